What follows belongs to an exercise in optimizing a design on an open flow for small area; a production flow would make more cautious choices.
RTL that was checked went through simulation tests only; none was proved equivalent to the original.
Order is by start time. A run may have started before the one above it ended, and the first run may already hold edits.
Some runs may be left out. An edit can pass the tests and still lose a function that they never use.
Function not checked in run 1: the RTL went through the layout flow alone.
Power figures rest on the tool's default switching activity, not on a simulated workload.

`constraint.sdc`:
```
create_clock -name core_clock -period 10.0 [get_ports {clk}]
set_input_delay 2.0000 -clock core_clock [delete_from_list [all_inputs] [get_ports {clk}]]
set_output_delay 2.0000 -clock core_clock [all_outputs]
set_load 0.01 [all_outputs]
```
`design.v`:
```
module pf_bus_codec (
    input  wire        clk,
    input  wire        rst,
    input  wire        breq_valid,
    input  wire [1:0]  breq_slot,
    output reg         tx_req_v,
    output reg  [63:0] tx_req_data,
    input  wire        brx_valid,
    input  wire [10:0] brx_id,
    input  wire [3:0]  brx_len,
    input  wire        req_active,
    output wire        rx_pass
);
    localparam [10:0] RSP_ID = 11'h7E8;
    reg [63:0] tpl;
    always @(*) begin
        case (breq_slot)
            2'd0:    tpl = {8'h00, 8'h00, 8'h00, 8'h00, 8'h00, 8'h0C, 8'h01, 8'h02};
            2'd1:    tpl = {8'h00, 8'h00, 8'h00, 8'h00, 8'h5B, 8'h01, 8'h22, 8'h03};
            2'd2:    tpl = {8'h00, 8'h00, 8'h00, 8'h00, 8'h00, 8'hC3, 8'h21, 8'h02};
            default: tpl = 64'd0;
        endcase
    end
    always @(posedge clk) begin
        if (rst) begin
            tx_req_v <= 1'b0;
        end else begin
            tx_req_v <= breq_valid;
            if (breq_valid)
                tx_req_data <= tpl;
        end
    end
    assign rx_pass = brx_valid && (brx_id == RSP_ID) && (brx_len == 4'd8) && req_active;
endmodule
module pf_decode_table (
    input  wire [1:0]   slot,
    input  wire [103:0] v,       
    output reg  [31:0]  value
);
    always @(*) begin
        case (slot)
            2'd0:    value = {16'd0, v[7:0], v[15:8]};
            2'd1:    value = {{16{v[23]}}, v[23:16], v[31:24]};
            2'd2:    value = {24'd0, v[39:32]} - 32'd40;
            default: value = 32'd0;
        endcase
    end
endmodule
module pf_reassembler (
    input  wire         clk,
    input  wire         rst,
    input  wire         ra_abort,
    input  wire         brx_valid,    
    input  wire         rx_pass,      
    input  wire [63:0]  brx_data,
    input  wire [1:0]   req_slot,
    output reg          rx_result_v,
    output reg  [1:0]   rx_result,
    output reg          tx_fc_v,
    output reg          dec_valid,
    output reg  [1:0]   dec_slot,
    output reg  [3:0]   dec_vlen,
    output reg  [103:0] dec_v,
    output reg  [31:0]  dec_value
);
    localparam [1:0] T_NONE = 2'd0, T_FF = 2'd1;
    localparam [1:0] R_IGNORED = 2'd0, R_MORE = 2'd1, R_DONE = 2'd2;
    reg [1:0] ra_type;
    reg [3:0] ra_next_sn;
    reg [7:0] ra_buf [0:5];
    reg [2:0] ra_cnt;
    reg [1:0] ra_slot;
    wire [7:0] d [0:7];
    genvar g;
    generate
        for (g = 0; g < 8; g = g + 1) begin : g_bytes
            assign d[g] = brx_data[8*g+7:8*g];
        end
    endgenerate
    wire [3:0] pcn = d[0][7:4];
    wire [3:0] sn  = d[0][3:0];
    wire [1:0] type_now = ra_abort ? T_NONE : ra_type;
    reg [2:0] echo_len;
    always @(*) begin
        case (req_slot)
            2'd1:    echo_len = 3'd3;
            default: echo_len = 3'd2;
        endcase
    end
    reg echo_sf, echo_ff;
    always @(*) begin
        case (req_slot)
            2'd0: begin
                echo_sf = (d[1] == 8'h41) && (d[2] == 8'h0C);
                echo_ff = (d[2] == 8'h41) && (d[3] == 8'h0C);
            end
            2'd1: begin
                echo_sf = (d[1] == 8'h62) && (d[2] == 8'h01) && (d[3] == 8'h5B);
                echo_ff = (d[2] == 8'h62) && (d[3] == 8'h01) && (d[4] == 8'h5B);
            end
            2'd2: begin
                echo_sf = (d[1] == 8'h61) && (d[2] == 8'hC3);
                echo_ff = (d[2] == 8'h61) && (d[3] == 8'hC3);
            end
            default: begin
                echo_sf = 1'b0;
                echo_ff = 1'b0;
            end
        endcase
    end
    wire is_sf = rx_pass && (pcn == 4'h0);
    wire is_ff = rx_pass && (pcn == 4'h1);
    wire is_cf = rx_pass && (pcn == 4'h2);
    wire sf_done = is_sf && echo_sf;
    wire ff_ok   = is_ff && echo_ff;
    wire cf_done = is_cf && (type_now == T_FF) && (sn == 4'd1);
    reg [7:0]  v_sf [0:12];
    reg [7:0]  v_cf [0:12];
    reg [103:0] v_sf_flat, v_cf_flat;
    integer i;
    always @(*) begin
        for (i = 0; i < 13; i = i + 1) begin
            if (i < 7 - echo_len)
                v_sf[i] = d[1 + echo_len + i];
            else
                v_sf[i] = 8'h00;
            if (i < ra_cnt)
                v_cf[i] = ra_buf[i];
            else if (i < ra_cnt + 7)
                v_cf[i] = d[1 + i - ra_cnt];
            else
                v_cf[i] = 8'h00;
            v_sf_flat[8*i +: 8] = v_sf[i];
            v_cf_flat[8*i +: 8] = v_cf[i];
        end
    end
    wire [31:0] value_sf, value_cf;
    pf_decode_table u_dec_sf (.slot(req_slot), .v(v_sf_flat), .value(value_sf));
    pf_decode_table u_dec_cf (.slot(ra_slot),  .v(v_cf_flat), .value(value_cf));
    always @(posedge clk) begin
        if (rst) begin
            ra_type    <= T_NONE;
            ra_next_sn <= 4'd0;
            ra_cnt     <= 3'd0;
            ra_slot    <= 2'd0;
        end else begin
            if (sf_done || cf_done)
                ra_type <= T_NONE;
            else if (ff_ok)
                ra_type <= T_FF;
            else
                ra_type <= type_now;
            if (ff_ok) begin
                ra_next_sn <= 4'd1;
                ra_cnt     <= 3'd6 - echo_len;
                ra_slot    <= req_slot;
            end
        end
    end
    always @(posedge clk) begin
        if (!rst && ff_ok) begin
            for (i = 0; i < 6; i = i + 1)
                if (i < 6 - echo_len)
                    ra_buf[i] <= d[2 + echo_len + i];
        end
    end
    always @(posedge clk) begin
        if (rst) begin
            rx_result_v <= 1'b0;
            rx_result   <= R_IGNORED;
            tx_fc_v     <= 1'b0;
            dec_valid   <= 1'b0;
        end else begin
            rx_result_v <= brx_valid;
            if (sf_done || cf_done)
                rx_result <= R_DONE;
            else if (ff_ok)
                rx_result <= R_MORE;
            else
                rx_result <= R_IGNORED;
            tx_fc_v   <= is_ff;
            dec_valid <= sf_done || cf_done;
            if (sf_done) begin
                dec_slot  <= req_slot;
                dec_vlen  <= 4'd7 - {1'b0, echo_len};
                dec_v     <= v_sf_flat;
                dec_value <= value_sf;
            end else if (cf_done) begin
                dec_slot  <= ra_slot;
                dec_vlen  <= {1'b0, ra_cnt} + 4'd7;
                dec_v     <= v_cf_flat;
                dec_value <= value_cf;
            end
        end
    end
endmodule
module pf_link_encode (
    input  wire         clk,
    input  wire         rst,
    input  wire         ltx_req,
    input  wire [79:0]  ltx_rec,
    input  wire [8:0]   tx_space,
    output reg          ltx_ack,
    output reg          ltx_sent,
    output reg  [103:0] ltx_frame
);
    localparam [7:0] START   = 8'hAA;
    localparam [7:0] RECSIZE = 8'd10;
    reg [7:0] chk;
    integer i;
    always @(*) begin
        chk = 8'h00;
        for (i = 0; i < 10; i = i + 1)
            chk = chk ^ ltx_rec[8*i +: 8];
    end
    always @(posedge clk) begin
        if (rst) begin
            ltx_ack  <= 1'b0;
            ltx_sent <= 1'b0;
        end else begin
            ltx_ack <= ltx_req;
            if (ltx_req) begin
                ltx_sent  <= (tx_space >= 9'd13);
                ltx_frame <= {chk, ltx_rec, RECSIZE, START};
            end
        end
    end
endmodule
module pf_link_decode (
    input  wire        clk,
    input  wire        rst,
    input  wire        lrx_valid,
    input  wire [7:0]  lrx_byte,
    input  wire [31:0] now,
    output reg  [79:0] rec_data,
    output reg         rec_valid,
    output reg  [31:0] rec_ts,
    output reg         rec_pub,
    output wire        fresh
);
    localparam [1:0] S_START = 2'd0, S_LEN = 2'd1, S_PAYLOAD = 2'd2, S_CHK = 2'd3;
    localparam [7:0] START    = 8'hAA;
    localparam [7:0] RECSIZE  = 8'd10;
    localparam [7:0] MAXBUF   = 8'd32;
    localparam [31:0] STALE_MS = 32'd1000;
    reg [1:0] lrx_state;
    reg [7:0] lrx_len;
    reg [7:0] lrx_fill;
    reg [7:0] lrx_buf [0:31];
    reg [7:0] chk;
    integer i;
    always @(*) begin
        chk = 8'h00;
        for (i = 0; i < 32; i = i + 1)
            if (i < lrx_len)
                chk = chk ^ lrx_buf[i];
    end
    wire chk_ok = (lrx_byte == chk) && (lrx_len == RECSIZE);
    always @(posedge clk) begin
        if (rst) begin
            lrx_state <= S_START;
            lrx_len   <= 8'd0;
            lrx_fill  <= 8'd0;
            rec_valid <= 1'b0;
            rec_ts    <= 32'd0;
            rec_pub   <= 1'b0;
        end else begin
            rec_pub <= 1'b0;
            if (lrx_valid) begin
                case (lrx_state)
                    S_START: begin
                        if (lrx_byte == START)
                            lrx_state <= S_LEN;
                    end
                    S_LEN: begin
                        if (lrx_byte != 8'd0 && lrx_byte <= MAXBUF) begin
                            lrx_len   <= lrx_byte;
                            lrx_fill  <= 8'd0;
                            lrx_state <= S_PAYLOAD;
                        end else begin
                            lrx_state <= S_START;
                        end
                    end
                    S_PAYLOAD: begin
                        lrx_fill <= lrx_fill + 8'd1;
                        if (lrx_fill + 8'd1 == lrx_len)
                            lrx_state <= S_CHK;
                    end
                    S_CHK: begin
                        if (chk_ok) begin
                            rec_valid <= 1'b1;
                            rec_ts    <= now;
                            rec_pub   <= 1'b1;
                        end
                        lrx_state <= S_START;
                    end
                endcase
            end
        end
    end
    always @(posedge clk) begin
        if (!rst && lrx_valid) begin
            if (lrx_state == S_PAYLOAD)
                lrx_buf[lrx_fill[4:0]] <= lrx_byte;
            if (lrx_state == S_CHK && chk_ok)
                for (i = 0; i < 10; i = i + 1)
                    rec_data[8*i +: 8] <= lrx_buf[i];
        end
    end
    assign fresh = rec_valid && ((now - rec_ts) < STALE_MS);
endmodule
module priuscan_framer (
    input  wire         clk,
    input  wire         rst,
    input  wire [31:0]  now,
    input  wire         req_active,
    input  wire [1:0]   req_slot,
    input  wire         breq_valid,
    input  wire [1:0]   breq_slot,
    input  wire         ra_abort,
    input  wire         brx_valid,
    input  wire [10:0]  brx_id,
    input  wire [3:0]   brx_len,
    input  wire [63:0]  brx_data,
    input  wire         lrx_valid,
    input  wire [7:0]   lrx_byte,
    input  wire         ltx_req,
    input  wire [79:0]  ltx_rec,
    input  wire [8:0]   tx_space,
    output wire         tx_req_v,
    output wire [63:0]  tx_req_data,
    output wire         tx_fc_v,
    output wire         rx_result_v,
    output wire [1:0]   rx_result,
    output wire         dec_valid,
    output wire [1:0]   dec_slot,
    output wire [3:0]   dec_vlen,
    output wire [103:0] dec_v,
    output wire [31:0]  dec_value,
    output wire         ltx_ack,
    output wire         ltx_sent,
    output wire [103:0] ltx_frame,
    output wire [79:0]  rec_data,
    output wire         rec_valid,
    output wire [31:0]  rec_ts,
    output wire         rec_pub,
    output wire         fresh
);
    wire rx_pass;
    pf_bus_codec u_codec (
        .clk(clk), .rst(rst),
        .breq_valid(breq_valid), .breq_slot(breq_slot),
        .tx_req_v(tx_req_v), .tx_req_data(tx_req_data),
        .brx_valid(brx_valid), .brx_id(brx_id), .brx_len(brx_len),
        .req_active(req_active), .rx_pass(rx_pass)
    );
    pf_reassembler u_ra (
        .clk(clk), .rst(rst), .ra_abort(ra_abort),
        .brx_valid(brx_valid), .rx_pass(rx_pass), .brx_data(brx_data),
        .req_slot(req_slot),
        .rx_result_v(rx_result_v), .rx_result(rx_result), .tx_fc_v(tx_fc_v),
        .dec_valid(dec_valid), .dec_slot(dec_slot), .dec_vlen(dec_vlen),
        .dec_v(dec_v), .dec_value(dec_value)
    );
    pf_link_encode u_enc (
        .clk(clk), .rst(rst), .ltx_req(ltx_req), .ltx_rec(ltx_rec),
        .tx_space(tx_space), .ltx_ack(ltx_ack), .ltx_sent(ltx_sent),
        .ltx_frame(ltx_frame)
    );
    pf_link_decode u_dec (
        .clk(clk), .rst(rst), .lrx_valid(lrx_valid), .lrx_byte(lrx_byte),
        .now(now), .rec_data(rec_data), .rec_valid(rec_valid), .rec_ts(rec_ts),
        .rec_pub(rec_pub), .fresh(fresh)
    );
endmodule
```
`config.mk`:
```
export PLATFORM = sky130hd
export DESIGN_NAME = priuscan_framer
export DESIGN_NICKNAME = priuscan_framer
export VERILOG_FILES = /design/flow/design.v
export SDC_FILE = /design/flow/constraint.sdc
export NUM_CORES = 4
export LEC_CHECK = 0
export CAP_MARGIN = 20
export CORE_MARGIN = 2
export CORE_UTILIZATION = 40
export SLEW_MARGIN = 20
```
`run.sh`:
```
#!/bin/bash
# synth_recipe.tcl (not shown) runs the flow's synth.tcl, then flattens the netlist and writes it again
# the make line also repeats each setting of config.mk as NAME=value (left out here)
make -C /OpenROAD-flow-scripts/flow DESIGN_CONFIG=/design/flow/config.mk WORK_HOME=/design/flow/orfs CLKGATE_MAP_FILE= SYNTH_SCRIPT=/design/flow/synth_recipe.tcl finish
```
==> results.yml, run 1 <==
route:
  post_drt_via_cell_ratio: 5.73
  first_pass_iters: 10
  drt-wirelength-per-cell_um: 27.1
  drtIter0Drc: 3352
  drc: 0
  ant_nets: 0
  finalWirelength_um: 120000
  vias: 25400
sta:
  post-route-min-period_ns: 8.09
  worst_pin_slew_ns: 1.11
  fmax_ghz: 0.124
  period_share_pct: 80.9
  slew_viol_final: 0
  hold_violations: 0
  finalSetupTns_ns: 0
  rsz0062_at_grt: "false"
  setup_viol: 0
  hold_slack_ns: 0.452
  fin_skew_ns: 0.0259
  worst_slew_margin_rel_pct: 25.7
floorplanning:
  rows: 104
  io_pins: 653
  die-area_sq_um: 82900
  fp.dieW_um: 288
  core_area_sq_um: 80200
  start_util_pct: 40.2
  die_h_um: 288
global_routing:
  grt_max_degree: 77
  grt_pass1_vias: 24100
  antenna_found_initial: 9
  grt_pass1_wl_um: 169000
  grt_use_total_pct: 27.9
  grt-ovfl-total: 0
synth:
  syn_area_sq_um: 32200
  synth_top_area_share_pct: 53.8
  synth.distinct_cells: 91
  synth_seq_cells: 643
  syn_area_per_cell_sq_um: 11.5
  yosys-top-cells-area: "edfxtp_1 (54%), xnor2_1 (4.6%), dfxtp_1 (4.0%), nand2_1 (3.2%), nor2_1 (2.8%)"
  ys_async_sr_fraction_pct: 0
  yosys.area.top_type: "edfxtp_1"
  syn_inst: 2798
  ys_seq_area_share_pct: 57.9
  synthFlopType: "edfxtp_1"
  yosysWarnings: 8
  synth_most_common_cell: "edfxtp_1"
  synth_commonest_cells: "edfxtp_1 (578), nand2_1 (274), nor2_1 (237)"
  synth_edf_count: 578
placed_design:
  dpl_cell_area_sq_um: 38600
  port_buffers: 588
  gp_congestion: 0.916
  dp_hpwl_um: 86000
setup_path:
  path_class: "in2out"
  r2r_end: "u_dec.rec_data[63]"
  r2r-start: "u_dec.lrx_len[5]"
  worst-r2r-setup-slack_ns: 3.80
  cp.required_ns: 8.00
  crit_chain: "clkdlybuf4s50_1, ha_1, a21o_1, a221oi_1, o21ai_0, o22ai_1, nor3_1, a21oi_1, o21bai_1, mux2i_1, a2111oi_0, nand4_1, nor3_1, clkdlybuf4s50_1"
  crit_path_end_kind: "output port"
  cpMaxStageDelayCell: "clkdlybuf4s50_1"
  crit_buf_inv: 2
  reg2regPathDepth: 13
  cp_max_fo: 3
  crit_cells: 14
  endpoint: "fresh"
  critPathLaunch: "now[8]"
  cp_top_family: "compound AO/OA/AOI/OAI gates"
  worst_path_largest_cell_delay_ns: 0.66
  crit_arrival_ns: 6.09
  cp-start-kind: "primary input"
cells_and_area:
  drive_gt1_share_pct: 6.61
  fillers: 7019
  fin_area_sq_um: 41100
  finalNetCount: 3585
  area_delta_synth_final_pct: 27.4
cts:
  cts-root-buf: "clkbuf_16"
  ctsResizeCount: 0
  cts_hold_buf: 0
  insertion_delay_ns: 0.63
  clk_pin_slew_ns: 0.06
  htree_num_levels: 3
  numCtsBuffers: 74
  clkSinkCount: 643
  cts.path.max_buffers: 3
  post_cts_buffers: 0
  cts_tree: "done"
run:
  max_cap_viol_count: 0
pwr:
  power.density_nw_per_um2: 152
  power.total_mw: 6.23
  p_leak_nw: 14.2
  vdd_drop_max_mv: 0.101
hold_path:
  worstHoldPathType: "reg2reg"
outcome:
  status: "no timing/DRC/antenna violations"
## per-layer routing
metal / up-vias / track usage (%) / share of wire (%)
met4: 12 / 9.91 / 3.5
met2: 1470 / 43.0 / 45
met5: - / 0 / 0.063
li1: 11200 / - / -
met3: 235 / 5.97 / 10
met1: 12500 / 38.9 / 41
## power by group
part	total (mW)	internal, mW	switching, mW
Sequential	2.97	2.96	0.0105
Combinational	0.536	0.236	0.300
Clock	2.73	1.57	1.16
## worst reg2reg max path: stages (launching register included)
cell and delay [ns]:
dfxtp_1 0.54, nor4_4 0.72, buf_4 0.50, and4_1 0.59, a21oi_1 0.16, xnor2_1 0.48
xnor2_1 0.27, xnor3_1 0.40, xnor2_1 0.27, nand4_1 0.20, buf_4 0.31, nor3_2 0.33
buf_4 0.22, buf_4 0.73
## metrics by stage
step           setup WS, ns  util, %  cells
2_1_floorplan         0.226        -   2860
3_3_place_gp           1.88     48.2   4300
3_5_place_dp           1.91     48.2   4300
4_1_cts                1.89     51.2   4433
5_1_grt                1.47     51.2   4436
6_report               1.91     51.2   4439
## kinds of logic after synthesis
logic type	count (synthesis)	synth area share, %
AND/OR/NAND/NOR	797	11.7
buffers and inverters	336	5.46
AO/OA/AOI/OAI	628	12.5
flip-flops	643	57.9
XOR/XNOR	260	7.79
adder cells (fa/ha/maj)	50	1.93
other	2	0.0233
multiplexers	82	2.67
## final cells by class
class / count / area, sq um / share of cell area [%]
Tap cell: 1060 / 1330 / 3.23
Multi-Input combinational cell: 1881 / 12100 / 29.5
Clock buffer: 88 / 1910 / 4.66
Antenna cell: 5 / 12.5 / 0.0305
Sequential cell: 643 / 18700 / 45.4
Inverter: 81 / 304 / 0.740
Clock inverter: 45 / 504 / 1.23
Timing Repair Buffer: 636 / 6240 / 15.2
## worst min path at each step
stage / from / endpoint / slack [ns] / cells past startpoint
CTS: u_dec.lrx_buf[7][4] / u_dec.rec_data[60] / 0.45 / 0
finish: u_dec.lrx_buf[8][7] / u_dec.rec_data[71] / 0.45 / 0
global route: u_dec.lrx_buf[8][7] / u_dec.rec_data[71] / 0.45 / 0
floorplan: u_dec.lrx_buf[5][4] / u_dec.rec_data[44] / 0.42 / 0
global placement: u_dec.lrx_buf[5][4] / u_dec.rec_data[44] / 0.43 / 0
detailed placement: u_dec.lrx_buf[4][5] / u_dec.rec_data[37] / 0.43 / 0
## cell usage in the layout, fill, tap and decap left out, types with 16 or more instances in the layout
master / Yosys / routed
xnor3_1: 17 / 17
o21ai_1: 46 / 46
a31oi_1: 19 / 19
a21o_1: 18 / 18
nor3b_1: 16 / 16
xor2_1: 72 / 72
dfxtp_1: 65 / 64
a22oi_1: 20 / 20
ha_1: 48 / 45
nor2b_1: 19 / 17
a222oi_1: 46 / 46
mux2_2: 21 / 21
and3_1: 19 / 19
o211ai_1: 27 / 27
nand3_1: 71 / 71
mux2i_1: 60 / 60
o22ai_1: 18 / 18
a211oi_1: 19 / 19
edfxtp_1: 578 / 578
xnor2_1: 171 / 171
o21a_1: 18 / 18
o21ai_0: 138 / 138
nor3_1: 27 / 24
buf_4: 98 / 48
a21oi_1: 163 / 163
nand3b_1: 27 / 27
clkdlybuf4s50_1: 0 / 587
nand2_1: 274 / 274
conb_1: 2 / 64
inv_1: 81 / 81
nor2_1: 237 / 234
clkbuf_16: 0 / 74
## registers in the layout (all words and copies together) (netlist names), 2 cells and up, named ones only
signal and cells:
u_dec.lrx_buf 245, u_ra.dec_v 104, u_enc.ltx_frame 88, u_dec.rec_data 80, u_dec.rec_ts 32, u_ra.ra_buf 32
u_ra.dec_value 17, u_dec.lrx_fill 8, u_dec.lrx_len 8, u_codec.tx_req_data 6, u_ra.dec_vlen 4, u_ra.dec_slot 2
u_ra.ra_cnt 2, u_ra.ra_slot 2, u_ra.ra_type 2
==> run 2, diff against run 1 <==
==> design.v (replaced) <==
module pf_bus_codec (
    input  wire        clk,
    input  wire        rst,
    input  wire        breq_valid,
    input  wire [1:0]  breq_slot,
    output reg         tx_req_v,
    output wire [63:0] tx_req_data,
    input  wire        brx_valid,
    input  wire [10:0] brx_id,
    input  wire [3:0]  brx_len,
    input  wire        req_active,
    output wire        rx_pass
);
    localparam [10:0] RSP_ID = 11'h7E8;
    reg [1:0] tx_slot;
    always @(posedge clk) begin
        if (rst)
            tx_req_v <= 1'b0;
        else
            tx_req_v <= breq_valid;
        tx_slot <= breq_slot;
    end
    reg [63:0] tpl;
    always @(*) begin
        case (tx_slot)
            2'd0:    tpl = {8'h00, 8'h00, 8'h00, 8'h00, 8'h00, 8'h0C, 8'h01, 8'h02};
            2'd1:    tpl = {8'h00, 8'h00, 8'h00, 8'h00, 8'h5B, 8'h01, 8'h22, 8'h03};
            2'd2:    tpl = {8'h00, 8'h00, 8'h00, 8'h00, 8'h00, 8'hC3, 8'h21, 8'h02};
            default: tpl = 64'd0;
        endcase
    end
    assign tx_req_data = tpl;
    assign rx_pass = brx_valid && (brx_id == RSP_ID) && (brx_len == 4'd8) && req_active;
endmodule
module pf_decode_table (
    input  wire [1:0]  slot,
    input  wire [39:0] v,       
    output reg  [31:0] value
);
    wire [8:0] d2 = {1'b0, v[39:32]} - 9'd40;
    always @(*) begin
        if (slot[1])
            value = {{24{d2[8]}}, d2[7:0]};
        else if (slot[0])
            value = {{16{v[23]}}, v[23:16], v[31:24]};
        else
            value = {16'd0, v[7:0], v[15:8]};
    end
endmodule
module pf_reassembler (
    input  wire         clk,
    input  wire         rst,
    input  wire         ra_abort,
    input  wire         brx_valid,
    input  wire         rx_pass,
    input  wire [63:0]  brx_data,
    input  wire [1:0]   req_slot,
    output reg          rx_result_v,
    output wire [1:0]   rx_result,
    output reg          tx_fc_v,
    output reg          dec_valid,
    output wire [1:0]   dec_slot,
    output wire [3:0]   dec_vlen,
    output wire [103:0] dec_v,
    output wire [31:0]  dec_value
);
    reg        ra_open;      
    reg [1:0]  ra_slot;      
    reg        res_more;     
    reg        dec_cf;       
    reg [7:0]  vb [0:10];    
    wire [7:0] d [0:7];
    genvar g;
    generate
        for (g = 0; g < 8; g = g + 1) begin : g_bytes
            assign d[g] = brx_data[8*g+7:8*g];
        end
    endgenerate
    wire [3:0] pcn = d[0][7:4];
    wire [3:0] sn  = d[0][3:0];
    wire open_now = ra_open && !ra_abort;
    wire e3r = (req_slot == 2'd1);       
    wire e3c = ra_slot[0];               
    reg echo_sf, echo_ff;
    always @(*) begin
        case (req_slot)
            2'd0: begin
                echo_sf = (d[1] == 8'h41) && (d[2] == 8'h0C);
                echo_ff = (d[2] == 8'h41) && (d[3] == 8'h0C);
            end
            2'd1: begin
                echo_sf = (d[1] == 8'h62) && (d[2] == 8'h01) && (d[3] == 8'h5B);
                echo_ff = (d[2] == 8'h62) && (d[3] == 8'h01) && (d[4] == 8'h5B);
            end
            2'd2: begin
                echo_sf = (d[1] == 8'h61) && (d[2] == 8'hC3);
                echo_ff = (d[2] == 8'h61) && (d[3] == 8'hC3);
            end
            default: begin
                echo_sf = 1'b0;
                echo_ff = 1'b0;
            end
        endcase
    end
    wire is_ff   = rx_pass && (pcn == 4'h1);
    wire sf_done = rx_pass && (pcn == 4'h0) && echo_sf;
    wire ff_ok   = is_ff && echo_ff;
    wire cf_done = rx_pass && (pcn == 4'h2) && (sn == 4'd1) && open_now;
    wire done    = sf_done || cf_done;
    always @(posedge clk) begin
        if (rst) begin
            rx_result_v <= 1'b0;
            tx_fc_v     <= 1'b0;
            dec_valid   <= 1'b0;
            ra_open     <= 1'b0;
        end else begin
            rx_result_v <= brx_valid;
            tx_fc_v     <= is_ff;
            dec_valid   <= done;
            ra_open     <= ff_ok || (open_now && !done);
        end
        res_more <= ff_ok;
        dec_cf   <= !pcn[1] ? 1'b0 : 1'b1;
        if (ff_ok || sf_done)
            ra_slot <= req_slot;
    end
    integer i;
    always @(posedge clk) begin
        if (ff_ok || sf_done)
            for (i = 0; i < 3; i = i + 1)
                vb[i] <= pcn[0] ? (e3r ? d[5+i] : d[4+i])
                                : (e3r ? d[4+i] : d[3+i]);
        if (ff_ok || sf_done || (cf_done && e3c))
            vb[3] <= pcn[1] ? d[1] : ((pcn[0] || e3r) ? d[7] : d[6]);
        vb[4] <= pcn[1] ? (e3c ? d[2] : d[1]) : d[7];
        for (i = 5; i < 10; i = i + 1)
            vb[i] <= e3c ? d[i-2] : d[i-3];
        vb[10] <= d[7];
    end
    assign rx_result = {dec_valid, res_more};
    assign dec_slot  = ra_slot;
    assign dec_vlen  = {dec_cf, !dec_cf, dec_cf, !e3c};
    generate
        for (g = 0; g < 11; g = g + 1) begin : g_v
            assign dec_v[8*g+7:8*g] = vb[g];
        end
    endgenerate
    assign dec_v[103:88] = 16'd0;
    pf_decode_table u_val (
        .slot(ra_slot),
        .v({vb[4], vb[3], vb[2], vb[1], vb[0]}),
        .value(dec_value)
    );
endmodule
module pf_link_encode (
    input  wire         clk,
    input  wire         rst,
    input  wire         ltx_req,
    input  wire [79:0]  ltx_rec,
    input  wire [8:0]   tx_space,
    output reg          ltx_ack,
    output reg          ltx_sent,
    output wire [103:0] ltx_frame
);
    localparam [7:0] START   = 8'hAA;
    localparam [7:0] RECSIZE = 8'd10;
    reg [79:0] rec;
    always @(posedge clk) begin
        if (rst)
            ltx_ack <= 1'b0;
        else
            ltx_ack <= ltx_req;
        ltx_sent <= (tx_space >= 9'd13);
        rec      <= ltx_rec;
    end
    reg [7:0] chk;
    integer i;
    always @(*) begin
        chk = 8'h00;
        for (i = 0; i < 10; i = i + 1)
            chk = chk ^ rec[8*i +: 8];
    end
    assign ltx_frame = {chk, rec, RECSIZE, START};
endmodule
module pf_link_decode (
    input  wire        clk,
    input  wire        rst,
    input  wire        lrx_valid,
    input  wire [7:0]  lrx_byte,
    input  wire [31:0] now,
    output reg  [79:0] rec_data,
    output reg         rec_valid,
    output reg  [31:0] rec_ts,
    output reg         rec_pub,
    output wire        fresh
);
    localparam [1:0] S_START = 2'd0, S_LEN = 2'd1, S_PAYLOAD = 2'd2, S_CHK = 2'd3;
    localparam [7:0] START    = 8'hAA;
    localparam [7:0] RECSIZE  = 8'd10;
    localparam [31:0] STALE_MS = 32'd1000;
    reg [1:0]  lrx_state;
    reg [4:0]  lrx_left;     
    reg        lrx_is10;     
    reg [7:0]  lrx_x;        
    reg [79:0] lrx_sh;       
    wire len_ok = (lrx_byte[7:6] == 2'b00) &&
                  (lrx_byte[5] ? (lrx_byte[4:0] == 5'd0) : (lrx_byte[4:0] != 5'd0));
    wire publish = lrx_valid && (lrx_state == S_CHK) && lrx_is10 && (lrx_byte == lrx_x);
    always @(posedge clk) begin
        if (rst) begin
            lrx_state <= S_START;
            rec_valid <= 1'b0;
            rec_pub   <= 1'b0;
        end else begin
            rec_pub <= publish;
            if (publish)
                rec_valid <= 1'b1;
            if (lrx_valid) begin
                case (lrx_state)
                    S_START:   if (lrx_byte == START) lrx_state <= S_LEN;
                    S_LEN:     lrx_state <= len_ok ? S_PAYLOAD : S_START;
                    S_PAYLOAD: if (lrx_left == 5'd1) lrx_state <= S_CHK;
                    S_CHK:     lrx_state <= S_START;
                endcase
            end
        end
        if (lrx_valid) begin
            lrx_sh <= {lrx_byte, lrx_sh[79:8]};
            if (lrx_state == S_LEN) begin
                lrx_left <= lrx_byte[4:0];
                lrx_is10 <= (lrx_byte == RECSIZE);
                lrx_x    <= 8'h00;
            end else begin
                lrx_left <= lrx_left - 5'd1;
                lrx_x    <= lrx_x ^ lrx_byte;
            end
        end
        if (publish) begin
            rec_data <= lrx_sh;
            rec_ts   <= now;
        end
    end
    assign fresh = rec_valid && ((now - rec_ts) < STALE_MS);
endmodule
module priuscan_framer (
    input  wire         clk,
    input  wire         rst,
    input  wire [31:0]  now,
    input  wire         req_active,
    input  wire [1:0]   req_slot,
    input  wire         breq_valid,
    input  wire [1:0]   breq_slot,
    input  wire         ra_abort,
    input  wire         brx_valid,
    input  wire [10:0]  brx_id,
    input  wire [3:0]   brx_len,
    input  wire [63:0]  brx_data,
    input  wire         lrx_valid,
    input  wire [7:0]   lrx_byte,
    input  wire         ltx_req,
    input  wire [79:0]  ltx_rec,
    input  wire [8:0]   tx_space,
    output wire         tx_req_v,
    output wire [63:0]  tx_req_data,
    output wire         tx_fc_v,
    output wire         rx_result_v,
    output wire [1:0]   rx_result,
    output wire         dec_valid,
    output wire [1:0]   dec_slot,
    output wire [3:0]   dec_vlen,
    output wire [103:0] dec_v,
    output wire [31:0]  dec_value,
    output wire         ltx_ack,
    output wire         ltx_sent,
    output wire [103:0] ltx_frame,
    output wire [79:0]  rec_data,
    output wire         rec_valid,
    output wire [31:0]  rec_ts,
    output wire         rec_pub,
    output wire         fresh
);
    wire rx_pass;
    pf_bus_codec u_codec (
        .clk(clk), .rst(rst),
        .breq_valid(breq_valid), .breq_slot(breq_slot),
        .tx_req_v(tx_req_v), .tx_req_data(tx_req_data),
        .brx_valid(brx_valid), .brx_id(brx_id), .brx_len(brx_len),
        .req_active(req_active), .rx_pass(rx_pass)
    );
    pf_reassembler u_ra (
        .clk(clk), .rst(rst), .ra_abort(ra_abort),
        .brx_valid(brx_valid), .rx_pass(rx_pass), .brx_data(brx_data),
        .req_slot(req_slot),
        .rx_result_v(rx_result_v), .rx_result(rx_result), .tx_fc_v(tx_fc_v),
        .dec_valid(dec_valid), .dec_slot(dec_slot), .dec_vlen(dec_vlen),
        .dec_v(dec_v), .dec_value(dec_value)
    );
    pf_link_encode u_enc (
        .clk(clk), .rst(rst), .ltx_req(ltx_req), .ltx_rec(ltx_rec),
        .tx_space(tx_space), .ltx_ack(ltx_ack), .ltx_sent(ltx_sent),
        .ltx_frame(ltx_frame)
    );
    pf_link_decode u_dec (
        .clk(clk), .rst(rst), .lrx_valid(lrx_valid), .lrx_byte(lrx_byte),
        .now(now), .rec_data(rec_data), .rec_valid(rec_valid), .rec_ts(rec_ts),
        .rec_pub(rec_pub), .fresh(fresh)
    );
endmodule
==> results.yml, run 2 <==
synth:
  synth_commonest_cells: "edfxtp_1 (240), dfxtp_1 (151), buf_4 (110)"
  synth_edf_count: 240
  synthFlopType: "edfxtp_1"
  syn_area_per_cell_sq_um: 13.1
  yosys.area.top_type: "edfxtp_1"
  yosysWarnings: 6
  yosys-top-cells-area: "edfxtp_1 (44%), dfxtp_1 (19%), buf_4 (5.1%), mux2i_1 (4.5%), xnor2_1 (4.4%)"
  synth.distinct_cells: 67
  synth_top_area_share_pct: 44.4
  synth_seq_cells: 391
  ys_seq_area_share_pct: 63.1
  syn_inst: 1240
  syn_area_sq_um: 16200
  ys_async_sr_fraction_pct: 0
  synth_most_common_cell: "edfxtp_1"
route:
  post_drt_via_cell_ratio: 4.75
  finalWirelength_um: 50500
  drt-wirelength-per-cell_um: 21.4
  ant_nets: 0
  drtIter0Drc: 599
  first_pass_iters: 6
  drc: 0
  vias: 11200
placed_design:
  dpl_cell_area_sq_um: 22000
  port_buffers: 572
  dp_cells: 2276
  gp_congestion: 0.860
  dp_hpwl_um: 39800
  pre_cts_ws_ns: 2.26
cts:
  insertion_delay_ns: 0.58
  htree_num_levels: 2
  cts_tree: "done"
  post_cts_buffers: 0
  clk_pin_slew_ns: 0.06
  numCtsBuffers: 44
  ctsResizeCount: 0
  clkSinkCount: 391
  cts_hold_buf: 0
  cts.path.max_buffers: 3
  cts-root-buf: "clkbuf_16"
floorplanning:
  die_h_um: 205
  core_area_sq_um: 39900
  io_pins: 653
  fp.dieW_um: 205
  die-area_sq_um: 42200
  start_util_pct: 40.6
  rows: 73
sta:
  post-route-min-period_ns: 7.72
  period_share_pct: 77.2
  fin_skew_ns: 0.0283
  hold_slack_ns: 0.416
  fin_ws_ns: 2.28
  rsz0062_at_grt: "false"
  worst_slew_margin_rel_pct: 29.3
  slew_viol_final: 0
  finalSetupTns_ns: 0
  hold_violations: 0
  fmax_ghz: 0.130
  worst_pin_slew_ns: 1.06
  setup_viol: 0
cells_and_area:
  final_util_pct: 58.7
  area_delta_synth_final_pct: 44.4
  finalNetCount: 2055
  fin_cells: 2360
  final_cell_mix: "clkdlybuf4s50_1 (571), edfxtp_1 (240), dfxtp_1 (151)"
  fillers: 3340
  drive_gt1_share_pct: 7.54
  largest_reg_flops: 88
  layout_commonest_cell: "clkdlybuf4s50_1"
  fin_area_sq_um: 23400
global_routing:
  grt_pass1_wl_um: 71400
  grt_use_total_pct: 23.2
  grt_max_degree: 72
  antenna_found_initial: 9
  grt_pass1_vias: 11200
  grt-ovfl-total: 0
setup_path:
  cp-start-kind: "primary input"
  cpMaxStageDelayCell: "clkdlybuf4s50_1"
  cp_max_fo: 9
  path_class: "in2out"
  crit_arrival_ns: 5.72
  crit_path_end_kind: "output port"
  worst-r2r-setup-slack_ns: 6.89
  cp.required_ns: 8.00
  crit_chain: "clkdlybuf4s50_1, ha_1, and2_1, nand2_1, nand2_1, a221o_1, a21oi_2, o21bai_2, a21o_1, a21oi_1, mux2_4, nor4_2, clkdlybuf4s50_1"
  worst_path_largest_cell_delay_ns: 0.67
outcome:
  status: "no timing/DRC/antenna violations"
pwr:
  power.total_mw: 3.86
  vdd_drop_max_mv: 0.113
  p_leak_nw: 8.78
  power.density_nw_per_um2: 165
run:
  max_cap_viol_count: 0
hold_path:
  worstHoldPathType: "reg2reg"
-- run 2: worst max-delay path: cells and delay by family --
| kind | cells | cell delay, ns |
|---|---|---|
| multiplexers | 1 | 0.32 |
| AND/OR/NAND/NOR | 4 | 0.77 |
| AO/OA/AOI/OAI | 5 | 1.07 |
| adder cells (fa/ha/maj) | 1 | 0.43 |
| buffers and inverters | 2 | 1.12 |
-- run 2: final timing paths --
path | startpoint | to | cells after the start
worst max-delay path | now[19] | fresh | 13
worst min-delay path | u_dec.lrx_sh[7] | u_dec.rec_data[7] | 0
worst max register to register | u_dec.lrx_x[1] | u_dec.rec_ts[7] | 6
worst min register to register | u_dec.lrx_sh[7] | u_dec.rec_data[7] | 0
-- run 2: cells by family (layout without fill, tap and decap cells) --
group | Yosys count | count (layout) | synth area share [%]
flops | 391 | 391 | 63.1
mux | 116 | 116 | 7.51
other cells | 2 | 84 | 0.0463
fa+ha+maj | 38 | 38 | 2.93
buf+inv | 197 | 710 | 7.16
compound gates | 162 | 162 | 6.33
xor+xnor | 103 | 103 | 5.56
simple gates | 231 | 231 | 7.38
-- run 2: layout make-up --
class                           count  area (sq um)  area share, %
Sequential cell                   391         10200           43.7
Inverter                           50           190          0.812
Multi-Input combinational cell    730          5130           21.9
Tap cell                          525           657           2.80
Clock buffer                       62          1250           5.34
Antenna cell                        4          10.0         0.0427
Timing Repair Buffer              580          5780           24.7
Clock inverter                     18           178          0.759
-- run 2: metal layers --
layer	track usage, %	part of all wire, %
met1	27.0	38
met4	8.66	3.1
met2	39.7	50
met3	7.70	8.7
met5	0	0.11
-- run 2: where the power goes --
group | switching, mW | internal [mW] | leakage, nW
combinational | 0.220 | 0.258 | 4.57
sequential | 0.0290 | 1.78 | 3.50
clock | 0.653 | 0.928 | 0.705
total | 0.902 | 2.96 | 8.78
==> run 3, diff against run 2 <==
--- a/design.v
+++ b/design.v
@@ -108,4 +108,7 @@
     wire cf_done = rx_pass && (pcn == 4'h2) && (sn == 4'd1) && open_now;
     wire done    = sf_done || cf_done;
+    wire s3 = !pcn[0] && !e3r;
+    wire s4 = pcn[0] != e3r;
+    wire s5 = pcn[0] && e3r;
     always @(posedge clk) begin
         if (rst) begin
@@ -129,6 +132,5 @@
         if (ff_ok || sf_done)
             for (i = 0; i < 3; i = i + 1)
-                vb[i] <= pcn[0] ? (e3r ? d[5+i] : d[4+i])
-                                : (e3r ? d[4+i] : d[3+i]);
+                vb[i] <= ({8{s3}} & d[3+i]) | ({8{s4}} & d[4+i]) | ({8{s5}} & d[5+i]);
         if (ff_ok || sf_done || (cf_done && e3c))
             vb[3] <= pcn[1] ? d[1] : ((pcn[0] || e3r) ? d[7] : d[6]);
@@ -241,5 +243,10 @@
         end
     end
-    assign fresh = rec_valid && ((now - rec_ts) < STALE_MS);
+    wire [10:0] lo_diff = {1'b0, now[9:0]} - {1'b0, rec_ts[9:0]};
+    wire [21:0] hi_a = now[31:10];
+    wire [21:0] hi_c = ~rec_ts[31:10];
+    wire [21:0] hi_x = hi_a ^ hi_c;
+    wire [21:0] hi_k = {hi_a[20:0] | hi_c[20:0], ~lo_diff[10]};
+    assign fresh = rec_valid && (hi_x == hi_k) && (lo_diff[9:0] < STALE_MS[9:0]);
 endmodule
 module priuscan_framer (
==> flow/run.sh (new file) <==
#!/bin/bash
# The standard layout (standard.sh: standard synthesis and the ORFS flow) with two
# layout choices changed:
# - the port buffers that global placement inserts on every input and output are made from
#   the smallest buffer cell (sky130_fd_sc_hd__buf_1) instead of the resizer's default pick;
# - clock tree synthesis uses clkbuf_8 leaf clusters of at most 16 sinks within 70 um and
#   inserts no dummy loads.
# All output of the run goes to standard_flow.log in the work folder; ORFS's per-step logs
# stay under orfs/logs/.
set -euo pipefail
cd "$(dirname "$0")/.."
CTS="-sink_clustering_enable -repair_clock_nets -buf_list sky130_fd_sc_hd__clkbuf_8"
CTS="$CTS -sink_clustering_size 16 -sink_clustering_max_diameter 70 -dont_use_dummy_load"
bash standard.sh \
  "BUFFER_PORTS_ARGS=-buffer_cell sky130_fd_sc_hd__buf_1" \
  "CTS_ARGS=$CTS" \
  finish > standard_flow.log 2>&1
==> standard.sh (new file) <==
#!/bin/bash
# synth_recipe.tcl (not shown) runs the flow's synth.tcl, then flattens the netlist and writes it again
# the make line also repeats each setting of config.mk as NAME=value (left out here)
make -C /OpenROAD-flow-scripts/flow DESIGN_CONFIG=/design/flow/config.mk WORK_HOME=/design/flow/orfs CLKGATE_MAP_FILE= SYNTH_SCRIPT=/design/flow/synth_recipe.tcl "${@:-finish}"
removed: run.sh
==> results.yml, run 3 <==
outcome:
  status: "no timing/DRC/antenna violations"
route:
  first_pass_iters: 9
  drc: 0
  drtIter0Drc: 763
  finalWirelength_um: 43100
  post_drt_via_cell_ratio: 4.70
  ant_nets: 0
  drt-wirelength-per-cell_um: 20.2
  vias: 10100
cells_and_area:
  drive_gt1_share_pct: 5.72
  fillers: 3503
  area_delta_synth_final_pct: 17.7
  final_cell_mix: "buf_1 (571), edfxtp_1 (240), dfxtp_1 (151)"
  seq_area_sq_um: 10200
  layout_commonest_cell: "buf_1"
  fin_area_sq_um: 17900
  largest_reg_flops: 88
  finalNetCount: 1887
  fin_cells: 2139
  multiInputGateArea_sq_um: 4030
sta:
  worst_pin_slew_ns: 0.985
  post-route-min-period_ns: 5.86
  period_share_pct: 58.6
  hold_violations: 0
  worst_slew_margin_rel_pct: 34.2
  slew_viol_final: 0
  finalSetupTns_ns: 0
  fmax_ghz: 0.171
  fin_skew_ns: 0.105
  rsz0062_at_grt: "false"
  setup_viol: 0
floorplanning:
  io_pins: 653
  rows: 71
  fp.dieW_um: 199
  die-area_sq_um: 39500
  core_area_sq_um: 37500
  die_h_um: 199
  start_util_pct: 40.5
placed_design:
  dp_cells: 2103
  gp_congestion: 0.855
  dp_hpwl_um: 33800
  port_buffers: 572
  dpl_cell_area_sq_um: 17400
hold_path:
  worstHoldPathType: "reg2reg"
synth:
  synth_commonest_cells: "edfxtp_1 (240), dfxtp_1 (151), buf_4 (110)"
  syn_area_per_cell_sq_um: 14.2
  ys_async_sr_fraction_pct: 0
  syn_inst: 1070
  synthAdderAreaFrac_pct: 3.21
  muxShareOfSynthArea_pct: 4.95
  synth_comb_area_leader: "buffers and inverters"
  yosys-top-cells-area: "edfxtp_1 (47%), dfxtp_1 (20%), buf_4 (5.4%), xnor2_1 (4.7%), ha_1 (3.2%)"
  ys_seq_area_share_pct: 67.4
  yosys.area.top_type: "edfxtp_1"
  synth_compound_area_share_pct: 4.50
  synth_xor_area_share_pct: 6.46
  synth_edf_count: 240
  syn_area_sq_um: 15200
  synth_most_common_cell: "edfxtp_1"
  synth_seq_cells: 391
  synthFlopType: "edfxtp_1"
  synth_top_area_share_pct: 47.5
  synth-simple-area-share_pct: 5.41
  yosysWarnings: 6
  synth.distinct_cells: 57
global_routing:
  grt_pass1_vias: 9628
  grt_use_total_pct: 20.5
  grt-ovfl-total: 0
  grt_pass1_wl_um: 59300
  grt_max_degree: 70
  antenna_found_initial: 3
cts:
  cts.path.max_buffers: 3
  numCtsBuffers: 34
  cts_hold_buf: 0
  post_cts_buffers: 0
  clk_pin_slew_ns: 0.09
  cts_tree: "done"
  ctsResizeCount: 0
  insertion_delay_ns: 0.60
  cts-root-buf: "clkbuf_8"
  clkSinkCount: 391
  htree_num_levels: 2
setup_path:
  path_class: "in2out"
  cp-start-kind: "primary input"
  cp_max_fo: 4
  cp.required_ns: 8.00
  crit_path_end_kind: "output port"
  crit_arrival_ns: 3.86
pwr:
  p_leak_nw: 6.45
  power_switching_uw: 702
  vdd_drop_max_mv: 0.127
  switching_share_pct: 24.2
  power.density_nw_per_um2: 162
  power.total_mw: 2.90
  p_int_mw: 2.20
  pwr-share-clk_pct: 27.3
  combinationalPowerShare_pct: 10.5
  power_frac_seq_pct: 62.2
run:
  max_cap_viol_count: 0
-- run 3: cell types whose count changed after synthesis, sizes merged, moves of 6 or more --
cell    before  now
inv         50   73
buf        128  119
xor2        21   30
a21o         8    1
a31oi        8    2
nand4       17   10
a211oi      16    4
nand3       19   11
a222oi       0   24
a21oi       55   16
mux2i       73   29
o21ai       45   33
nor2        55   34
nand2       67   30
-- run 3: cell families (layout without fill, tap and decap cells) --
group | after synthesis | after routing
AOI/OAI and AO/OA | 98 | 98
buffers and inverters | 210 | 688
other | 2 | 82
muxes | 70 | 70
and+or+nand+nor | 148 | 148
adders and majority gates | 39 | 39
xor gates and xnor gates | 112 | 112
DFF | 391 | 391
-- run 3: power by group through the flow --
stage	Combinational (mW)	Sequential [mW]	Clock [mW]
6_report	0.304	1.80	0.792
5_1_grt	0.335	1.81	0.880
4_1_cts	0.306	1.80	0.827
3_5_place_dp	0.304	1.84	0
3_3_place_gp	0.302	1.84	0
2_1_floorplan	0.185	1.85	0
-- run 3: worst paths after layout --
path / startpoint / end / slack, ns / cells after the start
setup reg to reg: u_dec.lrx_x[4] / u_dec.rec_ts[11] / 6.98 / 6
setup / recovery: now[2] / fresh / 4.14 / 9
hold reg to reg: u_dec.lrx_sh[70] / u_dec.rec_data[70] / 0.41 / 0
hold / removal: u_dec.lrx_sh[70] / u_dec.rec_data[70] / 0.41 / 0
-- run 3: through the flow --
step                      setup slack [ns]  hold WS [ns]  util (%)
after global placement                4.26         0.401      46.4
after global routing                  4.04         0.417      47.7
after CTS                             4.14         0.396      47.6
after detailed placement              4.15         0.405      46.4
final                                 4.14         0.406      47.7
after floorplan                       4.57         0.400         -
-- run 3: area by class of cell --
type	instances	area share, %
Timing Repair Buffer	581	12.4
Sequential cell	391	57.3
Inverter	73	1.55
Clock buffer	34	2.62
Multi-Input combinational cell	547	22.6
Tap cell	511	3.58
Antenna cell	2	0.0280
-- run 3: worst max-delay path, stage by stage --
cell and delay (ns):
buf_1 0.09, ha_1 0.30, nand2_1 0.05, o21ai_1 0.31
a311oi_1 0.15, o31ai_1 0.30, xor2_1 0.13, a311oi_1 0.30
buf_1 0.23
-- run 3: routing by layer --
layer / part of all wire, % / wire (um) / GRT usage, %
met2: 51 / 21800 / 35.7
met4: 3.4 / 1470 / 8.04
met3: 9.6 / 4150 / 6.31
met5: 0 / 0 / 0
met1: 36 / 15700 / 23.4
==> run 4, diff against run 3 <==
==> run.sh (new file) <==
#!/bin/bash
# synth_recipe.tcl (not shown) runs the flow's synth.tcl, then flattens the netlist and writes it again
# the make line also repeats each setting of config.mk as NAME=value (left out here)
make -C /OpenROAD-flow-scripts/flow DESIGN_CONFIG=/design/flow/config.mk WORK_HOME=/design/flow/orfs CLKGATE_MAP_FILE= SYNTH_SCRIPT=/design/flow/synth_recipe.tcl finish
--- a/config.mk
+++ b/config.mk
@@ -9,3 +9,6 @@
 export CORE_MARGIN = 2
 export CORE_UTILIZATION = 40
+export CTS_BUF_LIST = sky130_fd_sc_hd__clkbuf_16
+export CTS_CLUSTER_DIAMETER = 80
+export CTS_CLUSTER_SIZE = 20
 export SLEW_MARGIN = 20
removed: flow/run.sh
removed: standard.sh
==> results.yml, run 4 <==
synth:
  yosys.area.top_type: "edfxtp_1"
  synthFlopType: "edfxtp_1"
  synth_most_common_cell: "edfxtp_1"
  synth_top_area_share_pct: 47.5
  synth_seq_cells: 391
  yosys-top-cells-area: "edfxtp_1 (47%), dfxtp_1 (20%), buf_4 (5.4%), xnor2_1 (4.7%), ha_1 (3.2%)"
  ys_async_sr_fraction_pct: 0
  synth_edf_count: 240
  syn_area_per_cell_sq_um: 14.2
  synth_commonest_cells: "edfxtp_1 (240), dfxtp_1 (151), buf_4 (110)"
  ys_seq_area_share_pct: 67.4
  syn_inst: 1070
  synth.distinct_cells: 57
  syn_area_sq_um: 15200
  yosysWarnings: 6
setup_path:
  cp.required_ns: 8.00
  cp_max_fo: 4
  crit_arrival_ns: 4.60
  cpMaxStageDelayCell: "clkdlybuf4s50_1"
  cp-start-kind: "primary input"
  crit_buf_inv: 2
  reg2regPathDepth: 6
  crit_path_end_kind: "output port"
  cp_top_family: "buffers and inverters"
  crit_chain: "clkdlybuf4s50_1, ha_1, nand2_1, o21ai_1, a311oi_1, o31ai_1, xor2_1, a311oi_1, clkdlybuf4s50_1"
  crit_cells: 9
  path_class: "in2out"
  worst_path_largest_cell_delay_ns: 0.63
cells_and_area:
  largest_reg_flops: 88
  fin_area_sq_um: 21900
  area_delta_synth_final_pct: 43.9
  drive_gt1_share_pct: 5.86
  finalNetCount: 1879
  fillers: 3119
  final_cell_mix: "clkdlybuf4s50_1 (571), edfxtp_1 (240), dfxtp_1 (151)"
  antenna_cells: 0
  layout_commonest_cell: "clkdlybuf4s50_1"
cts:
  clkSinkCount: 391
  htree_num_levels: 1
  cts_tree: "done"
  clk_pin_slew_ns: 0.09
  cts_hold_buf: 0
  cts.path.max_buffers: 3
  numCtsBuffers: 27
  cts-root-buf: "clkbuf_16"
  insertion_delay_ns: 0.56
  post_cts_buffers: 0
  ctsResizeCount: 0
route:
  drtIter0Drc: 794
  wl_met3_um: 4350
  post_drt_via_cell_ratio: 4.73
  finalWirelength_um: 48400
  drc: 0
  dr.max_layer_used: "met4"
  vias: 10200
  first_pass_iters: 8
  ant_nets: 0
  drt-wirelength-per-cell_um: 22.5
  wl_met1_um: 17800
  dr_wl_met2_um: 25300
sta:
  fmax_ghz: 0.151
  finalSetupTns_ns: 0
  hold_slack_ns: 0.418
  fin_skew_ns: 0.0226
  rsz0062_at_grt: "false"
  worst_pin_slew_ns: 1.02
  setup_viol: 0
  fin_ws_ns: 3.40
  slew_viol_final: 0
  worst_slew_margin_rel_pct: 32.3
  post-route-min-period_ns: 6.60
  hold_violations: 0
  period_share_pct: 66.0
floorplanning:
  start_util_pct: 40.5
  rows: 71
  die-area_sq_um: 39500
  die_h_um: 199
  core_area_sq_um: 37500
  io_pins: 653
  fp.dieW_um: 199
placed_design:
  dpl_cell_area_sq_um: 21000
  dp_hpwl_um: 38300
  port_buffers: 572
  gp_congestion: 0.860
  pre_cts_ws_ns: 3.41
hold_path:
  worstHoldPathType: "reg2reg"
  min_path_cells: 0
global_routing:
  antenna_found_initial: 3
  grt_use_total_pct: 23.4
  grt-ovfl-total: 0
  grt_pass1_wl_um: 67400
  grt_pass1_vias: 10100
  grt_max_degree: 69
run:
  max_cap_viol_count: 0
pwr:
  p_leak_nw: 8.23
  vdd_drop_max_mv: 0.137
  power.density_nw_per_um2: 155
outcome:
  status: "no timing/DRC/antenna violations"
-- run 4: cell counts after synthesis --
Identical to the previous run, type by type.
-- run 4: cell families after synthesis --
kind of cell    synth area share, %
compound gates                 4.50
xor+xnor                       6.46
fa+ha+maj                      3.21
buf+inv                        8.05
flops                          67.4
mux                            4.95
other cells                  0.0495
simple gates                   5.41
-- run 4: worst register-to-register path: stages, from the launching register on --
cell	delay, ns
edfxtp_1	0.38
xnor2_1	0.23
nand4_1	0.14
nor4_1	0.39
nand4_1	0.23
inv_4	0.50
buf_4	0.81
-- run 4: power by group --
group	total (mW)	internal, mW	switching [mW]
registers	1.80	1.77	0.0289
clock network	1.16	0.579	0.576
logic	0.432	0.242	0.189
-- run 4: routing by layer --
layer | up-vias | global-route usage [%]
met1 | 4891 | 27.2
met2 | 492 | 42.9
li1 | 4727 | -
met3 | 50 | 6.92
met4 | 0 | 4.53
met5 | - | 0
-- run 4: final timing paths --
kind / startpoint / endpoint / slack [ns]
worst max-delay path: now[2] / fresh / 3.40
worst min-delay path: u_dec.lrx_sh[3] / u_dec.rec_data[3] / 0.42
worst max register to register: u_dec.lrx_x[3] / u_dec.rec_data[47] / 6.85
worst min register to register: u_dec.lrx_sh[3] / u_dec.rec_data[3] / 0.42
-- run 4: final cells by class --
type	count	area, sq um	area share [%]
Timing Repair Buffer	580	5780	26.5
Clock inverter	19	175	0.801
Inverter	73	277	1.26
Sequential cell	391	10200	46.8
Tap cell	511	639	2.92
Clock buffer	29	726	3.32
Multi-Input combinational cell	547	4030	18.4
-- run 4: through the flow --
| stage | instances | utilization, % | total power, mW |
|---|---|---|---|
| after global placement | 2102 | 55.9 | 2.27 |
| after detailed placement | 2102 | 55.9 | 2.27 |
| final | 2150 | 58.3 | 3.39 |
| after floorplan | 1148 | - | 2.03 |
| after CTS | 2150 | 58.3 | 3.43 |
| after global routing | 2150 | 58.3 | 3.52 |
==> run 5, diff against run 4 <==
--- a/design.v
+++ b/design.v
@@ -197,5 +197,5 @@
     output wire        fresh
 );
-    localparam [1:0] S_START = 2'd0, S_LEN = 2'd1, S_PAYLOAD = 2'd2, S_CHK = 2'd3;
+    localparam [1:0] S_START = 2'd0, S_LEN = 2'd3, S_PAYLOAD = 2'd1, S_CHK = 2'd2;
     localparam [7:0] START    = 8'hAA;
     localparam [7:0] RECSIZE  = 8'd10;
@@ -245,8 +245,8 @@
     wire [10:0] lo_diff = {1'b0, now[9:0]} - {1'b0, rec_ts[9:0]};
     wire [21:0] hi_a = now[31:10];
-    wire [21:0] hi_c = ~rec_ts[31:10];
-    wire [21:0] hi_x = hi_a ^ hi_c;
-    wire [21:0] hi_k = {hi_a[20:0] | hi_c[20:0], ~lo_diff[10]};
-    assign fresh = rec_valid && (hi_x == hi_k) && (lo_diff[9:0] < STALE_MS[9:0]);
+    wire [21:0] hi_t = rec_ts[31:10];
+    wire [21:0] hi_kn = {~hi_a[20:0] & hi_t[20:0], lo_diff[10]};
+    wire [21:0] hi_e = (hi_t ^ hi_kn) ^ hi_a;
+    assign fresh = rec_valid && (hi_e == 22'd0) && (lo_diff[9:0] < STALE_MS[9:0]);
 endmodule
 module priuscan_framer (
==> flow/run.sh (new file) <==
#!/bin/bash
# The standard layout (standard.sh: the standard flow's synthesis script and the ORFS flow) with
# three choices changed:
# - synthesis runs flow/synth.tcl, which is synth_recipe.tcl with ABC's technology mapping
#   done by the area-oriented script flow/area.abc (registers are mapped before ABC and are
#   unchanged);
# - the port buffers that global placement inserts on every input and output are made from
#   the smallest buffer cell (sky130_fd_sc_hd__buf_1) instead of the resizer's default pick;
# - clock tree synthesis uses clkbuf_8 leaf clusters of at most 16 sinks within 70 um and
#   inserts no dummy loads.
# All output of the run goes to standard_flow.log in the work folder; ORFS's per-step logs
# stay under orfs/logs/.
set -euo pipefail
cd "$(dirname "$0")/.."
CTS="-sink_clustering_enable -repair_clock_nets -buf_list sky130_fd_sc_hd__clkbuf_8"
CTS="$CTS -sink_clustering_size 16 -sink_clustering_max_diameter 70 -dont_use_dummy_load"
bash standard.sh \
  "SYNTH_SCRIPT=$PWD/flow/synth.tcl" \
  "AREA_ABC_SCRIPT=$PWD/flow/area.abc" \
  "BUFFER_PORTS_ARGS=-buffer_cell sky130_fd_sc_hd__buf_1" \
  "CTS_ARGS=$CTS" \
  finish > standard_flow.log 2>&1
==> flow/area.abc (new file) <==
&get -n
&st
&dc2
&dch -f
&nf -a
&put
strash
dch -f
map -a
topo
dnsize -c
==> flow/synth.tcl (new file) <==
# The standard synthesis script (synth_recipe.tcl), unchanged except that the ABC
# technology-mapping step runs the area-oriented script in area.abc (AREA_ABC_SCRIPT)
# instead of ORFS's speed script. Registers are mapped by dfflibmap before ABC runs, so they
# are the same cells with the same names as in the standard synthesis.
proc synth {args} { yosys synth -nofsm -noshare {*}$args }
proc abc {args} {
  set i [lsearch -exact $args -script]
  if {$i >= 0 && [string match *abc_speed.script [lindex $args [expr {$i + 1}]]]} {
    lset args [expr {$i + 1}] $::env(AREA_ABC_SCRIPT)
  }
  yosys abc {*}$args
}
source $::env(SCRIPTS_DIR)/synth.tcl
# left out here: clear keep_hierarchy, flatten, clean up, hide names made inside functions, write 1_2_yosys.v
==> standard.sh (new file) <==
#!/bin/bash
# synth_recipe.tcl (not shown) runs the flow's synth.tcl, then flattens the netlist and writes it again
# the make line also repeats each setting of config.mk as NAME=value (left out here)
make -C /OpenROAD-flow-scripts/flow DESIGN_CONFIG=/design/flow/config.mk WORK_HOME=/design/flow/orfs CLKGATE_MAP_FILE= SYNTH_SCRIPT=/design/flow/synth_recipe.tcl "${@:-finish}"
--- a/config.mk
+++ b/config.mk
@@ -9,6 +9,3 @@
 export CORE_MARGIN = 2
 export CORE_UTILIZATION = 40
-export CTS_BUF_LIST = sky130_fd_sc_hd__clkbuf_16
-export CTS_CLUSTER_DIAMETER = 80
-export CTS_CLUSTER_SIZE = 20
 export SLEW_MARGIN = 20
removed: run.sh
==> results.yml, run 5 <==
setup_path:
  crit_chain: "buf_1, ha_1, o21ai_0, nand2_1, a21oi_1, nor2_1, nor2_1, nor2_1, or3_1, a31oi_1, o21ai_0, a21oi_1, buf_1"
  cp.required_ns: 8.00
  crit_path_end_kind: "output port"
  crit_arrival_ns: 3.99
  cp-start-kind: "primary input"
  path_class: "in2out"
  cpMostUsedCell: "nor2_1"
  cp_max_fo: 3
  worst_path_largest_cell_delay_ns: 0.30
  cpMaxStageDelayCell: "or3_1"
global_routing:
  grt_pass1_wl_um: 62800
  antenna_found_initial: 2
  grt_use_total_pct: 21.8
  grt_max_degree: 74
  grt-ovfl-total: 0
  grt_pass1_vias: 10100
cts:
  cts_tree: "done"
  htree_num_levels: 1
  clk_pin_slew_ns: 0.09
  numCtsBuffers: 31
  insertion_delay_ns: 0.63
  post_cts_buffers: 0
  cts.path.max_buffers: 3
  clkSinkCount: 391
  cts-root-buf: "clkbuf_8"
  cts_hold_buf: 0
  ctsResizeCount: 0
floorplanning:
  die-area_sq_um: 39000
  core_area_sq_um: 36800
  rows: 70
  io_pins: 653
  die_h_um: 198
  start_util_pct: 40.7
  fp.dieW_um: 198
synth:
  synth_most_common_cell: "edfxtp_1"
  muxShareOfSynthArea_pct: 0
  synth-simple-area-share_pct: 8.56
  yosys.area.top_type: "edfxtp_1"
  synth_edf_count: 240
  synth_top_area_share_pct: 48.1
  synth_compound_area_share_pct: 7.49
  synthAdderAreaFrac_pct: 1.92
  ys_seq_area_share_pct: 68.3
  synth_xor_area_share_pct: 5.32
  yosysWarnings: 6
  synth_commonest_cells: "edfxtp_1 (240), dfxtp_1 (151), nand2_1 (147)"
  synth_seq_cells: 391
  syn_area_per_cell_sq_um: 12.2
  synth.distinct_cells: 36
  ys_async_sr_fraction_pct: 0
  yosys-top-cells-area: "edfxtp_1 (48%), dfxtp_1 (20%), buf_4 (5.5%), xnor2_1 (3.9%), nand2_1 (3.7%)"
  synthFlopType: "edfxtp_1"
  synth_comb_area_leader: "simple AND/OR/NAND/NOR gates"
  syn_area_sq_um: 15000
  syn_inst: 1230
route:
  vias: 10800
  drtIter0Drc: 610
  drt-wirelength-per-cell_um: 19.9
  post_drt_via_cell_ratio: 4.73
  drc: 0
  first_pass_iters: 5
  ant_nets: 0
  finalWirelength_um: 45400
outcome:
  status: "no timing/DRC/antenna violations"
sta:
  period_share_pct: 59.9
  slew_viol_final: 0
  fmax_ghz: 0.167
  setup_viol: 0
  fin_skew_ns: 0.112
  finalSetupTns_ns: 0
  worst_slew_margin_rel_pct: 27.0
  hold_violations: 0
  worst_pin_slew_ns: 1.09
  post-route-min-period_ns: 5.99
  rsz0062_at_grt: "false"
cells_and_area:
  area_delta_synth_final_pct: 18.1
  seq_area_sq_um: 10200
  final_util_pct: 48.1
  finalNetCount: 2054
  multiInputGateArea_sq_um: 3800
  drive_gt1_share_pct: 2.65
  final_cell_mix: "buf_1 (571), edfxtp_1 (240), dfxtp_1 (151)"
  layout_commonest_cell: "buf_1"
  fillers: 3506
  largest_reg_flops: 88
hold_path:
  worstHoldPathType: "reg2reg"
pwr:
  power.density_nw_per_um2: 161
  p_leak_nw: 6.19
  power.total_mw: 2.85
  vdd_drop_max_mv: 0.0988
placed_design:
  port_buffers: 572
  dp_hpwl_um: 35700
  gp_congestion: 0.879
run:
  max_cap_viol_count: 0
## run 5: cell types whose count changed after synthesis, moves of 24 or more
cell | previous run | this run
nor2_1 | 34 | 98
o21ai_0 | 28 | 83
nand2_1 | 30 | 147
a22oi_1 | 1 | 28
mux2_2 | 41 | 0
inv_1 | 73 | 0
a222oi_1 | 24 | 0
mux2i_1 | 29 | 0
clkinv_1 | 0 | 113
a21oi_1 | 15 | 44
## run 5: power breakdown
group	switching (mW)	internal, mW
registers	0.0328	1.77
clock network	0.476	0.275
logic	0.192	0.107
## run 5: kinds of logic after synthesis
group,Yosys count
adders and majority gates,23
DFF,391
AOI/OAI and AO/OA,192
other,2
buffers and inverters,223
and+or+nand+nor,308
xor gates and xnor gates,91
## run 5: area by class of cell
type                    instances  area share (%)
repair buffers                580            12.5
clock buffers                  31            2.41
flip-flops and latches        391            57.9
well taps                     468            3.31
multi-input cells             694            21.5
diodes                          1          0.0142
inverters                     113            2.40
## run 5: final timing paths
check / startpoint / to / slack [ns] / cells past startpoint
max: now[1] / fresh / 4.01 / 13
min: u_dec.lrx_sh[70] / u_dec.lrx_sh[62] / 0.40 / 0
max reg2reg: u_dec.lrx_x[7] / u_dec.rec_ts[20] / 7.17 / 5
min reg2reg: u_dec.lrx_sh[70] / u_dec.lrx_sh[62] / 0.40 / 0
## run 5: stage by stage
step / instances / worst slack, ns / hold WS (ns) / cell area (sq um)
2_1_floorplan: 1308 / 2.78 / 0.400 / 15300
3_3_place_gp: 2245 / 3.98 / 0.401 / 17200
3_5_place_dp: 2245 / 3.96 / 0.405 / 17200
4_1_cts: 2276 / 3.96 / 0.406 / 17700
5_1_grt: 2278 / 3.74 / 0.432 / 17700
6_report: 2278 / 4.01 / 0.401 / 17700
## run 5: routing by layer
layer / vias up / GRT usage [%] / routed length (um)
met3: 59 / 5.79 / 4060
met4: 2 / 5.99 / 1210
met2: 492 / 40.9 / 23800
li1: 5172 / - / -
met1: 5056 / 24.0 / 16300
met5: - / 0 / 13
## run 5: critical path: cells and delay by family
kind / cells / cell delay (ns)
buffers and inverters: 2 / 0.29
adder cells (fa/ha/maj): 1 / 0.28
AO/OA/AOI/OAI: 5 / 0.72
AND/OR/NAND/NOR: 5 / 0.68
==> run 6, diff against run 5 <==
--- a/flow/run.sh
+++ b/flow/run.sh
@@ -3,5 +3,6 @@
 # three choices changed:
 # - synthesis runs flow/synth.tcl, which is synth_recipe.tcl with ABC's technology mapping
-#   done by the area-oriented script flow/area.abc (registers are mapped before ABC and are
+#   done by the area-oriented script flow/area.abc (deepsyn AIG search, then area-mode
+#   mapping; registers are mapped before ABC and are
 #   unchanged);
 # - the port buffers that global placement inserts on every input and output are made from
==> flow/area.abc (replaced) <==
&get -n
&st
&deepsyn -T 60
&dch -f
&nf -a -R 1000
&put
topo
dnsize -c
==> results.yml, run 6 <==
outcome:
  status: "no timing/DRC/antenna violations"
floorplanning:
  core_area_sq_um: 36500
  fp.dieW_um: 196
  rows: 70
  die_h_um: 196
  io_pins: 653
  die-area_sq_um: 38500
  start_util_pct: 40.5
run:
  max_cap_viol_count: 0
synth:
  yosys-top-cells-area: "edfxtp_1 (49%), dfxtp_1 (20%), buf_4 (5.6%), xnor2_1 (4.5%), mux2_1 (3.1%)"
  synth_seq_cells: 391
  synth.distinct_cells: 53
  synth_most_common_cell: "edfxtp_1"
  synth_commonest_cells: "edfxtp_1 (240), dfxtp_1 (151), buf_4 (110)"
  syn_inst: 1024
  ys_async_sr_fraction_pct: 0
  yosys.area.top_type: "edfxtp_1"
  yosysWarnings: 6
  syn_area_sq_um: 14800
  ys_seq_area_share_pct: 69.2
  synth_top_area_share_pct: 48.7
  synthFlopType: "edfxtp_1"
  syn_area_per_cell_sq_um: 14.4
  synth_edf_count: 240
cells_and_area:
  fillers: 3384
  finalNetCount: 1849
  final_cell_mix: "buf_1 (571), edfxtp_1 (240), dfxtp_1 (151)"
  drive_gt1_share_pct: 2.62
  largest_reg_flops: 88
  final_util_pct: 47.9
  seq_area_sq_um: 10200
  area_delta_synth_final_pct: 18.4
  layout_commonest_cell: "buf_1"
  multiInputGateArea_sq_um: 3800
sta:
  period_share_pct: 62.0
  finalSetupTns_ns: 0
  slew_viol_final: 0
  fmax_ghz: 0.161
  fin_skew_ns: 0.0803
  worst_slew_margin_rel_pct: 31.1
  hold_violations: 0
  worst_pin_slew_ns: 1.03
  rsz0062_at_grt: "false"
  setup_viol: 0
  fin_ws_ns: 3.80
  post-route-min-period_ns: 6.20
route:
  first_pass_iters: 8
  drtIter0Drc: 607
  drc: 0
  finalWirelength_um: 44000
  vias: 10000
  ant_nets: 0
  drt-wirelength-per-cell_um: 21.2
  post_drt_via_cell_ratio: 4.83
setup_path:
  path_class: "in2out"
  cp.required_ns: 8.00
  cp_max_fo: 3
  crit_path_end_kind: "output port"
  cp-start-kind: "primary input"
  crit_arrival_ns: 4.20
cts:
  cts.path.max_buffers: 3
  numCtsBuffers: 34
  cts_tree: "done"
  cts-root-buf: "clkbuf_8"
  ctsResizeCount: 0
  clk_pin_slew_ns: 0.09
  post_cts_buffers: 0
  htree_num_levels: 2
  insertion_delay_ns: 0.59
  clkSinkCount: 391
  cts_hold_buf: 0
global_routing:
  grt_pass1_wl_um: 61200
  grt_pass1_vias: 9775
  grt_use_total_pct: 21.7
  grt_max_degree: 81
  antenna_found_initial: 4
  grt-ovfl-total: 0
pwr:
  power.total_mw: 2.91
  power.density_nw_per_um2: 166
  p_leak_nw: 6.00
  vdd_drop_max_mv: 0.134
placed_design:
  port_buffers: 572
  dp_hpwl_um: 34200
  pre_cts_ws_ns: 3.72
  gp_congestion: 0.850
hold_path:
  worstHoldPathType: "reg2reg"
[run 6: power breakdown]
| group | internal (mW) | total [mW] | switching (mW) |
|---|---|---|---|
| clock | 0.306 | 0.801 | 0.495 |
| sequential | 1.77 | 1.81 | 0.0315 |
| combinational | 0.118 | 0.307 | 0.189 |
| total | 2.20 | 2.91 | 0.716 |
[run 6: path summary, 6_finish.rpt]
kind	from	slack [ns]	endpoint	depth (start not counted)
setup / recovery	now[22]	3.80	fresh	10
hold reg to reg	u_dec.lrx_sh[59]	0.42	u_dec.rec_data[59]	0
setup reg to reg	u_dec.lrx_x[6]	7.09	u_dec.rec_data[39]	6
hold / removal	u_dec.lrx_sh[59]	0.42	u_dec.rec_data[59]	0
[run 6: layer usage]
layer / global-route usage, % / wire [um] / vias up
met5: 0 / 32 / -
met4: 9.12 / 1730 / 4
met3: 7.24 / 3700 / 88
met2: 38.8 / 22800 / 492
met1: 23.5 / 15700 / 4768
li1: - / - / 4667
[run 6: layout make-up]
cell class / instances / share of cell area, %
Timing Repair Buffer: 578 / 12.5
Tap cell: 468 / 3.34
Antenna cell: 1 / 0.0143
Clock buffer: 34 / 2.67
Multi-Input combinational cell: 540 / 21.7
Sequential cell: 391 / 58.4
Inverter: 61 / 1.32
[run 6: stage by stage]
step	area [sq um]	hold slack [ns]	std cells
4_1_cts	17500	0.420	2072
5_1_grt	17500	0.431	2073
2_1_floorplan	15100	0.400	1102
3_3_place_gp	17000	0.401	2038
6_report	17500	0.423	2073
3_5_place_dp	17000	0.405	2038
[run 6: cells by family after synthesis]
family                   count (synthesis)  synth area share, %
AO/OA/AOI/OAI                          130                 6.30
XOR/XNOR                               101                 5.98
adder cells (fa/ha/maj)                 23                 1.95
buffers and inverters                  171                 7.13
flip-flops                             391                 69.2
multiplexers                            49                 3.66
other                                    2               0.0508
AND/OR/NAND/NOR                        157                 5.75
[run 6: critical path, stage by stage]
cell	delay, ns
buf_1	0.15
xnor2_1	0.14
o22ai_1	0.10
a311oi_1	0.21
nor4b_1	0.27
nand4_1	0.14
nor4b_1	0.46
o41ai_1	0.15
a311oi_1	0.28
buf_1	0.29
==> run 7, diff against run 6 <==
--- a/flow/run.sh
+++ b/flow/run.sh
@@ -4,6 +4,6 @@
 # - synthesis runs flow/synth.tcl, which is synth_recipe.tcl with ABC's technology mapping
 #   done by the area-oriented script flow/area.abc (deepsyn AIG search, then area-mode
-#   mapping; registers are mapped before ABC and are
-#   unchanged);
+#   mapping) and without ORFS's half/full-adder pre-mapping; registers are mapped before
+#   both and are unchanged;
 # - the port buffers that global placement inserts on every input and output are made from
 #   the smallest buffer cell (sky130_fd_sc_hd__buf_1) instead of the resizer's default pick;
==> flow/synth.tcl (replaced) <==
# The standard synthesis script (synth_recipe.tcl), unchanged except that
# - the ABC technology-mapping step runs the area-oriented script in area.abc
#   (AREA_ABC_SCRIPT) instead of ORFS's speed script, and
# - adders are not pre-mapped to half/full-adder cells (ADDER_MAP_FILE cleared), so ABC maps
#   that logic together with the rest.
# Registers are named and mapped by dfflibmap before either step, so they are the same cells
# with the same names as in the standard synthesis.
proc synth {args} { yosys synth -nofsm -noshare {*}$args }
proc abc {args} {
  set i [lsearch -exact $args -script]
  if {$i >= 0 && [string match *abc_speed.script [lindex $args [expr {$i + 1}]]]} {
    lset args [expr {$i + 1}] $::env(AREA_ABC_SCRIPT)
  }
  yosys abc {*}$args
}
set ::env(ADDER_MAP_FILE) ""
source $::env(SCRIPTS_DIR)/synth.tcl
# left out here: clear keep_hierarchy, flatten, clean up, hide names made inside functions, write 1_2_yosys.v
==> results.yml, run 7 <==
outcome:
  status: "no timing/DRC/antenna violations"
placed_design:
  dpl_cell_area_sq_um: 16800
  gp_congestion: 0.921
  port_buffers: 572
  dp_hpwl_um: 36200
cells_and_area:
  largest_reg_flops: 88
  layout_commonest_cell: "buf_1"
  final_cell_mix: "buf_1 (571), edfxtp_1 (240), dfxtp_1 (151)"
  fillers: 3268
  antenna_cells: 0
  area_delta_synth_final_pct: 18.5
  final_util_pct: 48.3
  drive_gt1_share_pct: 2.67
  finalNetCount: 1834
  fin_area_sq_um: 17300
route:
  drc: 0
  drtIter0Drc: 623
  drt-wirelength-per-cell_um: 22.1
  vias: 10100
  ant_nets: 0
  finalWirelength_um: 45700
  post_drt_via_cell_ratio: 4.89
  first_pass_iters: 5
setup_path:
  worst-r2r-setup-slack_ns: 7.05
  crit_chain: "buf_1, nand2b_1, maj3_1, maj3_1, nor2_1, nor3_1, o31ai_1, nand3b_1, a32o_1, a21oi_1, o21a_1, buf_1"
  crit_arrival_ns: 4.33
  r2r_end: "u_dec.rec_data[7]"
  cpMaxStageDelayCell: "maj3_1"
  cp.required_ns: 8.00
  crit_path_end_kind: "output port"
  endpoint: "fresh"
  cp_max_fo: 2
  path_class: "in2out"
  cp-start-kind: "primary input"
  reg2regPathDepth: 6
  r2r-start: "u_dec.lrx_x[6]"
  critPathLaunch: "now[0]"
  worst_path_largest_cell_delay_ns: 0.39
sta:
  worst_pin_slew_ns: 1.01
  setup_viol: 0
  fmax_ghz: 0.158
  slew_viol_final: 0
  rsz0062_at_grt: "false"
  period_share_pct: 63.3
  worst_slew_margin_rel_pct: 32.5
  hold_violations: 0
  finalSetupTns_ns: 0
  fin_skew_ns: 0.0378
  post-route-min-period_ns: 6.33
cts:
  cts_hold_buf: 0
  cts.path.max_buffers: 3
  post_cts_buffers: 0
  cts-root-buf: "clkbuf_8"
  cts_tree: "done"
  ctsResizeCount: 0
  clk_pin_slew_ns: 0.08
  htree_num_levels: 1
  numCtsBuffers: 31
  clkSinkCount: 391
  insertion_delay_ns: 0.62
synth:
  synthFlopType: "edfxtp_1"
  yosys.area.top_type: "edfxtp_1"
  yosys-top-cells-area: "edfxtp_1 (49%), dfxtp_1 (21%), buf_4 (5.7%), xnor2_1 (4.2%), mux2_1 (3.0%)"
  synth_most_common_cell: "edfxtp_1"
  synth_edf_count: 240
  syn_area_sq_um: 14600
  synth_top_area_share_pct: 49.4
  synth_seq_cells: 391
  syn_inst: 1032
  ys_async_sr_fraction_pct: 0
  syn_area_per_cell_sq_um: 14.1
  synth.distinct_cells: 54
  synth_commonest_cells: "edfxtp_1 (240), dfxtp_1 (151), buf_4 (110)"
  ys_seq_area_share_pct: 70.2
  yosysWarnings: 6
pwr:
  power.total_mw: 2.86
  power_frac_seq_pct: 63.2
  p_int_mw: 2.16
  pwr-share-clk_pct: 26.7
  combinationalPowerShare_pct: 10.2
  vdd_drop_max_mv: 0.112
  p_leak_nw: 5.92
  power_switching_uw: 700
  power.density_nw_per_um2: 165
  switching_share_pct: 24.5
run:
  max_cap_viol_count: 0
global_routing:
  grt_pass1_wl_um: 64900
  grt_max_degree: 69
  grt_use_total_pct: 23.0
  antenna_found_initial: 1
  grt-ovfl-total: 0
  grt_pass1_vias: 9940
floorplanning:
  die_h_um: 195
  start_util_pct: 40.8
  die-area_sq_um: 38000
  fp.dieW_um: 195
  core_area_sq_um: 35700
  io_pins: 653
  rows: 69
hold_path:
  worstHoldPathType: "reg2reg"
[run 7: cell count changes after synthesis, moves of 6 or more]
cell,delta
nand2_1,+42
a22oi_1,+17
a222oi_1,-20
o22ai_1,+6
a21oi_1,-16
o21ai_0,+9
xor2_1,+6
nor2_1,+21
clkinv_1,-37
ha_1,-23
xnor2_1,-6
[run 7: stage by stage]
step	setup WS, ns	instances	hold WS (ns)
after detailed placement	3.70	2042	0.405
after global routing	3.52	2073	0.429
final	3.67	2073	0.421
after global placement	3.73	2042	0.401
after CTS	3.70	2073	0.422
after floorplan	4.14	1110	0.400
[run 7: kinds of logic (layout without fill, tap and decap cells)]
logic type               after synthesis  after routing  share of synthesized area [%]
flip-flops                           391            391                           70.2
XOR/XNOR                             101            101                           6.07
AO/OA/AOI/OAI                        125            125                           5.82
buffers and inverters                134            636                           6.28
other                                  2             80                         0.0515
AND/OR/NAND/NOR                      229            229                           7.84
multiplexers                          48             48                           3.63
adder cells (fa/ha/maj)                2              2                          0.137
[run 7: worst min-delay path by stage]
stage | startpoint | endpoint | cells past startpoint
floorplan | u_dec.lrx_sh[0] | u_dec.rec_data[0] | 0
global route | u_dec.lrx_sh[52] | u_dec.lrx_sh[44] | 0
global placement | u_dec.lrx_sh[6] | u_dec.rec_data[6] | 0
finish | u_dec.lrx_sh[5] | u_dec.rec_data[5] | 0
detailed placement | u_dec.lrx_sh[5] | u_dec.rec_data[5] | 0
CTS | u_dec.lrx_sh[61] | u_dec.lrx_sh[53] | 0
[run 7: area by class of cell]
class	instances	area, sq um	area share (%)
multi-input combinational	585	3730	21.6
inverter	24	92.6	0.536
sequential	391	10200	59.2
clock buffer	31	427	2.47
tap	461	577	3.34
timing repair buffer	581	2220	12.8
[run 7: critical path, delay by kind of cell]
kind,cells,cell delay (ns)
AOI/OAI and AO/OA,4,0.87
and+or+nand+nor,4,0.44
buffers and inverters,2,0.28
adders and majority gates,2,0.75
[run 7: metal layers]
layer	global-route usage, %	part of all wire (%)
met5	0	0.028
met3	5.74	8.2
met1	26.1	36
met4	6.02	2.7
met2	42.8	53
[run 7: power groups by stage]
| stage | sequential [mW] | combinational (mW) | clock [mW] |
|---|---|---|---|
| floorplan | 1.85 | 0.168 | 0 |
| global placement | 1.84 | 0.288 | 0 |
| detailed placement | 1.84 | 0.290 | 0 |
| CTS | 1.80 | 0.291 | 0.787 |
| global route | 1.81 | 0.316 | 0.841 |
| finish | 1.80 | 0.290 | 0.762 |

-- separate check: timing with driven ports --
In the flow no input, the clock included, has a driving cell. The finished layouts below were timed again as built, in two steps.
Step 1 (the two cells are an assumption about what drives the block):
set clk [get_ports {clk}]
set_driving_cell -lib_cell sky130_fd_sc_hd__clkbuf_16 $clk
set_driving_cell -lib_cell sky130_fd_sc_hd__buf_2 [delete_from_list [all_inputs] $clk]
Step 2 adds t to the input delays and takes it off the output delays; t is the mean of the earliest and latest rising clock arrival at the registers after step 1. Input paths then give back, and output paths get back, about the clock's delay inside the block.
a / b / c = no drivers / after step 1 / after step 2; a / b = the first two.
| run | t, ns | slack for setup (ns) | slew at the worst register clock pin (ns) |
|---|---|---|---|
| run 1 | 0.682 | 1.906 / 1.881 / 1.881 | 0.07 / 0.07 |
| run 2 | 0.615 | 2.279 / 2.229 / 2.229 | 0.06 / 0.06 |
| run 3 | 0.592 | 4.140 / 4.116 / 4.116 | 0.10 / 0.10 |
| run 4 | 0.605 | 3.396 / 3.370 / 3.370 | 0.09 / 0.09 |
| run 5 | 0.624 | 4.005 / 3.983 / 3.983 | 0.11 / 0.11 |
| run 6 | 0.606 | 3.800 / 3.691 / 3.691 | 0.10 / 0.10 |
| run 7 | 0.659 | 3.665 / 3.644 / 3.644 | 0.11 / 0.11 |
After both steps setup and hold are still met in every run listed. The setup slack of run 6, which loses most, moves by -0.109 ns with the drivers and by -0.109 ns with both steps.
